Source: an optimization exercise on an open RTL-to-GDS flow (aim: small area). Production flows keep margins and buffers that such runs may drop. Where RTL was checked, it was by simulation tests only, not by an equivalence proof against the original. Order is by start time. A run may have started before the one above it ended, and the first run may already hold edits. Not every run is shown, and edits may drop behaviour that the tests do not exercise. For runs 1 and 2, only the layout was checked, not whether the RTL still works. Power is estimated from default activity; no workload was simulated.

File: flow/config.mk
export PLATFORM = sky130hd
export DESIGN_NAME = rcsw_rx
export DESIGN_NICKNAME = rcsw_rx
export VERILOG_FILES = /design/flow/design.v
export SDC_FILE = /design/flow/constraint.sdc
export NUM_CORES = 4
export LEC_CHECK = 0
export CAP_MARGIN = 20
export CORE_MARGIN = 2
export CORE_UTILIZATION = 75
export CTS_BUF_LIST = sky130_fd_sc_hd__clkbuf_8
export CTS_CLUSTER_DIAMETER = 40
export CTS_CLUSTER_SIZE = 20
export PLACE_DENSITY = 0.85
export SLEW_MARGIN = 20
File: flow/constraint.sdc
create_clock -name core_clock -period 40.0 [get_ports {clk}]
set_input_delay 8.0000 -clock core_clock [delete_from_list [all_inputs] [get_ports {clk}]]
set_output_delay 8.0000 -clock core_clock [all_outputs]
set_load 0.01 [all_outputs]
File: flow/design.v
module rcsw_rx (
    input  wire        clk,
    input  wire        rst,           
    input  wire [7:0]  rxtol,         
    input  wire        edge_valid,
    input  wire [31:0] edge_t,        
    output wire        edge_ready,
    input  wire        clear,         
    output reg         avail,
    output wire [31:0] res_value,
    output wire [7:0]  res_bitlen,
    output wire [31:0] res_delay
);
    localparam [2:0] P_CLR = 3'd0, P_IDLE = 3'd1, P_R1 = 3'd2, P_R2 = 3'd3, P_R3 = 3'd4;
    reg  [4:0]  cnt;
    reg  [2:0]  ph;
    reg  [31:0] E;       
    reg  [31:0] LT;      
    reg  [31:0] CODE;    
    reg  [31:0] RV;      
    reg  [15:0] PER;     
    reg  [15:0] TOL;     
    reg  [15:0] RD;      
    reg  [5:0]  BL;      
    reg         z;
    reg         o;
    reg  [5:0]  k;
    reg         rpt0;    
    reg         prevL;   
    reg         prevM;   
    reg         fvalid;  
    reg         f1, f3;  
    reg         fsr, cmr, insr, firstr, nbr;
    wire r1 = (ph == P_R1);
    wire r2 = (ph == P_R2);
    wire r3 = (ph == P_R3);
    wire c0 = (cnt == 5'd0);
    wire clr = rst || (ph == P_CLR);
    wire fs_c;
    assign edge_ready = (cnt == 5'd31) &&
                        ((ph == P_IDLE) || (r1 && !fs_c) || r3);
    wire take = edge_ready && edge_valid;
    wire [5:0] a = {r3, cnt};
    reg  bor;
    wire bin  = c0 ? 1'b0 : bor;
    wire dbit = E[0] ^ LT[0] ^ bin;
    wire bout = (~E[0] & LT[0]) | (~(E[0] ^ LT[0]) & bin);
    localparam [31:0] K_L = 32'd100000;
    localparam [31:0] K_5 = 32'd5001;
    localparam [31:0] K_B = 32'd344472;     
    reg  gL, g5, gB;
    wire gL_n = (dbit != K_L[cnt]) ? dbit : (c0 ? 1'b1 : gL);
    wire g5_n = (dbit != K_5[cnt]) ? dbit : (c0 ? 1'b1 : g5);
    wire gB_n = (dbit != K_B[cnt]) ? dbit : (c0 ? 1'b1 : gB);
    wire pc = cnt[4] ? 1'b0 : PER[4];    
    wire pm = cnt[4] ? 1'b0 : PER[3];    
    wire tc = cnt[4] ? 1'b0 : TOL[10];   
    reg  cs, c3, ch1, ch3;
    wire cs_i  = c0 ? 1'b0 : cs;
    wire c3_i  = c0 ? 1'b0 : c3;
    wire ch1_i = c0 ? 1'b0 : ch1;
    wire ch3_i = c0 ? 1'b0 : ch3;
    wire sb  = dbit ^ tc ^ cs_i;                   
    wire p3b = pc ^ pm ^ c3_i;                     
    wire h1b = pc ^ tc ^ ch1_i;                    
    wire h3b = p3b ^ tc ^ ch3_i;                   
    reg  nL1, nU1, nL3, nU3;
    wire nL1_n = (sb  != pc)   ? sb  : (c0 ? 1'b1 : nL1);
    wire nU1_n = (h1b != dbit) ? h1b : (c0 ? 1'b1 : nU1);
    wire nL3_n = (sb  != p3b)  ? sb  : (c0 ? 1'b1 : nL3);
    wire nU3_n = (h3b != dbit) ? h3b : (c0 ? 1'b1 : nU3);
    wire c31   = (cnt == 5'd31);
    wire upd   = r1 && c31;
    wire sync  = (gL_n && prevL) || (g5_n && prevM);
    wire noise = !sync && g5_n;
    wire ordi  = !g5_n;
    wire full  = !z && !o && (k == 6'd33);
    wire cc0   = z;
    wire n1    = nL1_n && nU1_n;
    wire n3    = nL3_n && nU3_n;
    wire b0    = f1 && n3;
    wire b1    = f3 && n1;
    assign fs_c = sync || noise || (ordi && cc0);
    wire cm_c  = sync && rpt0 && !z && o && (k >= 6'd24) && fvalid;
    wire ins_c = ordi && !z && o;
    wire fst_c = (k == 6'd0);
    reg  [2:0] cy;
    wire [2:0] cy_i = (r2 && c0) ? 3'd0 : cy;
    wire t0  = r2 ? E[0] : 1'b0;
    wire t15 = (r2 && cnt[4:1] == 4'd0) ? 1'b0 : E[17];
    wire [3:0] ysum = t0 + E[27] + E[22] + t15 + (a == 6'd14) + cy_i;
    wire ybit = ysum[0];
    wire perw = (a >= 6'd20) && (a <= 6'd35);
    wire [7:0] ptap;
    assign ptap[0] = perw && ybit;
    genvar gj;
    generate
        for (gj = 1; gj < 8; gj = gj + 1) begin : g_ptap
            assign ptap[gj] = (a >= 6'd20 + gj) && (a <= 6'd35 + gj) && PER[16 - gj];
        end
    endgenerate
    reg  [2:0] cp;
    wire [2:0] cp_i = (a == 6'd20) ? 3'd0 : cp;
    wire [3:0] psum = (rxtol[0] & ptap[0]) + (rxtol[1] & ptap[1]) + (rxtol[2] & ptap[2]) +
                      (rxtol[3] & ptap[3]) + (rxtol[4] & ptap[4]) + (rxtol[5] & ptap[5]) +
                      (rxtol[6] & ptap[6]) + (rxtol[7] & ptap[7]) + cp_i;
    wire pbit = psum[0];
    wire pwin = (a >= 6'd20) && (a <= 6'd51);
    wire qd  = r3 ? CODE[22] : 1'b0;
    wire nq  = (a <= 6'd41) ? ~pbit : 1'b1;
    reg  [1:0] cv;
    wire [1:0] cv_i = (a == 6'd22) ? 2'd0 : cv;
    wire [2:0] vsum = qd + nq + (a == 6'd32) + cv_i;
    wire vwin = (a >= 6'd22) && (a <= 6'd57);
    wire vbit = vwin && vsum[0];
    reg  [4:0] VD;
    reg  [1:0] cw;
    wire [1:0] cw_i = (a == 6'd22) ? 2'd0 : cw;
    wire [2:0] wsum = vbit + VD[2] + VD[4] + cw_i;
    wire wbit = wsum[0];
    wire tolw = (a >= 6'd42) && (a <= 6'd57);
    reg  dly;
    wire E_in  = r1 ? dbit : E[0];
    wire LT_in = clr ? 1'b0 : (r1 ? E[0] : LT[0]);
    reg  CODE_in;
    always @(*) begin
        if (insr)
            CODE_in = c0 ? nbr : (firstr ? 1'b0 : dly);
        else if ((r2 || r3) && fsr && pwin)
            CODE_in = pbit;
        else
            CODE_in = CODE[0];
    end
    wire RV_in  = clr ? 1'b0 : ((r2 && cmr) ? CODE[0] : RV[0]);
    wire PER_in = ((r2 || r3) && fsr && perw) ? ybit : PER[0];
    wire RD_in  = clr ? 1'b0 : (((r2 || r3) && cmr && perw) ? PER[0] : RD[0]);
    wire TOL_in = (r3 && fsr && tolw) ? wbit : TOL[0];
    always @(posedge clk) begin
        if (take)
            E <= edge_t;
        else
            E <= {E_in, E[31:1]};
        LT   <= {LT_in, LT[31:1]};
        CODE <= {CODE_in, CODE[31:1]};
        RV   <= {RV_in, RV[31:1]};
        PER  <= {PER_in, PER[15:1]};
        TOL  <= {TOL_in, TOL[15:1]};
        RD   <= {RD_in, RD[15:1]};
        dly  <= CODE[0];
        VD   <= {VD[3:0], vbit};
        bor <= bout;
        gL <= gL_n; g5 <= g5_n; gB <= gB_n;
        cs  <= (dbit & tc) | (dbit & cs_i) | (tc & cs_i);
        c3  <= (pc & pm) | (pc & c3_i) | (pm & c3_i);
        ch1 <= (pc & tc) | (pc & ch1_i) | (tc & ch1_i);
        ch3 <= (p3b & tc) | (p3b & ch3_i) | (tc & ch3_i);
        nL1 <= nL1_n; nU1 <= nU1_n; nL3 <= nL3_n; nU3 <= nU3_n;
        cy <= ysum[3:1];
        cp <= psum[3:1];
        cv <= vsum[2:1];
        cw <= wsum[2:1];
    end
    always @(posedge clk) begin
        if (rst) begin
            cnt   <= 5'd0;
            ph    <= P_CLR;
            z     <= 1'b1;
            rpt0  <= 1'b1;
            prevL <= 1'b0;
            prevM <= 1'b0;
            avail <= 1'b0;
            BL    <= 6'd0;
            fsr   <= 1'b0;
            cmr   <= 1'b0;
            insr  <= 1'b0;
        end else begin
            cnt <= cnt + 5'd1;
            case (ph)
            P_CLR:  if (cnt == 5'd31) ph <= P_IDLE;
            P_IDLE: if (take) ph <= P_R1;
            P_R1:   if (cnt == 5'd31) ph <= fs_c ? P_R2 : (take ? P_R1 : P_IDLE);
            P_R2:   if (cnt == 5'd31) ph <= P_R3;
            default: if (cnt == 5'd31) ph <= take ? P_R1 : P_IDLE;
            endcase
            if (clear)
                avail <= 1'b0;
            if (c31)
                insr <= upd && ins_c;
            if (upd) begin
                fsr    <= fs_c;
                cmr    <= cm_c;
                nbr    <= !b0;
                firstr <= fst_c;
                if (cm_c) begin
                    avail <= 1'b1;
                    BL    <= k;
                end
                if (sync || noise) begin
                    rpt0   <= sync ? 1'b0 : 1'b1;
                    prevL  <= gL_n;
                    prevM  <= g5_n && !gL_n;
                    fvalid <= !gB_n;
                    z      <= 1'b0;
                    k      <= 6'd0;
                    o      <= 1'b0;
                end else if (full) begin
                    rpt0 <= 1'b1;
                    z    <= 1'b1;
                end else if (cc0) begin
                    prevL  <= 1'b0;
                    prevM  <= 1'b0;
                    fvalid <= 1'b1;
                    z      <= 1'b0;
                    k      <= 6'd0;
                    o      <= 1'b0;
                end else begin
                    if (!o) begin
                        f1 <= n1;
                        f3 <= n3;
                    end else begin
                        fvalid <= fvalid && (b0 || b1);
                        k      <= k + 6'd1;
                    end
                    o <= !o;
                end
            end
        end
    end
    genvar gk;
    generate
        for (gk = 0; gk < 32; gk = gk + 1) begin : g_rv
            assign res_value[gk] = RV[(gk + 1) % 32];
        end
        for (gk = 0; gk < 16; gk = gk + 1) begin : g_rd
            assign res_delay[gk] = RD[(gk + 5) % 16];
        end
    endgenerate
    assign res_delay[31:16] = 16'd0;
    assign res_bitlen = {2'b00, BL};
endmodule
File: flow/run.sh
#!/bin/bash
# synth_recipe.tcl (not shown) runs the flow's synth.tcl, then flattens the netlist and writes it again
# the make line also repeats each setting of config.mk as NAME=value (left out here)
make -C /OpenROAD-flow-scripts/flow DESIGN_CONFIG=/design/flow/config.mk WORK_HOME=/design/flow/orfs CLKGATE_MAP_FILE= SYNTH_SCRIPT=/design/flow/synth_recipe.tcl finish
==> qor.yml, run 1 <==
clock_skew_ns: 0.0201
fin_nets: 1014
numCtsBuffers: 26
drt-vias-per-instance: 6.18
crit_type: "reg2out"
place_area_um2: 9590
fin_area_um2: 10200
overflow: 0
r2r_start: "cnt[0]"
outcome: "no timing/DRC/antenna violations"
htreeDepth: 1
synth_ff_type: "dfxtp_1"
worstMarginPinSlew_ns: 0.974
syn_area_um2: 8690
path_common_cell: "nand2_1"
yosys_warnings: 1
synthCells: 850
area_growth_pct: 17.8
synth_edf_count: 12
endpoint: "edge_ready"
synthArstFlopShare_pct: 0
crit_chain: "inv_1, ha_1, nor3b_1, nand2_1, nand2_1, fa_1, o31a_1, o21a_4, a21o_4, nor3_1, o21a_1, clkdlybuf4s50_1"
finalCriticalPeriod_ns: 12.59
cp.arrival_ns: 4.59
hold_violations: 0
synth.avg_cell_area_um2: 10.2
coreArea_um2: 11400
clock_path_buffers: 3
clk_pin_slew_ns: 0.11
die_area_um2: 12500
yosysUniqueCellTypes: 69
drt_iter0_drc: 669
setup_viol: 0
path_depth: 12
ys_seq_elements: 238
pwr_density_cell_nw_per_um2: 45.9
peakVddDrop_mv: 0.0515
firstDrtPassIters: 5
fp.dieW_um: 112
antenna_found_initial: 0
dp_hpwl_um: 13400
worstReg2RegEnd: "cw[0]"
path_max_fanout: 68
finalCritPeriodShare_pct: 31.5
start_util_pct: 76.4
ctsHoldBuffers: 0
drc_errors: 0
totalWireLength_um: 21900
cp-start-kind: "flop"
path_delay_family: "simple AND/OR/NAND/NOR gates"
rows: 39
maxCapViolCount: 0
drt.antenna.violating_nets: 0
cts_tree: "built"
post-route-util_pct: 90.0
clock_latency_ns: 0.54
fin_tns_setup_ns: 0
max_freq_mhz: 79.4
slew_headroom_pct: 34.9
grt_pass1_wl_um: 34500
critical-path-max-stage-delay_ns: 0.56
ctsRootBufferMaster: "clkbuf_8"
critPathRequiredTime_ns: 32.00
grt_max_degree: 69
cts_sinks: 238
gr-usage-all-layers_pct: 34.3
die_height_um: 112
path_buf_inv: 2
pin_count: 118
r2r_cells: 23
postCtsSetupBuffers: 0
slowest_stage: "fa_1"
portBuffers: 99
min_path_type: "reg2reg"
drive_above_1_share_pct: 7.87
leakage_nw: 4.26
gp_congestion: 0.881
grt_pass1_vias: 6785
antennaDiodeCount: 0
wl_per_cell_um: 20.0
cts_resized: 0
r2r_slack_ns: 32.23
crit_path_end_kind: "output pin"
startpoint: "cnt[0]"
rsz0062_at_grt: "false"
drv_slew: 0
seq_area_frac_synth_pct: 56.2
via_count: 6775
## layout by cell type (no fill, tap or decap), types with 20 or more instances in the layout
| cell type | Yosys | routed |
|---|---|---|
| inv_1 | 31 | 33 |
| o21ai_0 | 50 | 50 |
| clkdlybuf4s50_1 | 0 | 99 |
| o211ai_1 | 33 | 33 |
| nand2_1 | 89 | 88 |
| nand3_1 | 73 | 73 |
| ha_1 | 20 | 20 |
| clkbuf_8 | 0 | 29 |
| dfxtp_1 | 226 | 226 |
| nor2_1 | 46 | 44 |
| a21oi_1 | 51 | 51 |
## final cells by class
cell class / instances / area (µm²)
clock buffer: 29 / 399
clock inverter: 19 / 216
fill: 482 / 1140
inverter: 32 / 120
multi-input combinational: 531 / 3380
sequential: 238 / 4880
tap: 143 / 179
timing repair buffer: 104 / 1050
## metal layers
metal / share of wire, % / GRT usage [%] / up-vias
met1: 36 / 42.1 / 3233
met2: 52 / 60.9 / 418
met3: 7.6 / 5.28 / 81
li1: - / - / 3043
met4: 3.9 / 13.3 / 0
met5: 0 / 0 / -
## power by group
| group | total [mW] | leakage (nW) | switching, mW | internal (mW) |
|---|---|---|---|---|
| sequential | 0.246 | 1.95 | 0.00253 | 0.243 |
| clock | 0.184 | 0.319 | 0.0971 | 0.0864 |
| combinational | 0.0405 | 1.99 | 0.0222 | 0.0183 |
## worst min-delay path by stage
| stage | endpoint | depth (start not counted) | from |
|---|---|---|---|
| 2_1_floorplan | CODE[0] | 0 | CODE[1] |
| 3_3_place_gp | CODE[23] | 0 | CODE[24] |
| 3_5_place_dp | TOL[11] | 0 | TOL[12] |
| 4_1_cts | TOL[11] | 0 | TOL[12] |
| 5_1_grt | TOL[11] | 0 | TOL[12] |
| 6_report | TOL[11] | 0 | TOL[12] |
## metrics by stage
step / hold WS, ns / total power [mW] / instances / setup WS [ns]
3_5_place_dp: 0.312 / 0.289 / 1047 / 27.30
2_1_floorplan: 0.310 / 0.278 / 867 / 28.14
5_1_grt: 0.327 / 0.483 / 1096 / 27.16
4_1_cts: 0.319 / 0.468 / 1095 / 27.44
3_3_place_gp: 0.311 / 0.284 / 1047 / 27.51
6_report: 0.317 / 0.470 / 1096 / 27.41
## Yosys cell counts (3+ instances only)
cell | number | share of area, %
mux2i_1 | 10 | 1.2
nand3_1 | 73 | 4.2
nand2_1 | 89 | 3.8
and3_1 | 6 | 0.43
buf_2 | 5 | 0.29
buf_6 | 4 | 0.52
nor2_1 | 46 | 2.0
buf_4 | 22 | 1.9
a211oi_1 | 5 | 0.43
nor4_1 | 3 | 0.22
clkbuf_1 | 32 | 1.4
a21o_1 | 3 | 0.26
xor2_1 | 3 | 0.30
xnor2_1 | 6 | 0.60
edfxtp_1 | 12 | 4.1
o22ai_1 | 3 | 0.22
fa_1 | 17 | 3.9
o21ai_0 | 50 | 2.9
inv_1 | 31 | 1.3
nand2b_1 | 10 | 0.72
nor2b_1 | 12 | 0.86
dfxtp_1 | 226 | 52
ha_1 | 20 | 2.9
o21a_1 | 5 | 0.43
mux2_2 | 4 | 0.52
o211ai_1 | 33 | 2.9
nor3b_1 | 4 | 0.35
nor3_1 | 13 | 0.75
a21oi_1 | 51 | 2.9
and2_1 | 5 | 0.36
## flip-flops by register name, indices dropped and copies added (netlist names), 2 cells and up
register  cells
LT           32
BL            6
cw            2
cnt           5
RV           32
cy            3
cv            2
VD            5
cp            3
E            32
k             6
PER          16
CODE         32
ph            3
RD           16
TOL          16
## cell families after synthesis
group | synth area share, %
AO/OA/AOI/OAI | 12.5
multiplexers | 1.93
flip-flops | 56.2
adder cells (fa/ha/maj) | 6.91
buffers and inverters | 5.73
XOR/XNOR | 0.907
other | 0.0432
AND/OR/NAND/NOR | 15.7
==> run 2, diff against run 1 <==
--- a/flow/design.v
+++ b/flow/design.v
@@ -21,7 +21,8 @@
     reg  [15:0] PER;     
     reg  [15:0] TOL;     
     reg  [15:0] RD;      
-    reg  [5:0]  BL;      
+    reg         BLN;
+    reg  [3:0]  BL;
     reg         z;
     reg         o;
     reg  [5:0]  k;
@@ -41,21 +42,23 @@
                         ((ph == P_IDLE) || (r1 && !fs_c) || r3);
     wire take = edge_ready && edge_valid;
     wire [5:0] a = {r3, cnt};
-    reg  bor;
+    reg  [11:0] SH;
+    reg  [2:0]  VDH;
+    wire bor = SH[0];
     wire bin  = c0 ? 1'b0 : bor;
     wire dbit = E[0] ^ LT[0] ^ bin;
     wire bout = (~E[0] & LT[0]) | (~(E[0] ^ LT[0]) & bin);
     localparam [31:0] K_L = 32'd100000;
     localparam [31:0] K_5 = 32'd5001;
     localparam [31:0] K_B = 32'd344472;     
-    reg  gL, g5, gB;
+    wire gL = SH[1], g5 = SH[2], gB = SH[3];
     wire gL_n = (dbit != K_L[cnt]) ? dbit : (c0 ? 1'b1 : gL);
     wire g5_n = (dbit != K_5[cnt]) ? dbit : (c0 ? 1'b1 : g5);
     wire gB_n = (dbit != K_B[cnt]) ? dbit : (c0 ? 1'b1 : gB);
     wire pc = cnt[4] ? 1'b0 : PER[4];    
     wire pm = cnt[4] ? 1'b0 : PER[3];    
     wire tc = cnt[4] ? 1'b0 : TOL[10];   
-    reg  cs, c3, ch1, ch3;
+    wire cs = SH[4], c3 = SH[5], ch1 = SH[6], ch3 = SH[7];
     wire cs_i  = c0 ? 1'b0 : cs;
     wire c3_i  = c0 ? 1'b0 : c3;
     wire ch1_i = c0 ? 1'b0 : ch1;
@@ -64,7 +67,7 @@
     wire p3b = pc ^ pm ^ c3_i;                     
     wire h1b = pc ^ tc ^ ch1_i;                    
     wire h3b = p3b ^ tc ^ ch3_i;                   
-    reg  nL1, nU1, nL3, nU3;
+    wire nL1 = SH[8], nU1 = SH[9], nL3 = SH[10], nU3 = SH[11];
     wire nL1_n = (sb  != pc)   ? sb  : (c0 ? 1'b1 : nL1);
     wire nU1_n = (h1b != dbit) ? h1b : (c0 ? 1'b1 : nU1);
     wire nL3_n = (sb  != p3b)  ? sb  : (c0 ? 1'b1 : nL3);
@@ -84,7 +87,7 @@
     wire cm_c  = sync && rpt0 && !z && o && (k >= 6'd24) && fvalid;
     wire ins_c = ordi && !z && o;
     wire fst_c = (k == 6'd0);
-    reg  [2:0] cy;
+    wire [2:0] cy = SH[2:0];
     wire [2:0] cy_i = (r2 && c0) ? 3'd0 : cy;
     wire t0  = r2 ? E[0] : 1'b0;
     wire t15 = (r2 && cnt[4:1] == 4'd0) ? 1'b0 : E[17];
@@ -99,7 +102,7 @@
             assign ptap[gj] = (a >= 6'd20 + gj) && (a <= 6'd35 + gj) && PER[16 - gj];
         end
     endgenerate
-    reg  [2:0] cp;
+    wire [2:0] cp = SH[5:3];
     wire [2:0] cp_i = (a == 6'd20) ? 3'd0 : cp;
     wire [3:0] psum = (rxtol[0] & ptap[0]) + (rxtol[1] & ptap[1]) + (rxtol[2] & ptap[2]) +
                       (rxtol[3] & ptap[3]) + (rxtol[4] & ptap[4]) + (rxtol[5] & ptap[5]) +
@@ -108,13 +111,13 @@
     wire pwin = (a >= 6'd20) && (a <= 6'd51);
     wire qd  = r3 ? CODE[22] : 1'b0;
     wire nq  = (a <= 6'd41) ? ~pbit : 1'b1;
-    reg  [1:0] cv;
+    wire [1:0] cv = SH[7:6];
     wire [1:0] cv_i = (a == 6'd22) ? 2'd0 : cv;
     wire [2:0] vsum = qd + nq + (a == 6'd32) + cv_i;
     wire vwin = (a >= 6'd22) && (a <= 6'd57);
     wire vbit = vwin && vsum[0];
-    reg  [4:0] VD;
-    reg  [1:0] cw;
+    wire [4:0] VD = {VDH, SH[11:10]};
+    wire [1:0] cw = SH[9:8];
     wire [1:0] cw_i = (a == 6'd22) ? 2'd0 : cw;
     wire [2:0] wsum = vbit + VD[2] + VD[4] + cw_i;
     wire wbit = wsum[0];
@@ -147,18 +150,16 @@
         TOL  <= {TOL_in, TOL[15:1]};
         RD   <= {RD_in, RD[15:1]};
         dly  <= CODE[0];
-        VD   <= {VD[3:0], vbit};
-        bor <= bout;
-        gL <= gL_n; g5 <= g5_n; gB <= gB_n;
-        cs  <= (dbit & tc) | (dbit & cs_i) | (tc & cs_i);
-        c3  <= (pc & pm) | (pc & c3_i) | (pm & c3_i);
-        ch1 <= (pc & tc) | (pc & ch1_i) | (tc & ch1_i);
-        ch3 <= (p3b & tc) | (p3b & ch3_i) | (tc & ch3_i);
-        nL1 <= nL1_n; nU1 <= nU1_n; nL3 <= nL3_n; nU3 <= nU3_n;
-        cy <= ysum[3:1];
-        cp <= psum[3:1];
-        cv <= vsum[2:1];
-        cw <= wsum[2:1];
+        if (r1)
+            SH <= {nU3_n, nL3_n, nU1_n, nL1_n,
+                   (p3b & tc) | (p3b & ch3_i) | (tc & ch3_i),
+                   (pc & tc) | (pc & ch1_i) | (tc & ch1_i),
+                   (pc & pm) | (pc & c3_i) | (pm & c3_i),
+                   (dbit & tc) | (dbit & cs_i) | (tc & cs_i),
+                   gB_n, g5_n, gL_n, bout};
+        else
+            SH <= {VD[0], vbit, wsum[2:1], vsum[2:1], psum[3:1], ysum[3:1]};
+        VDH <= VD[3:1];
     end
     always @(posedge clk) begin
         if (rst) begin
@@ -169,7 +170,8 @@
             prevL <= 1'b0;
             prevM <= 1'b0;
             avail <= 1'b0;
-            BL    <= 6'd0;
+            BLN   <= 1'b0;
+            BL    <= 4'd0;
             fsr   <= 1'b0;
             cmr   <= 1'b0;
             insr  <= 1'b0;
@@ -193,7 +195,8 @@
                 firstr <= fst_c;
                 if (cm_c) begin
                     avail <= 1'b1;
-                    BL    <= k;
+                    BLN   <= 1'b1;
+                    BL    <= {k[5], k[2:0]};
                 end
                 if (sync || noise) begin
                     rpt0   <= sync ? 1'b0 : 1'b1;
@@ -236,5 +239,5 @@
         end
     endgenerate
     assign res_delay[31:16] = 16'd0;
-    assign res_bitlen = {2'b00, BL};
+    assign res_bitlen = {2'b00, BL[3], BLN && !BL[3], BLN && !BL[3], BL[2:0]};
 endmodule
==> flow/flow/run.sh (new file) <==
#!/bin/bash
# The standard layout (standard.sh), with these changes to how it is built:
#  - synthesis maps the logic with an area-only ABC script (flow/abc_area.script,
#    no buffering or sizing for speed) and without the full-adder cells;
#    registers are mapped exactly as in the standard synthesis;
#  - the port buffers are the smallest buffer cell (buffer_ports -buffer_cell);
#  - the clock tree uses small clock buffers in small sink clusters and no
#    dummy loads.
# Everything standard.sh prints goes to standard.log in the work folder; ORFS
# keeps each tool's own log under orfs/logs/.
set -euo pipefail
cd "$(dirname "$0")/.."
rm -rf scripts_area
cp -r "$FLOW_HOME/scripts" scripts_area
cp flow/abc_area.script scripts_area/abc_area.script
export SCRIPTS_DIR="$PWD/scripts_area"
export BUFFER_PORTS_ARGS="-buffer_cell sky130_fd_sc_hd__buf_1"
export CTS_ARGS="-sink_clustering_enable -repair_clock_nets -dont_use_dummy_load -root_buf sky130_fd_sc_hd__clkbuf_8 -sink_clustering_buffer sky130_fd_sc_hd__clkbuf_4 -sink_clustering_size 11 -sink_clustering_max_diameter 45 -buf_list {sky130_fd_sc_hd__clkbuf_4 sky130_fd_sc_hd__clkbuf_8}"
bash standard.sh ADDER_MAP_FILE= finish > standard.log 2>&1
==> flow/flow/abc_area.script (new file) <==
strash
dch
map -a
strash
dch
map -a
topo
==> flow/standard.sh (new file) <==
#!/bin/bash
# synth_recipe.tcl (not shown) runs the flow's synth.tcl, then flattens the netlist and writes it again
# the make line also repeats each setting of config.mk as NAME=value (left out here)
make -C /OpenROAD-flow-scripts/flow DESIGN_CONFIG=/design/flow/config.mk WORK_HOME=/design/flow/orfs CLKGATE_MAP_FILE= SYNTH_SCRIPT=/design/flow/synth_recipe.tcl "${@:-finish}"
==> flow/config.mk (replaced) <==
export PLATFORM = sky130hd
export DESIGN_NAME = rcsw_rx
export DESIGN_NICKNAME = rcsw_rx
export VERILOG_FILES = /design/flow/design.v
export SDC_FILE = /design/flow/constraint.sdc
export NUM_CORES = 4
export LEC_CHECK = 0
export ABC_AREA = 1
export CAP_MARGIN = 20
export CORE_MARGIN = 2
export CORE_UTILIZATION = 40
export SLEW_MARGIN = 20
removed: flow/run.sh
==> run 2 against run 1 <==
Synthesized area fell by 17%. Clock skew increased by 0.037 ns. Sequential share of layout area grew 9.5 points. Utilization down 45 points. Highest routed layer unchanged. Synthesized cell count decreased by 6.9%. Final cell count grew 4.8%. Hold slack worse by 0.029 ns. Maximum frequency is 3.3% higher. Final area decreased by 21%. Non-clock buffer count is 1 lower. Combinational power shrank 58%. Clock power decreased by 45%.
==> qor.yml, run 2 <==
wl_per_cell_um: 12.6  # was 20.0 µm
cts_tree: "built"  # unchanged
cts_resized: 0  # unchanged
clock_path_buffers: 3  # unchanged
numCtsBuffers: 28  # was 26
fin_area_um2: 8080  # was 10,200 µm²
p_comb_share_pct: 4.9  # was 8.6%
synth.avg_cell_area_um2: 9.16  # was 10.2 µm²
pin_count: 118  # unchanged
ctsRootBufferMaster: "clkbuf_8"  # unchanged
final_common_cell: "dfxtp_1"  # unchanged
final_cell_mix: "213 x dfxtp_1, 158 x nand2_1, 110 x nor2_1"  # was 226 x dfxtp_1, 99 x clkdlybuf4s50_1, 88 x nand2_1
max_freq_mhz: 82.0  # was 79.4 MHz
seq_area_frac_synth_pct: 63.8  # was 56.2%
fp.dieW_um: 139  # was 112 µm
path_common_cell: "nor2_1"  # was nand2_1
p_switching_mw: 0.0792  # was 0.122 mW
yosysUniqueCellTypes: 33  # was 69
drc_errors: 0  # unchanged
overflow: 0  # unchanged
maxCapViolCount: 0  # unchanged
leakage_nw: 3.15  # was 4.26 nW
via_count: 5349  # was 6,775
coreArea_um2: 17800  # was 11,400 µm²
die_height_um: 139  # was 112 µm
critPathRequiredTime_ns: 32.00  # about the same
min_path_type: "reg2reg"  # unchanged
totalWireLength_um: 14500  # was 21,900 µm
fin_nets: 966  # was 1,014
ys_seq_elements: 225  # was 238
gp_congestion: 0.900  # was 0.881
cts_sinks: 225  # was 238
drive_above_1_share_pct: 4.35  # was 7.87%
drt_iter0_drc: 356  # was 669
path_buf_inv: 6  # was 2
worstMarginPinSlew_ns: 1.03  # was 0.974 ns
clock_latency_ns: 0.54  # about the same
swShare_pct: 22.6  # was 25.9%
synth_top_cell_by_area: "dfxtp_1"  # unchanged
crit_chain: "nor2_1, nand2_1, nor2_1, buf_4, clkinv_1, nand3_1, nand2_1, clkinv_1, o21a_1, nor2_1, nor2_1, clkinv_1, nor2_1, clkinv_1, o22ai_1, buf_1"  # was inv_1, ha_1, nor3b_1, nand2_1, nand2_1, fa_1, o31a_1, o21a_4, a21o_4, nor3_1, o21a_1, clkdlybuf4s50_1
yosys-top-cells-area: "dfxtp_1 59%, nand2_1 8.2%, nor2_1 5.7%, edfxtp_1 5.0%, clkinv_1 4.4%"  # was dfxtp_1 52%, nand3_1 4.2%, edfxtp_1 4.1%, fa_1 3.9%, nand2_1 3.8%
crit_path_end_kind: "output pin"  # unchanged
postCtsSetupBuffers: 0  # unchanged
htreeDepth: 1  # unchanged
cp-start-kind: "flop"  # unchanged
finalCritPeriodShare_pct: 30.5  # was 31.5%
synthCells: 791  # was 850
p_int_mw: 0.271  # was 0.348 mW
grt_pass1_vias: 4934  # was 6,785
synth_edf_count: 12  # unchanged
gr-usage-all-layers_pct: 14.9  # was 34.3%
rsz0062_at_grt: "false"  # unchanged
syn_area_um2: 7240  # was 8690 µm²
slowest_stage: "nor2_1"  # was fa_1
slew_headroom_pct: 30.7  # was 34.9%
dp_hpwl_um: 10400  # was 13,400 µm
synth_ff_type: "dfxtp_1"  # unchanged
finalPower_mw: 0.350  # was 0.470 mW
area_growth_pct: 11.6  # was 17.8%
drv_slew: 0  # unchanged
setup_viol: 0  # unchanged
synth_common_cells: "213 x dfxtp_1, 158 x nand2_1, 110 x nor2_1"  # was 226 x dfxtp_1, 89 x nand2_1, 73 x nand3_1
clk_pin_slew_ns: 0.10  # was 0.11 ns
finalCriticalPeriod_ns: 12.19  # was 12.59 ns
pwr_density_cell_nw_per_um2: 43.3  # was 45.9 nW/µm²
clock_skew_ns: 0.0566  # was 0.0201 ns
crit_type: "reg2out"  # unchanged
hold_ws_ns: 0.288  # was 0.317 ns
die_area_um2: 19200  # was 12,500 µm²
hold_violations: 0  # unchanged
path_max_fanout: 15  # was 68
grt_max_degree: 40  # was 69
drt-vias-per-instance: 4.66  # was 6.18
synthArstFlopShare_pct: 0  # unchanged
grt_pass1_wl_um: 23900  # was 34,500 µm
cp.arrival_ns: 4.19  # was 4.59 ns
ctsHoldBuffers: 0  # unchanged
synthMostInstantiatedCell: "dfxtp_1"  # unchanged
path_delay_family: "simple AND/OR/NAND/NOR gates"  # unchanged
antenna_found_initial: 0  # unchanged
drt.antenna.violating_nets: 0  # unchanged
start_util_pct: 40.6  # was 76.4%
portBuffers: 99  # unchanged
pwr-share-seq_pct: 65.9  # was 52.3%
firstDrtPassIters: 5  # unchanged
outcome: "no timing/DRC/antenna violations"  # unchanged
synth_top_cell_area_share_pct: 58.9  # was 52.1%
antennaDiodeCount: 0  # unchanged
critical-path-max-stage-delay_ns: 0.50  # was 0.56 ns
yosys_warnings: 1  # unchanged
rows: 49  # was 39
clockPowerShare_pct: 29.2  # was 39.1%
fin_tns_setup_ns: 0  # unchanged
peakVddDrop_mv: 0.0280  # was 0.0515 mV
place_area_um2: 7850  # was 9590 µm²
-- run 2: changes by cell type after synthesis, sizes merged, moves of 17 or more --
cell | previous run | this run
clkinv | 0 | 85
nand3 | 73 | 16
nand2 | 89 | 158
fa | 17 | 0
inv | 32 | 0
clkbuf | 32 | 0
ha | 20 | 0
o211ai | 33 | 2
nor2 | 47 | 110
-- run 2: area by class of cell --
cell class	instances	area, µm²
clock buffers	28	229
fillers	1769	9760
inverters	85	319
multi-input cells	479	2220
flip-flops and latches	225	4620
well taps	229	287
repair buffers	103	402
-- run 2: final timing paths --
| check | startpoint | to | slack [ns] | cells after the start |
|---|---|---|---|---|
| setup / recovery | cnt[1] | edge_ready | 27.81 | 16 |
| hold / removal | CODE[2] | CODE[1] | 0.29 | 0 |
| setup reg to reg | ph[0] | SH[9] | 34.05 | 37 |
| hold reg to reg | CODE[2] | CODE[1] | 0.29 | 0 |
-- run 2: metrics by stage --
stage | setup WS (ns) | utilization, % | std cells
2_1_floorplan | 28.85 | - | 808
3_3_place_gp | 28.61 | 44.0 | 1121
3_5_place_dp | 28.37 | 44.0 | 1121
4_1_cts | 27.78 | 45.3 | 1149
5_1_grt | 27.26 | 45.3 | 1149
6_report | 27.81 | 45.3 | 1149
-- run 2: metal layers --
layer / global-route usage [%] / vias to the layer above / wire [µm]
met5: 0 / - / 0
met4: 3.87 / 0 / 292
met3: 3.25 / 28 / 832
met2: 24.4 / 149 / 6560
met1: 20.2 / 2372 / 6770
li1: - / 2800 / -
-- run 2: power groups by stage --
stage | Sequential [mW] | Combinational (mW) | Clock (mW)
floorplan | 0.235 | 0.0132 | 0
global placement | 0.236 | 0.0170 | 0
detailed placement | 0.236 | 0.0170 | 0
CTS | 0.231 | 0.0171 | 0.109
global route | 0.231 | 0.0195 | 0.118
finish | 0.231 | 0.0171 | 0.102
-- run 2: kinds of logic (layout without fill, tap and decap cells) --
logic type | Yosys count | after routing | share of synthesized area, %
other cells | 1 | 18 | 0.0518
compound gates | 119 | 119 | 9.17
mux | 1 | 1 | 0.138
xor+xnor | 18 | 18 | 2.18
fa+ha+maj | 2 | 2 | 0.276
flops | 225 | 225 | 63.8
buf+inv | 104 | 216 | 6.37
simple gates | 321 | 321 | 18.0
==> run 3, diff against run 2 <==
==> flow/design.v (replaced) <==
module rcsw_rx (
    input  wire        clk,
    input  wire        rst,           
    input  wire [7:0]  rxtol,         
    input  wire        edge_valid,
    input  wire [31:0] edge_t,        
    output wire        edge_ready,
    input  wire        clear,         
    output reg         avail,
    output wire [31:0] res_value,
    output wire [7:0]  res_bitlen,
    output wire [31:0] res_delay
);
    localparam [2:0] P_CLR = 3'd0, P_IDLE = 3'd1, P_R1 = 3'd2, P_R2 = 3'd3, P_R3 = 3'd4;
    reg  [3:0]  cnt;
    reg  [2:0]  ph;
    reg  [31:0] E;       
    reg  [31:0] LT;      
    reg  [31:0] CODE;    
    reg  [31:0] RV;      
    reg  [15:0] PER;     
    reg  [15:0] TOL;     
    reg  [15:0] RD;      
    reg         BLN;
    reg  [3:0]  BL;
    reg         z;
    reg         o;
    reg  [5:0]  k;
    reg         rpt0;    
    reg         prevL;   
    reg         prevM;   
    reg         fvalid;  
    reg         f1, f3;  
    reg         fsr, cmr, insr, firstr, nbr;
    wire r1 = (ph == P_R1);
    wire r2 = (ph == P_R2);
    wire r3 = (ph == P_R3);
    wire c0 = (cnt == 4'd0);
    wire c15 = (cnt == 4'd15);
    wire clr = rst || (ph == P_CLR);
    wire fs_c;
    assign edge_ready = c15 && ((ph == P_IDLE) || (r1 && !fs_c) || r3);
    wire take = edge_ready && edge_valid;
    wire [4:0] a = {r3, cnt};
    reg  [11:0] SH;
    reg  [3:0]  SX;
    wire bor = SH[0];
    wire bin = c0 ? 1'b0 : bor;
    wire d0  = E[0] ^ LT[0] ^ bin;
    wire bm  = (~E[0] & LT[0]) | (~(E[0] ^ LT[0]) & bin);
    wire d1  = E[1] ^ LT[1] ^ bm;
    wire bout = (~E[1] & LT[1]) | (~(E[1] ^ LT[1]) & bm);
    localparam [31:0] K_L = 32'd100000;
    localparam [31:0] K_5 = 32'd5001;
    localparam [31:0] K_B = 32'd344472;     
    wire gL = SH[1], g5 = SH[2], gB = SH[3];
    wire [1:0] kL = K_L[2*cnt +: 2];
    wire [1:0] k5 = K_5[2*cnt +: 2];
    wire [1:0] kB = K_B[2*cnt +: 2];
    wire gL_n = (d1 != kL[1]) ? d1 : (d0 != kL[0]) ? d0 : (c0 ? 1'b1 : gL);
    wire g5_n = (d1 != k5[1]) ? d1 : (d0 != k5[0]) ? d0 : (c0 ? 1'b1 : g5);
    wire gB_n = (d1 != kB[1]) ? d1 : (d0 != kB[0]) ? d0 : (c0 ? 1'b1 : gB);
    wire p0 = cnt[3] ? 1'b0 : PER[4];    
    wire p1 = cnt[3] ? 1'b0 : PER[5];    
    wire pm = cnt[3] ? 1'b0 : PER[3];    
    wire t0 = cnt[3] ? 1'b0 : TOL[10];   
    wire t1 = cnt[3] ? 1'b0 : TOL[11];   
    wire cs = SH[4], c3 = SH[5], ch1 = SH[6], ch3 = SH[7];
    wire cs_i  = c0 ? 1'b0 : cs;
    wire c3_i  = c0 ? 1'b0 : c3;
    wire ch1_i = c0 ? 1'b0 : ch1;
    wire ch3_i = c0 ? 1'b0 : ch3;
    wire [1:0] s  = {d1, d0} + {t1, t0} + cs_i;
    wire       cs_o = ({1'b0, d1, d0} + {1'b0, t1, t0} + cs_i) >> 2;
    wire [2:0] p3w = {1'b0, p1, p0} + {1'b0, p0, pm} + c3_i;
    wire [1:0] p3 = p3w[1:0];
    wire [2:0] h1w = {1'b0, p1, p0} + {1'b0, t1, t0} + ch1_i;
    wire [1:0] h1 = h1w[1:0];
    wire [2:0] h3w = {1'b0, p3} + {1'b0, t1, t0} + ch3_i;
    wire [1:0] h3 = h3w[1:0];
    wire nL1 = SH[8], nU1 = SH[9], nL3 = SH[10], nU3 = SH[11];
    function ge2;    
        input [1:0] x;
        input [1:0] y;
        input       prev;
        begin
            ge2 = (x[1] != y[1]) ? x[1] : (x[0] != y[0]) ? x[0] : prev;
        end
    endfunction
    wire nL1_n = ge2(s,  {p1, p0}, c0 ? 1'b1 : nL1);
    wire nU1_n = ge2(h1, {d1, d0}, c0 ? 1'b1 : nU1);
    wire nL3_n = ge2(s,  p3,       c0 ? 1'b1 : nL3);
    wire nU3_n = ge2(h3, {d1, d0}, c0 ? 1'b1 : nU3);
    wire upd   = r1 && c15;
    wire sync  = (gL_n && prevL) || (g5_n && prevM);
    wire noise = !sync && g5_n;
    wire ordi  = !g5_n;
    wire full  = !z && !o && (k == 6'd33);
    wire n1    = nL1_n && nU1_n;
    wire n3    = nL3_n && nU3_n;
    wire b0    = f1 && n3;
    wire b1    = f3 && n1;
    assign fs_c = sync || noise || (ordi && z);
    wire cm_c  = sync && rpt0 && !z && o && (k >= 6'd24) && fvalid;
    wire ins_c = ordi && !z && o;
    wire fst_c = (k == 6'd0);
    wire [2:0] cy = SH[2:0];
    wire [2:0] cy_i = (r2 && c0) ? 3'd0 : cy;
    wire e0  = r2 ? E[0] : 1'b0;
    wire e1  = r2 ? E[1] : 1'b0;
    wire e17 = (r2 && c0) ? 1'b0 : E[17];
    wire e18 = (r2 && c0) ? 1'b0 : E[18];
    wire [4:0] ysum = e0 + E[27] + E[22] + e17 + (a == 5'd7) + cy_i +
                      ((e1 + E[28] + E[23] + e18) << 1);
    wire [1:0] y = ysum[1:0];
    wire perw = (a >= 5'd10) && (a <= 5'd17);
    wire [7:0] q0, q1;
    assign q0[0] = perw && y[0];
    assign q1[0] = perw && y[1];
    assign q1[1] = perw && y[0];
    genvar gj;
    generate
        for (gj = 1; gj < 8; gj = gj + 1) begin : g_q0
            assign q0[gj] = (a >= 10 + (gj + 1) / 2) && (a <= 10 + (15 + gj) / 2) && PER[16 - gj];
        end
        for (gj = 2; gj < 8; gj = gj + 1) begin : g_q1
            assign q1[gj] = (a >= 10 + gj / 2) && (a <= 10 + (14 + gj) / 2) && PER[17 - gj];
        end
    endgenerate
    wire [7:0] m0 = q0 & rxtol;
    wire [7:0] m1 = q1 & rxtol;
    wire [2:0] cp_i = (a == 5'd10) ? 3'd0 : SX[2:0];
    wire [4:0] psum = m0[0] + m0[1] + m0[2] + m0[3] + m0[4] + m0[5] + m0[6] + m0[7] + cp_i +
                      ((m1[0] + m1[1] + m1[2] + m1[3] + m1[4] + m1[5] + m1[6] + m1[7]) << 1);
    wire [1:0] pd = psum[1:0];
    wire pwin = (a >= 5'd10) && (a <= 5'd25);
    wire [1:0] qd = r3 ? CODE[23:22] : 2'b00;
    wire [1:0] nq = (a <= 5'd20) ? ~pd : 2'b11;
    wire [1:0] cv = SH[4:3];
    wire [1:0] cv_i = (a == 5'd11) ? 2'd0 : cv;
    wire [3:0] vsum = qd[0] + nq[0] + (a == 5'd16) + cv_i + ((qd[1] + nq[1]) << 1);
    wire vwin = (a >= 5'd11) && (a <= 5'd28);
    wire [1:0] v = vwin ? vsum[1:0] : 2'b00;
    wire [4:0] VH = {SX[3], SH[11:8]};
    wire [1:0] cw = SH[6:5];
    wire [1:0] cw_i = (a == 5'd11) ? 2'd0 : cw;
    wire [3:0] wsum = v[0] + VH[2] + VH[4] + cw_i + ((v[1] + VH[1] + VH[3]) << 1);
    wire [1:0] w = wsum[1:0];
    wire tolw = (a >= 5'd21) && (a <= 5'd28);
    reg  dly;
    wire [1:0] E_in  = r1 ? {d1, d0} : E[1:0];
    wire [1:0] LT_in = clr ? 2'b00 : (r1 ? E[1:0] : LT[1:0]);
    reg  [1:0] CODE_in;
    always @(*) begin
        if (insr)
            CODE_in = c0 ? {CODE[0] && !firstr, nbr}
                         : (firstr ? 2'b00 : {CODE[0], dly});
        else if ((r2 || r3) && fsr && pwin)
            CODE_in = pd;
        else
            CODE_in = CODE[1:0];
    end
    wire [1:0] RV_in  = clr ? 2'b00 : ((r2 && cmr) ? CODE[1:0] : RV[1:0]);
    wire [1:0] PER_in = ((r2 || r3) && fsr && perw) ? y : PER[1:0];
    wire [1:0] RD_in  = clr ? 2'b00 : (((r2 || r3) && cmr && perw) ? PER[1:0] : RD[1:0]);
    wire [1:0] TOL_in = (r3 && fsr && tolw) ? w : TOL[1:0];
    always @(posedge clk) begin
        if (take)
            E <= edge_t;
        else
            E <= {E_in, E[31:2]};
        LT   <= {LT_in, LT[31:2]};
        CODE <= {CODE_in, CODE[31:2]};
        RV   <= {RV_in, RV[31:2]};
        PER  <= {PER_in, PER[15:2]};
        TOL  <= {TOL_in, TOL[15:2]};
        RD   <= {RD_in, RD[15:2]};
        dly  <= CODE[1];
        if (r1)
            SH <= {nU3_n, nL3_n, nU1_n, nL1_n,
                   h3w[2], h1w[2], p3w[2], cs_o,
                   gB_n, g5_n, gL_n, bout};
        else
            SH <= {VH[1:0], v[0], v[1], 1'b0, wsum[3:2], vsum[3:2], ysum[4:2]};
        SX <= {VH[2], psum[4:2]};
    end
    always @(posedge clk) begin
        if (rst) begin
            cnt   <= 4'd0;
            ph    <= P_CLR;
            z     <= 1'b1;
            rpt0  <= 1'b1;
            prevL <= 1'b0;
            prevM <= 1'b0;
            avail <= 1'b0;
            BLN   <= 1'b0;
            BL    <= 4'd0;
            fsr   <= 1'b0;
            cmr   <= 1'b0;
            insr  <= 1'b0;
        end else begin
            cnt <= cnt + 4'd1;
            case (ph)
            P_CLR:  if (c15) ph <= P_IDLE;
            P_IDLE: if (take) ph <= P_R1;
            P_R1:   if (c15) ph <= fs_c ? P_R2 : (take ? P_R1 : P_IDLE);
            P_R2:   if (c15) ph <= P_R3;
            default: if (c15) ph <= take ? P_R1 : P_IDLE;
            endcase
            if (clear)
                avail <= 1'b0;
            if (c15)
                insr <= upd && ins_c;
            if (upd) begin
                fsr    <= fs_c;
                cmr    <= cm_c;
                nbr    <= !b0;
                firstr <= fst_c;
                if (cm_c) begin
                    avail <= 1'b1;
                    BLN   <= 1'b1;
                    BL    <= {k[5], k[2:0]};
                end
                if (sync || noise) begin
                    rpt0   <= sync ? 1'b0 : 1'b1;
                    prevL  <= gL_n;
                    prevM  <= g5_n && !gL_n;
                    fvalid <= !gB_n;
                    z      <= 1'b0;
                    k      <= 6'd0;
                    o      <= 1'b0;
                end else if (full) begin
                    rpt0 <= 1'b1;
                    z    <= 1'b1;
                end else if (z) begin
                    prevL  <= 1'b0;
                    prevM  <= 1'b0;
                    fvalid <= 1'b1;
                    z      <= 1'b0;
                    k      <= 6'd0;
                    o      <= 1'b0;
                end else begin
                    if (!o) begin
                        f1 <= n1;
                        f3 <= n3;
                    end else begin
                        fvalid <= fvalid && (b0 || b1);
                        k      <= k + 6'd1;
                    end
                    o <= !o;
                end
            end
        end
    end
    genvar gk;
    generate
        for (gk = 0; gk < 32; gk = gk + 1) begin : g_rv
            assign res_value[gk] = RV[(gk + 2) % 32];
        end
        for (gk = 0; gk < 16; gk = gk + 1) begin : g_rd
            assign res_delay[gk] = RD[(gk + 6) % 16];
        end
    endgenerate
    assign res_delay[31:16] = 16'd0;
    assign res_bitlen = {2'b00, BL[3], BLN && !BL[3], BLN && !BL[3], BL[2:0]};
endmodule
==> run 3 against run 2 <==
Final cell count rose by 18%. Power down 1.6%. Clock skew shrank 0.012 ns. First-iteration DRC count fell by 31%. Clock-buffer cell count up 1. Non-clock buffer count did not move. Via count rose by 18%. Synthesized area up 11%. Critical path type is now in2reg. Critical endpoint is now SH[5]. Largest cell class unchanged. Largest power group unchanged.
==> qor.yml, run 3 <==
outcome: "no timing/DRC/antenna violations"  # unchanged
yosys-top-cells-area: "dfxtp_1 53%, nand2_1 9.4%, nor2_1 6.7%, clkinv_1 5.5%, edfxtp_1 4.5%"  # was dfxtp_1 59%, nand2_1 8.2%, nor2_1 5.7%, edfxtp_1 5.0%, clkinv_1 4.4%
cts_tree: "built"  # unchanged
gr-usage-all-layers_pct: 15.6  # was 14.9%
cts_sinks: 225  # unchanged
area_growth_pct: 11.0  # was 11.6%
overflow: 0  # unchanged
synth_top_cell_by_area: "dfxtp_1"  # unchanged
ctsRootBufferMaster: "clkbuf_8"  # unchanged
synth.avg_cell_area_um2: 8.35  # was 9.16 µm²
swShare_pct: 22.3  # was 22.6%
leakage_nw: 3.61  # was 3.15 nW
die_height_um: 146  # was 139 µm
fin_tns_setup_ns: 0  # unchanged
wl_per_cell_um: 12.3  # was 12.6 µm
drv_slew: 0  # unchanged
path_max_fanout: 4  # was 15
stdcell_count: 1361  # was 1,149
synth_top_cell_area_share_pct: 52.9  # was 58.9%
crit_path_end_kind: "flop"  # was output pin
clock_latency_ns: 0.54  # about the same
crit_type: "in2reg"  # was reg2out
synth_edf_count: 12  # unchanged
synthAdderAreaFrac_pct: 0.621  # was 0.276%
fp.dieW_um: 146  # was 139 µm
yosys_warnings: 1  # unchanged
yosysUniqueCellTypes: 36  # was 33
via_count: 6307  # was 5,349
grt_pass1_vias: 5703  # was 4,934
critPathRequiredTime_ns: 40.36  # was 32.00 ns
slowest_stage: "or2_2"  # was nor2_1
synthMostInstantiatedCell: "dfxtp_1"  # unchanged
gp_congestion: 0.870  # was 0.900
synthMuxAreaShare_pct: 0  # was 0.138%
seq_area_frac_synth_pct: 57.3  # was 63.8%
setup_slack_ns: 26.69  # was 27.81 ns
finalCriticalPeriod_ns: 13.31  # was 12.19 ns
numCtsBuffers: 29  # was 28
worstReg2RegEnd: "SH[5]"  # was SH[9]
synth_comb_area_leader: "simple AND/OR/NAND/NOR gates"  # unchanged
p_int_mw: 0.268  # was 0.271 mW
slew_headroom_pct: 40.2  # was 30.7%
ys_seq_elements: 225  # unchanged
synthSimpleGateAreaFrac_pct: 21.4  # was 18.0%
hold_ws_ns: 0.284  # was 0.288 ns
place_ws_ns: 26.28  # was 28.37 ns
hold_violations: 0  # unchanged
pwr_density_cell_nw_per_um2: 38.5  # was 43.3 nW/µm²
dp_hpwl_um: 12600  # was 10,400 µm
cp.arrival_ns: 13.67  # was 4.19 ns
placed_cells: 1332  # was 1,121
firstDrtPassIters: 4  # was 5
pin_count: 118  # unchanged
critical-path-max-stage-delay_ns: 0.28  # was 0.50 ns
synthArstFlopShare_pct: 0  # unchanged
p_comb_share_pct: 3.7  # was 4.9%
cp-start-kind: "input pin"  # was flop
syn_area_um2: 8060  # was 7240 µm²
pwr-share-seq_pct: 66.0  # was 65.9%
antenna_found_initial: 1  # was 0
finalCritPeriodShare_pct: 33.3  # was 30.5%
grt_max_degree: 44  # was 40
max_freq_mhz: 75.2  # was 82.0 MHz
clockPowerShare_pct: 30.3  # was 29.2%
postCtsSetupBuffers: 0  # unchanged
num-fill-cells: 2019  # was 1,769
start_util_pct: 41.0  # was 40.6%
htreeDepth: 1  # unchanged
synthXorXnorAreaFrac_pct: 3.58  # was 2.18%
maxCapViolCount: 0  # unchanged
totalWireLength_um: 16800  # was 14,500 µm
path_common_cell: "nand2_1"  # was nor2_1
synth_common_cells: "213 x dfxtp_1, 201 x nand2_1, 143 x nor2_1"  # was 213 x dfxtp_1, 158 x nand2_1, 110 x nor2_1
r2r_start: "cnt[1]"  # was ph[0]
coreArea_um2: 19700  # was 17,800 µm²
cts_resized: 0  # unchanged
final_common_cell: "dfxtp_1"  # unchanged
clock_path_buffers: 3  # unchanged
grt_pass1_wl_um: 27400  # was 23,900 µm
drc_errors: 0  # unchanged
synthCells: 966  # was 791
drt_iter0_drc: 244  # was 356
startpoint: "rxtol[0]"  # was cnt[1]
rsz0062_at_grt: "false"  # unchanged
r2r_slack_ns: 30.64  # was 34.05 ns
clock_skew_ns: 0.0446  # was 0.0566 ns
peakVddDrop_mv: 0.0172  # was 0.0280 mV
fin_nets: 1142  # was 966
antennaDiodeCount: 0  # unchanged
min_path_type: "reg2reg"  # unchanged
ctsHoldBuffers: 0  # unchanged
p_switching_mw: 0.0768  # was 0.0792 mW
drive_above_1_share_pct: 4.20  # was 4.35%
synth_ff_type: "dfxtp_1"  # unchanged
rows: 51  # was 49
setup_viol: 0  # unchanged
worstMarginPinSlew_ns: 0.890  # was 1.03 ns
synth_compound_gate_area_share_pct: 9.71  # was 9.17%
final_cell_mix: "213 x dfxtp_1, 201 x nand2_1, 143 x nor2_1"  # was 213 x dfxtp_1, 158 x nand2_1, 110 x nor2_1
portBuffers: 99  # unchanged
drt-vias-per-instance: 4.63  # was 4.66
r2r_cells: 61  # was 37
die_area_um2: 21300  # was 19,200 µm²
drt.antenna.violating_nets: 0  # unchanged
clk_pin_slew_ns: 0.11  # was 0.10 ns
endpoint: "SH[5]"  # was edge_ready
-- run 3: logic make-up (layout without fill, tap and decap cells) --
logic type,after synthesis,count (layout)
buffers and inverters,138,251
adder cells (fa/ha/maj),5,5
flip-flops,225,225
other,1,18
AO/OA/AOI/OAI,141,141
AND/OR/NAND/NOR,423,423
XOR/XNOR,33,33
-- run 3: worst min-delay path by stage --
stage | slack, ns | start | end | cells after the start
2_1_floorplan | 0.31 | CODE[2] | CODE[0] | 0
5_1_grt | 0.27 | LT[30] | LT[28] | 0
3_3_place_gp | 0.31 | TOL[4] | TOL[2] | 0
3_5_place_dp | 0.31 | LT[8] | LT[6] | 0
6_report | 0.28 | LT[30] | LT[28] | 0
4_1_cts | 0.27 | LT[30] | LT[28] | 0
-- run 3: final cells by class --
type                       count  area, µm²  area share, %
tap                          265        332           3.70
clock buffer                  29        236           2.64
sequential                   225       4620           51.6
inverter                     119        447           4.99
multi-input combinational    620       2910           32.5
timing repair buffer         103        402           4.49
-- run 3: metal layers --
layer | up-vias | track usage, % | wire length [µm]
met1 | 2792 | 21.3 | 7900
met3 | 33 | 2.88 | 937
met2 | 142 | 25.3 | 7560
met5 | - | 0 | 0
li1 | 3340 | - | -
met4 | 0 | 4.90 | 358
-- run 3: power groups by stage --
stage	combinational (mW)	sequential (mW)	clock (mW)
3_3_place_gp	0.0126	0.233	0
6_report	0.0128	0.228	0.104
4_1_cts	0.0128	0.228	0.111
2_1_floorplan	0.00952	0.232	0
5_1_grt	0.0146	0.228	0.120
3_5_place_dp	0.0127	0.233	0
-- run 3: worst max-delay path: cells and delay by family --
kind	cells	cell delay (ns)
buf+inv	9	0.79
xor+xnor	8	1.27
compound gates	5	0.79
simple gates	22	2.80
-- run 3: through the flow --
| step | power (mW) | util, % | instance area [µm²] |
|---|---|---|---|
| final | 0.345 | 45.6 | 8950 |
| after global routing | 0.362 | 45.6 | 8950 |
| after CTS | 0.351 | 45.6 | 8950 |
| after detailed placement | 0.245 | 44.4 | 8720 |
| after global placement | 0.245 | 44.4 | 8720 |
| after floorplan | 0.242 | - | 8130 |
==> run 4, diff against run 3 <==
--- a/flow/design.v
+++ b/flow/design.v
@@ -121,10 +121,10 @@
     genvar gj;
     generate
         for (gj = 1; gj < 8; gj = gj + 1) begin : g_q0
-            assign q0[gj] = (a >= 10 + (gj + 1) / 2) && (a <= 10 + (15 + gj) / 2) && PER[16 - gj];
+            assign q0[gj] = (a <= 10 + (15 + gj) / 2) && PER[16 - gj];
         end
         for (gj = 2; gj < 8; gj = gj + 1) begin : g_q1
-            assign q1[gj] = (a >= 10 + gj / 2) && (a <= 10 + (14 + gj) / 2) && PER[17 - gj];
+            assign q1[gj] = (a <= 10 + (14 + gj) / 2) && PER[17 - gj];
         end
     endgenerate
     wire [7:0] m0 = q0 & rxtol;
@@ -133,8 +133,8 @@
     wire [4:0] psum = m0[0] + m0[1] + m0[2] + m0[3] + m0[4] + m0[5] + m0[6] + m0[7] + cp_i +
                       ((m1[0] + m1[1] + m1[2] + m1[3] + m1[4] + m1[5] + m1[6] + m1[7]) << 1);
     wire [1:0] pd = psum[1:0];
-    wire pwin = (a >= 5'd10) && (a <= 5'd25);
-    wire [1:0] qd = r3 ? CODE[23:22] : 2'b00;
+    wire pwin = (a >= 5'd10) && (a <= 5'd20);
+    wire [1:0] qd = (r3 && a <= 5'd25) ? CODE[23:22] : 2'b00;
     wire [1:0] nq = (a <= 5'd20) ? ~pd : 2'b11;
     wire [1:0] cv = SH[4:3];
     wire [1:0] cv_i = (a == 5'd11) ? 2'd0 : cv;
@@ -161,8 +161,10 @@
             CODE_in = CODE[1:0];
     end
     wire [1:0] RV_in  = clr ? 2'b00 : ((r2 && cmr) ? CODE[1:0] : RV[1:0]);
-    wire [1:0] PER_in = ((r2 || r3) && fsr && perw) ? y : PER[1:0];
-    wire [1:0] RD_in  = clr ? 2'b00 : (((r2 || r3) && cmr && perw) ? PER[1:0] : RD[1:0]);
+    wire perz = (a >= 5'd2) && (a <= 5'd9);
+    wire [1:0] PER_in = ((r2 || r3) && fsr && perw) ? y :
+                        ((r2 && fsr && perz) ? 2'b00 : PER[1:0]);
+    wire [1:0] RD_in  = clr ? 2'b00 : ((r2 && cmr && perz) ? PER[1:0] : RD[1:0]);
     wire [1:0] TOL_in = (r3 && fsr && tolw) ? w : TOL[1:0];
     always @(posedge clk) begin
         if (take)
==> run 4 against run 3 <==
Still clean. Critical endpoint is now edge_ready. Worst setup slack worse by 0.24 ns. Final cell count is 1.2% lower. Power up 3.3%. Critical path depth down 26. Sequential share of layout area rose by 0.42 points. Via count decreased by 0.36%. Global-route usage down 0.43 points. Sequential power about the same. Sequential cell count stayed put. Final area decreased by 0.81%. Critical path type is now reg2out. Non-clock buffer count shrank 2. Synthesized cell count decreased by 1.4%.
==> qor.yml, run 4 <==
finalCriticalPeriod_ns: 13.55  # was 13.31 ns
crit_type: "reg2out"  # was in2reg
via_count: 6284  # was 6,307
cp.arrival_ns: 5.55  # was 13.67 ns
synth_ff_type: "dfxtp_1"  # unchanged
clock_latency_ns: 0.54  # about the same
num-fill-cells: 1971  # was 2,019
antennaDiodeCount: 0  # unchanged
synth_top_cell_area_share_pct: 53.2  # was 52.9%
yosys_warnings: 1  # unchanged
r2r_start: "cnt[3]"  # was cnt[1]
drt.antenna.violating_nets: 0  # unchanged
cts_tree: "built"  # unchanged
synth_common_cells: "213 x dfxtp_1, 196 x nand2_1, 128 x nor2_1"  # was 213 x dfxtp_1, 201 x nand2_1, 143 x nor2_1
ctsHoldBuffers: 0  # unchanged
drt_iter0_drc: 360  # was 244
final_cell_mix: "213 x dfxtp_1, 196 x nand2_1, 128 x nor2_1"  # was 213 x dfxtp_1, 201 x nand2_1, 143 x nor2_1
min_from: "CODE[28]"  # was LT[30]
portBuffers: 99  # unchanged
postCtsSetupBuffers: 0  # unchanged
synth_top_cell_by_area: "dfxtp_1"  # unchanged
max_freq_mhz: 73.8  # was 75.2 MHz
r2r_slack_ns: 30.45  # was 30.64 ns
die_height_um: 146  # about the same
syn_area_um2: 8010  # was 8060 µm²
pwr_density_cell_nw_per_um2: 40.1  # was 38.5 nW/µm²
r2r_cells: 59  # was 61
peakVddDrop_mv: 0.0173  # was 0.0172 mV
fin_tns_setup_ns: 0  # unchanged
cts_resized: 0  # unchanged
outcome: "no timing/DRC/antenna violations"  # unchanged
yosysUniqueCellTypes: 34  # was 36
dp_hpwl_um: 12300  # was 12,600 µm
totalWireLength_um: 16400  # was 16,800 µm
fin_nets: 1125  # was 1,142
numCtsBuffers: 28  # was 29
seq_area_frac_synth_pct: 57.7  # was 57.3%
fp.dieW_um: 146  # about the same
place_ws_ns: 26.53  # was 26.28 ns
clk_pin_slew_ns: 0.10  # was 0.11 ns
maxCapViolCount: 0  # unchanged
wl_per_cell_um: 12.2  # was 12.3 µm
grt_pass1_wl_um: 26700  # was 27,400 µm
cts_sinks: 225  # unchanged
die_area_um2: 21200  # was 21,300 µm²
coreArea_um2: 19600  # was 19,700 µm²
synth_edf_count: 12  # unchanged
clock_skew_ns: 0.0620  # was 0.0446 ns
hold_violations: 0  # unchanged
final_common_cell: "dfxtp_1"  # unchanged
gr-usage-all-layers_pct: 15.2  # was 15.6%
path_max_fanout: 13  # was 4
ctsRootBufferMaster: "clkbuf_8"  # unchanged
busiest_layer: "met2"  # unchanged
grt_pass1_vias: 5596  # was 5,703
setup_viol: 0  # unchanged
min_path_type: "reg2reg"  # unchanged
antenna_found_initial: 0  # was 1
crit_path_end_kind: "output pin"  # was flop
pin_count: 118  # unchanged
min_to: "CODE[26]"  # was LT[28]
grtUsageMet2_pct: 24.2  # was 25.3%
clock_path_buffers: 3  # unchanged
worstMarginPinSlew_ns: 0.761  # was 0.890 ns
overflow: 0  # unchanged
firstDrtPassIters: 5  # was 4
worstHoldPathCells: 0  # unchanged
ys_seq_elements: 225  # unchanged
cp-start-kind: "flop"  # was input pin
slew_headroom_pct: 49.2  # was 40.2%
finalPower_mw: 0.356  # was 0.345 mW
drt-vias-per-instance: 4.68  # was 4.63
leakage_nw: 3.43  # was 3.61 nW
post-route-util_pct: 45.3  # was 45.6%
rows: 51  # unchanged
grt_max_degree: 44  # unchanged
critPathRequiredTime_ns: 32.00  # was 40.36 ns
synth.avg_cell_area_um2: 8.42  # was 8.35 µm²
rsz0062_at_grt: "false"  # unchanged
grt_use_met1_pct: 20.6  # was 21.3%
worstReg2RegEnd: "SH[5]"  # unchanged
drv_slew: 0  # unchanged
synthMostInstantiatedCell: "dfxtp_1"  # unchanged
drc_errors: 0  # unchanged
yosys-top-cells-area: "dfxtp_1 53%, nand2_1 9.2%, nor2_1 6.0%, clkinv_1 5.6%, edfxtp_1 4.5%"  # was dfxtp_1 53%, nand2_1 9.4%, nor2_1 6.7%, clkinv_1 5.5%, edfxtp_1 4.5%
htreeDepth: 1  # unchanged
start_util_pct: 40.9  # was 41.0%
drive_above_1_share_pct: 3.89  # was 4.20%
synthCells: 952  # was 966
setup_slack_ns: 26.45  # was 26.69 ns
finalCritPeriodShare_pct: 33.9  # was 33.3%
area_growth_pct: 10.8  # was 11.0%
synthArstFlopShare_pct: 0  # unchanged
grt_use_met3_pct: 3.23  # was 2.88%
gp_congestion: 0.906  # was 0.870
-- run 4: worst max-delay path, cell delays in order (launching register included) --
cell and delay, ns:
dfxtp_1 0.47, nor2_1 0.23, clkinv_1 0.13, nor2_1 0.59
clkinv_1 0.53, nand4_1 0.22, nand2_1 0.08, nand2_1 0.09
clkinv_1 0.08, nor2_1 0.55, o21ai_0 0.20, o21ai_0 0.15
nand2_1 0.15, nor2_1 0.21, clkinv_1 0.11, nor2_1 0.43
clkinv_1 0.31, o21ai_0 0.30, buf_1 0.19
-- run 4: routing by layer --
metal | part of all wire [%] | routed length (µm)
met2 | 44 | 7280
met4 | 2.4 | 387
met5 | 0 | 0
met3 | 4.8 | 784
met1 | 48 | 7950
-- run 4: where the power goes --
part,leakage [nW],switching [mW],total (mW),internal (mW)
clock,0.137,0.0659,0.102,0.0358
combinational,1.45,0.0161,0.0238,0.00775
sequential,1.84,0.00172,0.230,0.229
-- run 4: cell type report --
type                            instances  area (µm²)  share of cell area [%]
Timing Repair Buffer                  101         387                    4.35
Multi-Input combinational cell        606        2860                    32.2
Sequential cell                       225        4620                    52.1
Clock buffer                           28         229                    2.58
Inverter                              119         447                    5.03
Tap cell                              265         332                    3.73
-- run 4: stage by stage --
stage | area [µm²] | instances | hold WS [ns]
floorplan | 8080 | 969 | 0.310
global placement | 8650 | 1316 | 0.311
detailed placement | 8650 | 1316 | 0.312
CTS | 8880 | 1344 | 0.264
global route | 8880 | 1344 | 0.264
finish | 8880 | 1344 | 0.290
-- run 4: cells by family (layout without fill, tap and decap cells) --
family	after synthesis	in the layout	share of synthesized area (%)
AOI/OAI and AO/OA	148	148	10.3
xor gates and xnor gates	35	35	3.83
adders and majority gates	3	3	0.375
buffers and inverters	138	248	7.35
DFF	225	225	57.7
other	1	18	0.0468
and+or+nand+nor	402	402	20.4
-- run 4: how the worst max path moves through the flow --
stage	startpoint	end	slack [ns]	cells after the start
final	cnt[3]	edge_ready	26.45	18
after CTS	cnt[3]	edge_ready	26.48	18
after global routing	cnt[3]	edge_ready	25.65	18
after global placement	rxtol[1]	SH[6]	26.76	44
after detailed placement	rxtol[1]	SH[5]	26.53	41
after floorplan	rxtol[1]	SH[5]	27.19	42
==> run 5, diff against run 4 <==
--- a/flow/design.v
+++ b/flow/design.v
@@ -11,7 +11,7 @@
     output wire [7:0]  res_bitlen,
     output wire [31:0] res_delay
 );
-    localparam [2:0] P_CLR = 3'd0, P_IDLE = 3'd1, P_R1 = 3'd2, P_R2 = 3'd3, P_R3 = 3'd4;
+    localparam [2:0] P_CLR = 3'd0, P_IDLE = 3'd1, P_R1 = 3'd2, P_R2 = 3'd3, P_R6 = 3'd7;
     reg  [3:0]  cnt;
     reg  [2:0]  ph;
     reg  [31:0] E;       
@@ -34,16 +34,18 @@
     reg         fsr, cmr, insr, firstr, nbr;
     wire r1 = (ph == P_R1);
     wire r2 = (ph == P_R2);
-    wire r3 = (ph == P_R3);
+    wire rf = (ph >= P_R2);      
+    wire r6 = (ph == P_R6);
     wire c0 = (cnt == 4'd0);
     wire c15 = (cnt == 4'd15);
     wire clr = rst || (ph == P_CLR);
     wire fs_c;
-    assign edge_ready = c15 && ((ph == P_IDLE) || (r1 && !fs_c) || r3);
+    assign edge_ready = c15 && ((ph == P_IDLE) || (r1 && !fs_c) || r6);
     wire take = edge_ready && edge_valid;
-    wire [4:0] a = {r3, cnt};
+    wire [2:0] rr = ph - P_R2;
+    wire [6:0] a = {rr, cnt};
     reg  [11:0] SH;
-    reg  [3:0]  SX;
+    reg  [1:0]  SX;
     wire bor = SH[0];
     wire bin = c0 ? 1'b0 : bor;
     wire d0  = E[0] ^ LT[0] ^ bin;
@@ -110,43 +112,44 @@
     wire e1  = r2 ? E[1] : 1'b0;
     wire e17 = (r2 && c0) ? 1'b0 : E[17];
     wire e18 = (r2 && c0) ? 1'b0 : E[18];
-    wire [4:0] ysum = e0 + E[27] + E[22] + e17 + (a == 5'd7) + cy_i +
+    wire [4:0] ysum = e0 + E[27] + E[22] + e17 + (a == 7'd7) + cy_i +
                       ((e1 + E[28] + E[23] + e18) << 1);
     wire [1:0] y = ysum[1:0];
-    wire perw = (a >= 5'd10) && (a <= 5'd17);
-    wire [7:0] q0, q1;
-    assign q0[0] = perw && y[0];
-    assign q1[0] = perw && y[1];
-    assign q1[1] = perw && y[0];
-    genvar gj;
-    generate
-        for (gj = 1; gj < 8; gj = gj + 1) begin : g_q0
-            assign q0[gj] = (a <= 10 + (15 + gj) / 2) && PER[16 - gj];
-        end
-        for (gj = 2; gj < 8; gj = gj + 1) begin : g_q1
-            assign q1[gj] = (a <= 10 + (14 + gj) / 2) && PER[17 - gj];
-        end
-    endgenerate
-    wire [7:0] m0 = q0 & rxtol;
-    wire [7:0] m1 = q1 & rxtol;
-    wire [2:0] cp_i = (a == 5'd10) ? 3'd0 : SX[2:0];
-    wire [4:0] psum = m0[0] + m0[1] + m0[2] + m0[3] + m0[4] + m0[5] + m0[6] + m0[7] + cp_i +
-                      ((m1[0] + m1[1] + m1[2] + m1[3] + m1[4] + m1[5] + m1[6] + m1[7]) << 1);
+    wire perw = (a >= 7'd10) && (a <= 7'd17);
+    wire [6:0] am = a - 7'd10;
+    wire [1:0] pk = am[5:4];
+    wire [3:0] pcn = am[3:0];
+    wire pact = (a >= 7'd10) && (a <= 7'd73);
+    reg  [2:0] pt;    
+    always @(*) begin
+        case (pk)
+        2'd0:    pt = {y, PER[15]};
+        2'd1:    pt = {PER[15:14], PER[13]};
+        2'd2:    pt = {PER[13:12], PER[11]};
+        default: pt = {PER[11:10], PER[9]};
+        endcase
+    end
+    wire pval = ({2'b00, pcn} >= {3'b000, pk}) && ({2'b00, pcn} <= {3'b000, pk} + 5'd7);
+    wire [2:0] pp = pval ? pt : 3'b000;
+    wire [1:0] rk = rxtol[2 * pk +: 2];
+    wire [1:0] acc = (pk == 2'd0) ? 2'b00 : CODE[1:0];
+    wire [1:0] cp_i = (pcn == 4'd0) ? 2'd0 : SX[1:0];
+    wire [3:0] psum = acc[0] + (rk[0] & pp[1]) + (rk[1] & pp[0]) + cp_i +
+                      ((acc[1] + (rk[0] & pp[2]) + (rk[1] & pp[1])) << 1);
     wire [1:0] pd = psum[1:0];
-    wire pwin = (a >= 5'd10) && (a <= 5'd20);
-    wire [1:0] qd = (r3 && a <= 5'd25) ? CODE[23:22] : 2'b00;
-    wire [1:0] nq = (a <= 5'd20) ? ~pd : 2'b11;
+    wire [1:0] qd = (a >= 7'd64 && a <= 7'd73) ? CODE[23:22] : 2'b00;
+    wire [1:0] nq = (a <= 7'd68) ? ~pd : 2'b11;
     wire [1:0] cv = SH[4:3];
-    wire [1:0] cv_i = (a == 5'd11) ? 2'd0 : cv;
-    wire [3:0] vsum = qd[0] + nq[0] + (a == 5'd16) + cv_i + ((qd[1] + nq[1]) << 1);
-    wire vwin = (a >= 5'd11) && (a <= 5'd28);
+    wire [1:0] cv_i = (a == 7'd59) ? 2'd0 : cv;
+    wire [3:0] vsum = qd[0] + nq[0] + (a == 7'd64) + cv_i + ((qd[1] + nq[1]) << 1);
+    wire vwin = (a >= 7'd59) && (a <= 7'd76);
     wire [1:0] v = vwin ? vsum[1:0] : 2'b00;
-    wire [4:0] VH = {SX[3], SH[11:8]};
+    wire [4:0] VH = {SH[7], SH[11:8]};
     wire [1:0] cw = SH[6:5];
-    wire [1:0] cw_i = (a == 5'd11) ? 2'd0 : cw;
+    wire [1:0] cw_i = (a == 7'd59) ? 2'd0 : cw;
     wire [3:0] wsum = v[0] + VH[2] + VH[4] + cw_i + ((v[1] + VH[1] + VH[3]) << 1);
     wire [1:0] w = wsum[1:0];
-    wire tolw = (a >= 5'd21) && (a <= 5'd28);
+    wire tolw = (a >= 7'd69) && (a <= 7'd76);
     reg  dly;
     wire [1:0] E_in  = r1 ? {d1, d0} : E[1:0];
     wire [1:0] LT_in = clr ? 2'b00 : (r1 ? E[1:0] : LT[1:0]);
@@ -155,17 +158,17 @@
         if (insr)
             CODE_in = c0 ? {CODE[0] && !firstr, nbr}
                          : (firstr ? 2'b00 : {CODE[0], dly});
-        else if ((r2 || r3) && fsr && pwin)
+        else if (rf && fsr && pact)
             CODE_in = pd;
         else
             CODE_in = CODE[1:0];
     end
     wire [1:0] RV_in  = clr ? 2'b00 : ((r2 && cmr) ? CODE[1:0] : RV[1:0]);
-    wire perz = (a >= 5'd2) && (a <= 5'd9);
-    wire [1:0] PER_in = ((r2 || r3) && fsr && perw) ? y :
+    wire perz = (a >= 7'd2) && (a <= 7'd9);
+    wire [1:0] PER_in = (rf && fsr && perw) ? y :
                         ((r2 && fsr && perz) ? 2'b00 : PER[1:0]);
     wire [1:0] RD_in  = clr ? 2'b00 : ((r2 && cmr && perz) ? PER[1:0] : RD[1:0]);
-    wire [1:0] TOL_in = (r3 && fsr && tolw) ? w : TOL[1:0];
+    wire [1:0] TOL_in = (rf && fsr && tolw) ? w : TOL[1:0];
     always @(posedge clk) begin
         if (take)
             E <= edge_t;
@@ -183,8 +186,8 @@
                    h3w[2], h1w[2], p3w[2], cs_o,
                    gB_n, g5_n, gL_n, bout};
         else
-            SH <= {VH[1:0], v[0], v[1], 1'b0, wsum[3:2], vsum[3:2], ysum[4:2]};
-        SX <= {VH[2], psum[4:2]};
+            SH <= {VH[1:0], v[0], v[1], VH[2], wsum[3:2], vsum[3:2], ysum[4:2]};
+        SX <= psum[3:2];
     end
     always @(posedge clk) begin
         if (rst) begin
@@ -206,8 +209,8 @@
             P_CLR:  if (c15) ph <= P_IDLE;
             P_IDLE: if (take) ph <= P_R1;
             P_R1:   if (c15) ph <= fs_c ? P_R2 : (take ? P_R1 : P_IDLE);
-            P_R2:   if (c15) ph <= P_R3;
-            default: if (c15) ph <= take ? P_R1 : P_IDLE;
+            P_R6:   if (c15) ph <= take ? P_R1 : P_IDLE;
+            default: if (c15) ph <= ph + 3'd1;      
             endcase
             if (clear)
                 avail <= 1'b0;
--- a/flow/flow/run.sh
+++ b/flow/flow/run.sh
@@ -1,6 +1,6 @@
 #!/bin/bash
 # The standard layout (standard.sh), with these changes to how it is built:
-#  - synthesis maps the logic with an area-only ABC script (flow/abc_area.script,
+#  - synthesis maps the logic with an area-only ABC script (flow/abc_area.script: amap,
 #    no buffering or sizing for speed) and without the full-adder cells;
 #    registers are mapped exactly as in the standard synthesis;
 #  - the port buffers are the smallest buffer cell (buffer_ports -buffer_cell);
==> flow/flow/abc_area.script (replaced) <==
strash
dch -f
amap
topo
==> run 5 against run 4 <==
Still clean. Via count fell by 9.5%. Register-to-register slack improved by 1.8 ns. Worst setup slack improved by 0.78 ns. Largest power group unchanged. Maximum frequency rose by 6.1%. Non-clock buffer count did not move. Synthesized cell count fell by 18%. Combinational power fell by 22%.
==> qor.yml, run 5 <==
hold_violations: 0  # unchanged
stdcell_count: 1138  # was 1,344
gp_congestion: 0.885  # was 0.906
peakVddDrop_mv: 0.0198  # was 0.0173 mV
antennaDiodeCount: 0  # unchanged
seq_area_frac_synth_pct: 61.1  # was 57.7%
pin_count: 118  # unchanged
cts_resized: 0  # unchanged
drt_iter0_drc: 355  # was 360
drv_slew: 0  # unchanged
wl_per_cell_um: 13.8  # was 12.2 µm
die_area_um2: 19900  # was 21,200 µm²
grt_use_met1_pct: 22.9  # was 20.6%
ctsRootBufferMaster: "clkbuf_8"  # unchanged
synthMostInstantiatedCell: "dfxtp_1"  # unchanged
grt_max_degree: 38  # was 44
numCtsBuffers: 28  # unchanged
drc_errors: 0  # unchanged
final_common_cell: "dfxtp_1"  # unchanged
min_from: "LT[29]"  # was CODE[28]
syn_area_um2: 7500  # was 8010 µm²
outcome: "no timing/DRC/antenna violations"  # unchanged
worstHoldPathCells: 0  # unchanged
ys_seq_elements: 223  # was 225
placed_cells: 1110  # was 1,316
gr-usage-all-layers_pct: 16.0  # was 15.2%
clock_path_buffers: 3  # unchanged
setup_viol: 0  # unchanged
clock_skew_ns: 0.0712  # was 0.0620 ns
min_to: "LT[27]"  # was CODE[26]
totalWireLength_um: 15800  # was 16,400 µm
drt.antenna.violating_nets: 0  # unchanged
fin_tns_setup_ns: 0  # unchanged
seqCellArea_um2: 4580  # was 4620 µm²
slew_headroom_pct: 42.2  # was 49.2%
yosys_warnings: 1  # unchanged
ctsHoldBuffers: 0  # unchanged
rsz0062_at_grt: "false"  # unchanged
cp-start-kind: "flop"  # unchanged
die_height_um: 141  # was 146 µm
r2r_slack_ns: 32.21  # was 30.45 ns
yosysUniqueCellTypes: 43  # was 34
drive_above_1_share_pct: 3.32  # was 3.89%
area_growth_pct: 11.1  # was 10.8%
grtUsageMet2_pct: 24.6  # was 24.2%
yosys-top-cells-area: "dfxtp_1 56%, nor2_1 5.6%, edfxtp_1 4.8%, o21ai_0 4.0%, clkinv_1 3.8%"  # was dfxtp_1 53%, nand2_1 9.2%, nor2_1 6.0%, clkinv_1 5.6%, edfxtp_1 4.5%
hold_ws_ns: 0.298  # was 0.290 ns
finalPower_mw: 0.347  # was 0.356 mW
max_freq_mhz: 78.3  # was 73.8 MHz
pwr_density_cell_nw_per_um2: 41.6  # was 40.1 nW/µm²
r2r_start: "ph[0]"  # was cnt[3]
finalCritPeriodShare_pct: 31.9  # was 33.9%
via_count: 5690  # was 6,284
cp.arrival_ns: 4.77  # was 5.55 ns
cts_tree: "built"  # unchanged
r2r_cells: 47  # was 59
maxCapViolCount: 0  # unchanged
rows: 50  # was 51
post-route-util_pct: 45.0  # was 45.3%
synth_common_cells: "211 x dfxtp_1, 111 x nor2_1, 76 x clkinv_1"  # was 213 x dfxtp_1, 196 x nand2_1, 128 x nor2_1
synth_edf_count: 12  # unchanged
final_cell_mix: "211 x dfxtp_1, 111 x nor2_1, 99 x buf_1"  # was 213 x dfxtp_1, 196 x nand2_1, 128 x nor2_1
min_path_type: "reg2reg"  # unchanged
firstDrtPassIters: 5  # unchanged
grt_use_met3_pct: 3.53  # was 3.23%
synthCells: 777  # was 952
crit_path_end_kind: "output pin"  # unchanged
multi_input_area_um2: 2550  # was 2860 µm²
critPathRequiredTime_ns: 32.00  # about the same
dp_hpwl_um: 11400  # was 12,300 µm
antenna_found_initial: 0  # unchanged
fin_nets: 950  # was 1,125
leakage_nw: 3.00  # was 3.43 nW
worstMarginPinSlew_ns: 0.868  # was 0.761 ns
grt_pass1_vias: 5336  # was 5,596
drt-vias-per-instance: 5.00  # was 4.68
coreArea_um2: 18500  # was 19,600 µm²
start_util_pct: 40.5  # was 40.9%
busiest_layer: "met2"  # unchanged
crit_type: "reg2out"  # unchanged
postCtsSetupBuffers: 0  # unchanged
grt_pass1_wl_um: 26100  # was 26,700 µm
synth_ff_type: "dfxtp_1"  # unchanged
htreeDepth: 1  # unchanged
finalCriticalPeriod_ns: 12.77  # was 13.55 ns
overflow: 0  # unchanged
portBuffers: 99  # unchanged
synth.avg_cell_area_um2: 9.65  # was 8.42 µm²
num-fill-cells: 1830  # was 1,971
synth_top_cell_area_share_pct: 56.3  # was 53.2%
synth_top_cell_by_area: "dfxtp_1"  # unchanged
fp.dieW_um: 141  # was 146 µm
path_max_fanout: 11  # was 13
clk_pin_slew_ns: 0.10  # about the same
synthArstFlopShare_pct: 0  # unchanged
worstReg2RegEnd: "SH[5]"  # unchanged
clock_latency_ns: 0.54  # about the same
cts_sinks: 223  # was 225
## run 5: logic make-up (layout without fill, tap and decap cells)
| family | Yosys count | in the layout | share of synthesized area, % |
|---|---|---|---|
| DFF | 223 | 223 | 61.1 |
| other | 1 | 18 | 0.0500 |
| AOI/OAI and AO/OA | 232 | 232 | 20.7 |
| and+or+nand+nor | 226 | 226 | 12.4 |
| buffers and inverters | 95 | 205 | 5.71 |
## run 5: power breakdown
group | switching (mW) | total (mW) | internal (mW) | leakage, nW
sequential | 0.00130 | 0.227 | 0.225 | 1.82
clock | 0.0656 | 0.101 | 0.0358 | 0.137
combinational | 0.0120 | 0.0186 | 0.00661 | 1.05
total | 0.0789 | 0.347 | 0.268 | 3.00
## run 5: final cells by class
class / instances / share of cell area, %
Inverter: 76 / 3.43
Timing Repair Buffer: 101 / 4.64
Sequential cell: 223 / 55.0
Clock buffer: 28 / 2.75
Tap cell: 234 / 3.52
Multi-Input combinational cell: 476 / 30.6
## run 5: worst max path at each step
stage / to / cells past startpoint / start
after floorplan: SH[5] / 31 / rxtol[5]
after global placement: SH[5] / 32 / rxtol[5]
after detailed placement: SH[5] / 34 / rxtol[5]
after CTS: edge_ready / 17 / cnt[2]
after global routing: edge_ready / 17 / cnt[2]
final: edge_ready / 17 / cnt[2]
## run 5: stage by stage
stage	area, µm²	worst slack (ns)
final	8330	27.23
after global routing	8330	26.68
after CTS	8330	27.18
after detailed placement	8100	27.27
after global placement	8100	27.43
after floorplan	7560	27.89
## run 5: worst max-delay path, stage by stage, from the launching register on
cell,delay [ns]
dfxtp_1,0.38
nor2_1,0.34
nand2_1,0.36
nand2_1,0.19
nor2_1,0.07
a21oi_1,0.17
nor2_1,0.08
a21oi_1,0.53
clkinv_1,0.34
nor3_1,0.20
o22ai_1,0.15
a22o_1,0.30
nor2_1,0.19
clkinv_1,0.13
nor2_1,0.25
nand2_1,0.08
a31oi_1,0.30
buf_1,0.19
## run 5: routing by layer
layer  vias to the layer above  part of all wire (%)
li1                       2946                     -
met2                       160                    41
met5                         -                     0
met4                         0                   1.8
met1                      2559                    51
met3                        25                   6.1
==> run 6, diff against run 5 <==
--- a/flow/design.v
+++ b/flow/design.v
@@ -31,7 +31,7 @@
     reg         prevM;   
     reg         fvalid;  
     reg         f1, f3;  
-    reg         fsr, cmr, insr, firstr, nbr;
+    reg         fsr, cmr, insr, firstr;
     wire r1 = (ph == P_R1);
     wire r2 = (ph == P_R2);
     wire rf = (ph >= P_R2);      
@@ -54,7 +54,7 @@
     wire bout = (~E[1] & LT[1]) | (~(E[1] ^ LT[1]) & bm);
     localparam [31:0] K_L = 32'd100000;
     localparam [31:0] K_5 = 32'd5001;
-    localparam [31:0] K_B = 32'd344472;     
+    localparam [31:0] K_B = 32'd393216;
     wire gL = SH[1], g5 = SH[2], gB = SH[3];
     wire [1:0] kL = K_L[2*cnt +: 2];
     wire [1:0] k5 = K_5[2*cnt +: 2];
@@ -156,7 +156,7 @@
     reg  [1:0] CODE_in;
     always @(*) begin
         if (insr)
-            CODE_in = c0 ? {CODE[0] && !firstr, nbr}
+            CODE_in = c0 ? {CODE[0] && !firstr, !(f1 && nL3 && nU3)}
                          : (firstr ? 2'b00 : {CODE[0], dly});
         else if (rf && fsr && pact)
             CODE_in = pd;
@@ -219,7 +219,6 @@
             if (upd) begin
                 fsr    <= fs_c;
                 cmr    <= cm_c;
-                nbr    <= !b0;
                 firstr <= fst_c;
                 if (cm_c) begin
                     avail <= 1'b1;
==> run 6 against run 5 <==
Critical path depth up 4. Register-to-register slack worse by 0.57 ns. Utilization up 0.66 points. Sequential cell count down 1. Power down 0.17%. Clock skew down 0.0079 ns. Clock-buffer cell count unchanged. Via count down 0.49%. Largest cell class unchanged. Largest power group unchanged.
==> qor.yml, run 6 <==
outcome: "no timing/DRC/antenna violations"  # unchanged
leakage_nw: 3.05  # was 3.00 nW
peakVddDrop_mv: 0.0185  # was 0.0198 mV
drt.antenna.violating_nets: 0  # unchanged
p_switching_mw: 0.0793  # was 0.0789 mW
ctsRootBufferMaster: "clkbuf_8"  # unchanged
pin_count: 118  # unchanged
coreArea_um2: 18100  # was 18,500 µm²
hold_violations: 0  # unchanged
synthArstFlopShare_pct: 0  # unchanged
drc_errors: 0  # unchanged
portBuffers: 99  # unchanged
r2r_slack_ns: 31.64  # was 32.21 ns
grt_pass1_wl_um: 25800  # was 26,100 µm
min_to: "TOL[10]"  # was LT[27]
synth_ff_type: "dfxtp_1"  # unchanged
pwr-share-seq_pct: 65.1  # was 65.4%
clockPowerShare_pct: 29.3  # about the same
cp-start-kind: "flop"  # unchanged
yosysUniqueCellTypes: 39  # was 43
rows: 49  # was 50
fin_nets: 947  # was 950
finalCriticalPeriod_ns: 13.86  # was 12.77 ns
drv_slew: 0  # unchanged
seq_area_frac_synth_pct: 61.1  # about the same
yosys-top-cells-area: "dfxtp_1 57%, nor2_1 5.7%, edfxtp_1 4.4%, o21ai_0 4.0%, nand2_1 3.8%"  # was dfxtp_1 56%, nor2_1 5.6%, edfxtp_1 4.8%, o21ai_0 4.0%, clkinv_1 3.8%
firstDrtPassIters: 5  # unchanged
num-fill-cells: 1762  # was 1,830
htreeDepth: 1  # unchanged
dp_hpwl_um: 11400  # about the same
ctsHoldBuffers: 0  # unchanged
clk_pin_slew_ns: 0.11  # was 0.10 ns
clock_latency_ns: 0.53  # was 0.54 ns
slowest_stage: "nor2_1"  # was a21oi_1
clock_skew_ns: 0.0633  # was 0.0712 ns
syn_area_um2: 7450  # was 7500 µm²
via_count: 5662  # was 5,690
path_delay_family: "simple AND/OR/NAND/NOR gates"  # unchanged
synth.avg_cell_area_um2: 9.64  # was 9.65 µm²
placed_cells: 1102  # was 1,110
r2r_start: "cnt[0]"  # was ph[0]
max_freq_mhz: 72.2  # was 78.3 MHz
fp.dieW_um: 140  # was 141 µm
worstReg2RegEnd: "SH[5]"  # unchanged
drt-vias-per-instance: 5.01  # was 5.00
overflow: 0  # unchanged
stdcell_count: 1130  # was 1,138
cp.arrival_ns: 5.86  # was 4.77 ns
seqCellArea_um2: 4550  # was 4580 µm²
area_growth_pct: 11.2  # was 11.1%
clock_path_buffers: 3  # unchanged
final_common_cell: "dfxtp_1"  # unchanged
synthCells: 773  # was 777
synth_top_cell_by_area: "dfxtp_1"  # unchanged
p_comb_share_pct: 5.6  # was 5.4%
cts_resized: 0  # unchanged
drive_above_1_share_pct: 3.44  # was 3.32%
grt_pass1_vias: 5150  # was 5,336
synth_top_cell_area_share_pct: 56.7  # was 56.3%
swShare_pct: 22.9  # was 22.8%
finalCritPeriodShare_pct: 34.6  # was 31.9%
path_buf_inv: 7  # was 3
min_from: "TOL[12]"  # was LT[29]
ys_seq_elements: 222  # was 223
startpoint: "cnt[0]"  # was cnt[2]
worstMarginPinSlew_ns: 0.898  # was 0.868 ns
grt_max_degree: 39  # was 38
p_int_mw: 0.267  # was 0.268 mW
crit_type: "reg2out"  # unchanged
antennaDiodeCount: 0  # unchanged
crit_chain: "nor2_1, clkinv_1, nor2_1, clkinv_1, nand2_1, nor2_1, a21oi_1, nor2_1, a21oi_1, clkinv_1, o32a_1, a21oi_1, clkinv_1, a22oi_1, clkinv_1, nor2_1, clkinv_1, nor2_1, nand2_1, a31oi_1, buf_1"  # was nor2_1, nand2_1, nand2_1, nor2_1, a21oi_1, nor2_1, a21oi_1, clkinv_1, nor3_1, o22ai_1, a22o_1, nor2_1, clkinv_1, nor2_1, nand2_1, a31oi_1, buf_1
worstHoldPathCells: 0  # unchanged
r2r_cells: 43  # was 47
start_util_pct: 41.1  # was 40.5%
rsz0062_at_grt: "false"  # unchanged
final_cell_mix: "211 x dfxtp_1, 113 x nor2_1, 99 x buf_1"  # was 211 x dfxtp_1, 111 x nor2_1, 99 x buf_1
maxCapViolCount: 0  # unchanged
synthMostInstantiatedCell: "dfxtp_1"  # unchanged
crit_path_end_kind: "output pin"  # unchanged
critPathRequiredTime_ns: 32.00  # about the same
gp_congestion: 0.896  # was 0.885
pwr_density_cell_nw_per_um2: 41.8  # was 41.6 nW/µm²
die_area_um2: 19700  # was 19,900 µm²
cts_sinks: 222  # was 223
synth_edf_count: 11  # was 12
slew_headroom_pct: 39.9  # was 42.2%
numCtsBuffers: 28  # unchanged
cts_tree: "built"  # unchanged
wl_per_cell_um: 13.9  # was 13.8 µm
gr-usage-all-layers_pct: 16.0  # about the same
path_max_fanout: 14  # was 11
fin_tns_setup_ns: 0  # unchanged
antenna_found_initial: 0  # unchanged
synth_common_cells: "211 x dfxtp_1, 113 x nor2_1, 76 x nand2_1"  # was 211 x dfxtp_1, 111 x nor2_1, 76 x clkinv_1
drt_iter0_drc: 373  # was 355
min_path_type: "reg2reg"  # unchanged
setup_viol: 0  # unchanged
multi_input_area_um2: 2580  # was 2550 µm²
yosys_warnings: 1  # unchanged
totalWireLength_um: 15800  # about the same
postCtsSetupBuffers: 0  # unchanged
critical-path-max-stage-delay_ns: 0.72  # was 0.53 ns
die_height_um: 140  # was 141 µm
## run 6: cell count changes after synthesis, sizes merged, moves of 3 or more
cell,before,now
o22ai,18,13
o211ai,3,0
a21o,2,5
nor2b,12,15
a21oi,43,49
nor4,2,5
nor3,12,19
clkinv,76,63
## run 6: worst reg2reg max path: cells and delay by family (launching register included)
family | cells | cell delay, ns
AO/OA/AOI/OAI | 20 | 4.12
flip-flops | 1 | 0.37
AND/OR/NAND/NOR | 21 | 3.18
buffers and inverters | 2 | 0.53
## run 6: worst max-delay path by stage
| stage | endpoint | cells past startpoint | slack (ns) |
|---|---|---|---|
| after floorplan | edge_ready | 20 | 27.89 |
| after global placement | edge_ready | 21 | 27.13 |
| after detailed placement | edge_ready | 21 | 26.76 |
| after CTS | edge_ready | 21 | 26.19 |
| after global routing | edge_ready | 21 | 25.47 |
| final | edge_ready | 21 | 26.14 |
## run 6: stage by stage
step	instance area (µm²)	hold WS, ns	total power [mW]	worst slack (ns)	utilization, %
2_1_floorplan	7510	0.310	0.245	27.89	-
3_3_place_gp	8050	0.310	0.249	27.13	44.4
3_5_place_dp	8050	0.312	0.249	26.76	44.4
4_1_cts	8280	0.283	0.352	26.19	45.6
5_1_grt	8280	0.282	0.364	25.47	45.6
6_report	8280	0.291	0.346	26.14	45.6
## run 6: logic make-up after synthesis
kind of cell	after synthesis	synth area share [%]
buffers and inverters	82	5.09
DFF	222	61.1
AOI/OAI and AO/OA	226	20.1
and+or+nand+nor	242	13.6
other	1	0.0503
## run 6: final cells by class
type                       count  share of cell area [%]
inverter                      63                    2.86
timing repair buffer         102                    4.76
multi-input combinational    486                    31.2
sequential                   222                    55.0
tap                          229                    3.46
clock buffer                  28                    2.77
## run 6: per-layer routing
layer	GRT usage [%]	vias to the layer above	wire length [µm]
met5	0	-	0
met4	5.05	0	396
met3	3.38	35	1130
met2	23.7	189	6290
met1	23.4	2501	7940
li1	-	2937	-
## run 6: power groups by stage
stage                     sequential (mW)  clock, mW  combinational [mW]
after global routing                0.226      0.117              0.0221
after detailed placement            0.230          0              0.0192
after floorplan                     0.230          0              0.0152
final                               0.225      0.101              0.0195
after global placement              0.230          0              0.0191
after CTS                           0.225      0.107              0.0193
==> run 7, diff against run 6 <==
--- a/flow/design.v
+++ b/flow/design.v
@@ -31,7 +31,7 @@
     reg         prevM;   
     reg         fvalid;  
     reg         f1, f3;  
-    reg         fsr, cmr, insr, firstr;
+    reg         fsr, cmr, insr;
     wire r1 = (ph == P_R1);
     wire r2 = (ph == P_R2);
     wire rf = (ph >= P_R2);      
@@ -62,24 +62,18 @@
     wire gL_n = (d1 != kL[1]) ? d1 : (d0 != kL[0]) ? d0 : (c0 ? 1'b1 : gL);
     wire g5_n = (d1 != k5[1]) ? d1 : (d0 != k5[0]) ? d0 : (c0 ? 1'b1 : g5);
     wire gB_n = (d1 != kB[1]) ? d1 : (d0 != kB[0]) ? d0 : (c0 ? 1'b1 : gB);
-    wire p0 = cnt[3] ? 1'b0 : PER[4];    
-    wire p1 = cnt[3] ? 1'b0 : PER[5];    
-    wire pm = cnt[3] ? 1'b0 : PER[3];    
-    wire t0 = cnt[3] ? 1'b0 : TOL[10];   
-    wire t1 = cnt[3] ? 1'b0 : TOL[11];   
-    wire cs = SH[4], c3 = SH[5], ch1 = SH[6], ch3 = SH[7];
-    wire cs_i  = c0 ? 1'b0 : cs;
-    wire c3_i  = c0 ? 1'b0 : c3;
-    wire ch1_i = c0 ? 1'b0 : ch1;
-    wire ch3_i = c0 ? 1'b0 : ch3;
-    wire [1:0] s  = {d1, d0} + {t1, t0} + cs_i;
-    wire       cs_o = ({1'b0, d1, d0} + {1'b0, t1, t0} + cs_i) >> 2;
-    wire [2:0] p3w = {1'b0, p1, p0} + {1'b0, p0, pm} + c3_i;
-    wire [1:0] p3 = p3w[1:0];
-    wire [2:0] h1w = {1'b0, p1, p0} + {1'b0, t1, t0} + ch1_i;
-    wire [1:0] h1 = h1w[1:0];
-    wire [2:0] h3w = {1'b0, p3} + {1'b0, t1, t0} + ch3_i;
-    wire [1:0] h3 = h3w[1:0];
+    wire p0  = cnt[3] ? 1'b0 : PER[4];    
+    wire pm  = cnt[3] ? 1'b0 : PER[3];    
+    wire pmm = cnt[3] ? 1'b0 : PER[2];    
+    wire h0  = cnt[3] ? 1'b0 : TOL[10];   
+    wire h1  = cnt[3] ? 1'b0 : TOL[11];   
+    wire cs = SH[4], cg = SH[5];
+    wire cs_i = c0 ? 1'b0 : cs;
+    wire cg_i = c0 ? 1'b0 : cg;
+    wire [2:0] sw = {1'b0, d1, d0} + {1'b0, h1, h0} + cs_i;
+    wire [1:0] s  = sw[1:0];
+    wire [2:0] gw = {1'b0, h1, h0} + {1'b0, p0, pm} + cg_i;
+    wire [1:0] g  = gw[1:0];
     wire nL1 = SH[8], nU1 = SH[9], nL3 = SH[10], nU3 = SH[11];
     function ge2;    
         input [1:0] x;
@@ -89,10 +83,10 @@
             ge2 = (x[1] != y[1]) ? x[1] : (x[0] != y[0]) ? x[0] : prev;
         end
     endfunction
-    wire nL1_n = ge2(s,  {p1, p0}, c0 ? 1'b1 : nL1);
-    wire nU1_n = ge2(h1, {d1, d0}, c0 ? 1'b1 : nU1);
-    wire nL3_n = ge2(s,  p3,       c0 ? 1'b1 : nL3);
-    wire nU3_n = ge2(h3, {d1, d0}, c0 ? 1'b1 : nU3);
+    wire nL1_n = ge2(s,        {p0, pm},  c0 ? 1'b1 : nL1);
+    wire nU1_n = ge2({h1, h0}, {d1, d0},  c0 ? 1'b1 : nU1);
+    wire nL3_n = ge2(s,        {pm, pmm}, c0 ? 1'b1 : nL3);
+    wire nU3_n = ge2(g,        {d1, d0},  c0 ? 1'b1 : nU3);
     wire upd   = r1 && c15;
     wire sync  = (gL_n && prevL) || (g5_n && prevM);
     wire noise = !sync && g5_n;
@@ -105,7 +99,6 @@
     assign fs_c = sync || noise || (ordi && z);
     wire cm_c  = sync && rpt0 && !z && o && (k >= 6'd24) && fvalid;
     wire ins_c = ordi && !z && o;
-    wire fst_c = (k == 6'd0);
     wire [2:0] cy = SH[2:0];
     wire [2:0] cy_i = (r2 && c0) ? 3'd0 : cy;
     wire e0  = r2 ? E[0] : 1'b0;
@@ -150,14 +143,17 @@
     wire [3:0] wsum = v[0] + VH[2] + VH[4] + cw_i + ((v[1] + VH[1] + VH[3]) << 1);
     wire [1:0] w = wsum[1:0];
     wire tolw = (a >= 7'd69) && (a <= 7'd76);
+    wire hc_i = (a == 7'd69) ? 1'b0 : SH[0];
+    wire [2:0] hsum = {1'b0, w} + {1'b0, PER[11:10]} + hc_i;
     reg  dly;
     wire [1:0] E_in  = r1 ? {d1, d0} : E[1:0];
     wire [1:0] LT_in = clr ? 2'b00 : (r1 ? E[1:0] : LT[1:0]);
+    wire first = (k == 6'd1);
     reg  [1:0] CODE_in;
     always @(*) begin
         if (insr)
-            CODE_in = c0 ? {CODE[0] && !firstr, !(f1 && nL3 && nU3)}
-                         : (firstr ? 2'b00 : {CODE[0], dly});
+            CODE_in = c0 ? {CODE[0] && !first, !(f1 && nL3 && nU3)}
+                         : (first ? 2'b00 : {CODE[0], dly});
         else if (rf && fsr && pact)
             CODE_in = pd;
         else
@@ -168,7 +164,7 @@
     wire [1:0] PER_in = (rf && fsr && perw) ? y :
                         ((r2 && fsr && perz) ? 2'b00 : PER[1:0]);
     wire [1:0] RD_in  = clr ? 2'b00 : ((r2 && cmr && perz) ? PER[1:0] : RD[1:0]);
-    wire [1:0] TOL_in = (rf && fsr && tolw) ? w : TOL[1:0];
+    wire [1:0] TOL_in = (rf && fsr && tolw) ? hsum[1:0] : TOL[1:0];
     always @(posedge clk) begin
         if (take)
             E <= edge_t;
@@ -183,10 +179,11 @@
         dly  <= CODE[1];
         if (r1)
             SH <= {nU3_n, nL3_n, nU1_n, nL1_n,
-                   h3w[2], h1w[2], p3w[2], cs_o,
+                   2'b00, gw[2], sw[2],
                    gB_n, g5_n, gL_n, bout};
         else
-            SH <= {VH[1:0], v[0], v[1], VH[2], wsum[3:2], vsum[3:2], ysum[4:2]};
+            SH <= {VH[1:0], v[0], v[1], VH[2], wsum[3:2], vsum[3:2], ysum[4:3],
+                   (a >= 7'd18) ? hsum[2] : ysum[2]};
         SX <= psum[3:2];
     end
     always @(posedge clk) begin
@@ -219,7 +216,6 @@
             if (upd) begin
                 fsr    <= fs_c;
                 cmr    <= cm_c;
-                firstr <= fst_c;
                 if (cm_c) begin
                     avail <= 1'b1;
                     BLN   <= 1'b1;
==> run 7 against run 6 <==
Sequential power about the same. Clock power about the same. Non-clock buffer count unchanged. Register-to-register slack lost 0.28 ns. Synthesized cell count increased by 0.65%. Final area shrank 0.68%. Clock skew up 0.0045 ns. Hold slack better by 0.027 ns. Maximum frequency increased by 4.9%. Critical endpoint unchanged. Largest cell class unchanged. Largest power group unchanged.
==> qor.yml, run 7 <==
grt_pass1_wl_um: 26100  # was 25,800 µm
cts_sinks: 221  # was 222
path_buf_inv: 6  # was 7
slew_headroom_pct: 41.0  # was 39.9%
critical-path-max-stage-delay_ns: 0.52  # was 0.72 ns
postCtsSetupBuffers: 0  # unchanged
path_common_cell: "nor2_1"
drt.antenna.violating_nets: 0  # unchanged
synth_edf_count: 10  # was 11
worstMarginPinSlew_ns: 0.874  # was 0.898 ns
ctsRootBufferMaster: "clkbuf_8"  # unchanged
portBuffers: 99  # unchanged
gp_congestion: 0.911  # was 0.896
cp-start-kind: "flop"  # unchanged
post-route-util_pct: 45.5  # was 45.6%
synthXorXnorAreaFrac_pct: 0  # unchanged
crit_chain: "nor2_1, clkinv_1, nor2_1, clkinv_1, nand2_1, nor2_1, a21oi_1, nor2_1, nor4_1, a221oi_1, nor2_1, clkinv_1, a22oi_1, clkinv_1, nor2_1, clkinv_1, nor2_1, nand2_1, a31oi_1, buf_1"  # was nor2_1, clkinv_1, nor2_1, clkinv_1, nand2_1, nor2_1, a21oi_1, nor2_1, a21oi_1, clkinv_1, o32a_1, a21oi_1, clkinv_1, a22oi_1, clkinv_1, nor2_1, clkinv_1, nor2_1, nand2_1, a31oi_1, buf_1
yosys_warnings: 1  # unchanged
synthMostInstantiatedCell: "dfxtp_1"  # unchanged
rsz0062_at_grt: "false"  # unchanged
path_delay_family: "simple AND/OR/NAND/NOR gates"  # unchanged
r2r_start: "cnt[0]"  # unchanged
dp_hpwl_um: 11800  # was 11,400 µm
pwr_density_cell_nw_per_um2: 42.7  # was 41.8 nW/µm²
drt_iter0_drc: 279  # was 373
die_area_um2: 19600  # was 19,700 µm²
min_to: "CODE[25]"  # was TOL[10]
synth_comb_area_leader: "compound AO/OA/AOI/OAI gates"  # unchanged
leakage_nw: 3.00  # was 3.05 nW
synth_top_cell_by_area: "dfxtp_1"  # unchanged
synth_common_cells: "211 x dfxtp_1, 122 x nor2_1, 72 x clkinv_1"  # was 211 x dfxtp_1, 113 x nor2_1, 76 x nand2_1
yosys-top-cells-area: "dfxtp_1 57%, nor2_1 6.2%, o21ai_0 4.3%, edfxtp_1 4.1%, o22a_1 3.8%"  # was dfxtp_1 57%, nor2_1 5.7%, edfxtp_1 4.4%, o21ai_0 4.0%, nand2_1 3.8%
ys_seq_elements: 221  # was 222
wl_per_cell_um: 14.0  # was 13.9 µm
num-fill-cells: 1749  # was 1,762
synth_ff_type: "dfxtp_1"  # unchanged
r2r_slack_ns: 31.36  # was 31.64 ns
overflow: 0  # unchanged
synthAdderAreaFrac_pct: 0  # unchanged
drv_slew: 0  # unchanged
clk_pin_slew_ns: 0.12  # was 0.11 ns
cp.arrival_ns: 5.21  # was 5.86 ns
antenna_found_initial: 0  # unchanged
peakVddDrop_mv: 0.0233  # was 0.0185 mV
max_freq_mhz: 75.7  # was 72.2 MHz
synth_compound_gate_area_share_pct: 19.7  # was 20.1%
path_max_fanout: 9  # was 14
clock_skew_ns: 0.0678  # was 0.0633 ns
numCtsBuffers: 27  # was 28
seq_area_frac_synth_pct: 61.1  # about the same
slowest_stage: "a21oi_1"  # was nor2_1
antennaDiodeCount: 0  # unchanged
coreArea_um2: 18100  # about the same
die_height_um: 140  # about the same
clock_path_buffers: 3  # unchanged
crit_type: "reg2out"  # unchanged
htreeDepth: 1  # unchanged
finalCriticalPeriod_ns: 13.21  # was 13.86 ns
final_common_cell: "dfxtp_1"  # unchanged
area_growth_pct: 11.1  # was 11.2%
gr-usage-all-layers_pct: 16.3  # was 16.0%
pin_count: 118  # unchanged
hold_violations: 0  # unchanged
crit_path_end_kind: "output pin"  # unchanged
finalCritPeriodShare_pct: 33.0  # was 34.6%
clock_latency_ns: 0.53  # about the same
rows: 49  # unchanged
fp.dieW_um: 140  # about the same
synth.avg_cell_area_um2: 9.51  # was 9.64 µm²
grt_max_degree: 40  # was 39
min_from: "CODE[27]"  # was TOL[12]
via_count: 5671  # was 5,662
fin_nets: 951  # was 947
drc_errors: 0  # unchanged
ctsHoldBuffers: 0  # unchanged
totalWireLength_um: 15900  # was 15,800 µm
r2r_cells: 47  # was 43
critPathRequiredTime_ns: 32.00  # about the same
synthSimpleGateAreaFrac_pct: 13.5  # was 13.6%
final_cell_mix: "211 x dfxtp_1, 122 x nor2_1, 99 x buf_1"  # was 211 x dfxtp_1, 113 x nor2_1, 99 x buf_1
fin_tns_setup_ns: 0  # unchanged
synthArstFlopShare_pct: 0  # unchanged
synthCells: 778  # was 773
min_path_type: "reg2reg"  # unchanged
yosysUniqueCellTypes: 38  # was 39
firstDrtPassIters: 26  # was 5
start_util_pct: 40.9  # was 41.1%
drt-vias-per-instance: 5.00  # was 5.01
maxCapViolCount: 0  # unchanged
outcome: "no timing/DRC/antenna violations"  # unchanged
setup_viol: 0  # unchanged
drive_above_1_share_pct: 3.31  # was 3.44%
worstHoldPathCells: 0  # unchanged
synthMuxAreaShare_pct: 0  # unchanged
worstReg2RegEnd: "SH[0]"  # was SH[5]
cts_resized: 0  # unchanged
synth_top_cell_area_share_pct: 57.1  # was 56.7%
syn_area_um2: 7400  # was 7450 µm²
cts_tree: "built"  # unchanged
grt_pass1_vias: 5203  # was 5,150
[run 7: cell types whose count changed in the layout (fill, tap and decap cells not counted), moves of 3 or more]
cell       delta
a21o_1        -5
a31oi_1       +3
a2111oi_0     +3
nand2_1       -5
clkinv_1      +9
a222oi_1      -3
nor2_1        +9
a21oi_1       +4
o21ai_0       +5
[run 7: cell families after synthesis]
kind of cell,Yosys count
and+or+nand+nor,241
AOI/OAI and AO/OA,224
DFF,221
buffers and inverters,91
other,1
[run 7: layout make-up]
type / count / area [µm²] / share of cell area [%]
clock buffer: 27 / 221 / 2.69
inverter: 72 / 270 / 3.29
tap: 229 / 287 / 3.48
timing repair buffer: 102 / 394 / 4.79
multi-input combinational: 483 / 2530 / 30.7
sequential: 221 / 4520 / 55.0
[run 7: worst reg2reg max path, delay by kind of cell (launching register included)]
kind / cells / cell delay [ns]
flip-flops: 1 / 0.40
AND/OR/NAND/NOR: 22 / 2.97
AO/OA/AOI/OAI: 23 / 4.59
buffers and inverters: 2 / 0.61
[run 7: worst max path at each step]
stage | slack (ns) | startpoint | endpoint | cells past startpoint
2_1_floorplan | 27.68 | rxtol[5] | SH[0] | 31
6_report | 26.79 | cnt[0] | edge_ready | 20
3_3_place_gp | 27.14 | rxtol[5] | SH[0] | 32
3_5_place_dp | 26.98 | rxtol[5] | SH[0] | 35
4_1_cts | 26.76 | cnt[0] | edge_ready | 20
5_1_grt | 26.12 | cnt[0] | edge_ready | 20
[run 7: power by group]
group	leakage (nW)	internal (mW)	switching (mW)
clock network	0.132	0.0347	0.0657
logic	1.04	0.00924	0.0171
registers	1.82	0.223	0.00125
[run 7: metrics by stage]
| step | instance area, µm² | setup slack (ns) | cells | hold slack [ns] | power (mW) |
|---|---|---|---|---|---|
| final | 8220 | 26.79 | 1134 | 0.318 | 0.351 |
| after global routing | 8220 | 26.12 | 1134 | 0.325 | 0.368 |
| after CTS | 8220 | 26.76 | 1134 | 0.319 | 0.356 |
| after detailed placement | 8000 | 26.98 | 1107 | 0.312 | 0.256 |
| after global placement | 8000 | 27.14 | 1107 | 0.310 | 0.256 |
| after floorplan | 7460 | 27.68 | 795 | 0.310 | 0.250 |
[run 7: layer usage]
layer  share of wire, %  wire [µm]  GRT usage, %  vias up
met5                  0          0             0        -
met4                2.0        325          4.63        0
met3                6.6       1050          3.11       28
met2                 42       6640          25.1      224
met1                 49       7840          23.4     2494
li1                   -          -             -     2925
==> run 8, diff against run 7 <==
--- a/flow/config.mk
+++ b/flow/config.mk
@@ -8,5 +8,5 @@
 export ABC_AREA = 1
 export CAP_MARGIN = 20
 export CORE_MARGIN = 2
-export CORE_UTILIZATION = 40
+export CORE_UTILIZATION = 35
 export SLEW_MARGIN = 20
==> run 8 against run 7 <==
Largest power group unchanged. Non-clock buffer count increased by 2. Sequential share of layout area down 0.63 points. Critical path type unchanged. Sequential power is essentially flat. Worst setup slack improved by 0.061 ns. Critical path depth is the same. Register-to-register slack worse by 0.02 ns. Final cell count grew 4.5%. Hold slack worse by 0.029 ns. Power grew 1.3%. Still clean. Clock power grew 5%.
==> qor.yml, run 8 <==
outcome: "no timing/DRC/antenna violations"  # unchanged
path_buf_inv: 7  # was 6
gr-usage-all-layers_pct: 14.4  # was 16.3%
grt_pass1_wl_um: 25900  # was 26,100 µm
critPathRequiredTime_ns: 32.00  # about the same
path_delay_family: "simple AND/OR/NAND/NOR gates"  # unchanged
seq_area_frac_synth_pct: 61.1  # unchanged
cp-start-kind: "flop"  # unchanged
grtUsageMet2_pct: 22.0  # was 25.1%
place_area_um2: 8080  # was 8000 µm²
peakVddDrop_mv: 0.0266  # was 0.0233 mV
min_from: "CODE[30]"  # was CODE[27]
numCtsBuffers: 30  # was 27
synth_common_cells: "211 x dfxtp_1, 122 x nor2_1, 72 x clkinv_1"  # unchanged
fp.dieW_um: 149  # was 140 µm
die_height_um: 149  # was 140 µm
place_ws_ns: 27.01  # was 26.98 ns
pwr_density_cell_nw_per_um2: 42.8  # was 42.7 nW/µm²
setup_slack_ns: 26.85  # was 26.79 ns
portBuffers: 99  # unchanged
crit_chain: "nor2_1, clkinv_1, nor2_1, clkinv_1, nand2_1, o22ai_1, nand2_1, o21ai_0, clkinv_1, a221oi_1, nor2_1, clkinv_1, a22oi_1, clkinv_1, nor2_1, clkinv_1, nor2_1, nand2_1, a31oi_1, buf_1"  # was nor2_1, clkinv_1, nor2_1, clkinv_1, nand2_1, nor2_1, a21oi_1, nor2_1, nor4_1, a221oi_1, nor2_1, clkinv_1, a22oi_1, clkinv_1, nor2_1, clkinv_1, nor2_1, nand2_1, a31oi_1, buf_1
worstMarginPinSlew_ns: 0.848  # was 0.874 ns
worstReg2RegEnd: "SH[0]"  # unchanged
overflow: 0  # unchanged
hold_violations: 0  # unchanged
grt_use_met1_pct: 19.9  # was 23.4%
clk_pin_slew_ns: 0.12  # about the same
cp.arrival_ns: 5.15  # was 5.21 ns
clock_skew_ns: 0.0696  # was 0.0678 ns
drv_slew: 0  # unchanged
path_max_fanout: 9  # unchanged
drt.antenna.violating_nets: 0  # unchanged
antennaDiodeCount: 0  # unchanged
r2r_cells: 48  # was 47
finalCriticalPeriod_ns: 13.15  # was 13.21 ns
synth.avg_cell_area_um2: 9.51  # unchanged
pin_count: 118  # unchanged
clock_path_buffers: 3  # unchanged
postCtsSetupBuffers: 0  # unchanged
clock_latency_ns: 0.55  # was 0.53 ns
syn_area_um2: 7400  # unchanged
finalCritPeriodShare_pct: 32.9  # was 33.0%
ctsHoldBuffers: 0  # unchanged
cts_resized: 0  # unchanged
synth_edf_count: 10  # unchanged
start_util_pct: 35.4  # was 40.9%
ys_seq_elements: 221  # unchanged
slowest_stage: "nor2_1"  # was a21oi_1
worstHoldPathCells: 0  # unchanged
final_cell_mix: "211 x dfxtp_1, 122 x nor2_1, 99 x buf_1"  # unchanged
setup_viol: 0  # unchanged
drt_iter0_drc: 325  # was 279
yosys-top-cells-area: "dfxtp_1 57%, nor2_1 6.2%, o21ai_0 4.3%, edfxtp_1 4.1%, o22a_1 3.8%"  # unchanged
dp_hpwl_um: 11800  # about the same
firstDrtPassIters: 5  # was 26
busiest_layer: "met2"  # unchanged
area_growth_pct: 12.4  # was 11.1%
path_common_cell: "clkinv_1"  # was nor2_1
totalWireLength_um: 16000  # was 15,900 µm
final_common_cell: "dfxtp_1"  # unchanged
synthArstFlopShare_pct: 0  # unchanged
rsz0062_at_grt: "false"  # unchanged
post-route-util_pct: 39.8  # was 45.5%
synthMostInstantiatedCell: "dfxtp_1"  # unchanged
grt_max_degree: 40  # unchanged
finalPower_mw: 0.356  # was 0.351 mW
placed_cells: 1155  # was 1,107
drt-vias-per-instance: 4.78  # was 5.00
fin_area_um2: 8320  # was 8220 µm²
stdcell_count: 1185  # was 1,134
fin_nets: 956  # was 951
grt_pass1_vias: 5266  # was 5,203
crit_type: "reg2out"  # unchanged
rows: 53  # was 49
hold_ws_ns: 0.289  # was 0.318 ns
maxCapViolCount: 0  # unchanged
ctsRootBufferMaster: "clkbuf_8"  # unchanged
min_path_type: "reg2reg"  # unchanged
synth_top_cell_by_area: "dfxtp_1"  # unchanged
drive_above_1_share_pct: 3.85  # was 3.31%
leakage_nw: 3.02  # was 3.00 nW
htreeDepth: 1  # unchanged
fin_tns_setup_ns: 0  # unchanged
r2r_slack_ns: 31.34  # was 31.36 ns
drc_errors: 0  # unchanged
synth_top_cell_area_share_pct: 57.1  # unchanged
slew_headroom_pct: 43.1  # was 41.0%
die_area_um2: 22300  # was 19,600 µm²
yosys_warnings: 1  # unchanged
r2r_start: "cnt[0]"  # unchanged
crit_path_end_kind: "output pin"  # unchanged
via_count: 5670  # was 5,671
grt_use_met3_pct: 3.84  # was 3.11%
synth_ff_type: "dfxtp_1"  # unchanged
antenna_found_initial: 0  # unchanged
cts_tree: "built"  # unchanged
min_to: "CODE[28]"  # was CODE[25]
cts_sinks: 221  # unchanged
max_freq_mhz: 76.0  # was 75.7 MHz
coreArea_um2: 20900  # was 18,100 µm²
gp_congestion: 0.921  # was 0.911
wl_per_cell_um: 13.5  # was 14.0 µm
yosysUniqueCellTypes: 38  # unchanged
synthCells: 778  # unchanged
critical-path-max-stage-delay_ns: 0.55  # was 0.52 ns
==> run 8: cell count changes in the layout (fill, tap and decap cells not counted), sizes merged <==
cell / change
buf: +2
clkbuf: +3
==> run 8: where the power goes <==
| part | switching, mW | internal (mW) | total (mW) |
|---|---|---|---|
| Combinational | 0.0171 | 0.00950 | 0.0266 |
| Sequential | 0.00129 | 0.223 | 0.225 |
| Clock | 0.0666 | 0.0380 | 0.105 |
==> run 8: kinds of logic (layout without fill, tap and decap cells) <==
logic type,after synthesis,after routing,share of synthesized area (%)
flip-flops,221,221,61.1
AND/OR/NAND/NOR,241,241,13.5
buffers and inverters,91,206,5.58
AO/OA/AOI/OAI,224,224,19.7
other,1,18,0.0507
==> run 8: worst max path at each step <==
stage	startpoint	endpoint	slack, ns	depth (start not counted)
finish	cnt[0]	edge_ready	26.85	20
global route	cnt[0]	edge_ready	26.30	20
CTS	cnt[0]	edge_ready	26.91	20
detailed placement	rxtol[5]	SH[0]	27.01	34
global placement	rxtol[5]	SH[0]	27.13	33
floorplan	rxtol[5]	SH[0]	27.68	31
==> run 8: layout make-up <==
class                   instances  area (µm²)
clock buffers                  30         244
fillers                      2091       12600
inverters                      72         270
multi-input cells             483        2530
flip-flops and latches        221        4520
well taps                     275         344
repair buffers                104         409
==> run 8: layer usage <==
| metal | part of all wire, % | wire (µm) |
|---|---|---|
| met5 | 0 | 0 |
| met3 | 8.2 | 1310 |
| met4 | 1.9 | 302 |
| met1 | 49 | 7790 |
| met2 | 41 | 6610 |

## static timing again, ports no longer ideal
The flow's constraints put no driver on any port. The routed layouts listed below were extracted and timed again, unchanged, in two steps. Step 1 assumes that a clkbuf_16 drives the clock port and a buf_2 every other input. Step 2 also shifts input and output timing later by t, the mid clock arrival at the registers, as if the neighbouring blocks saw the same clock. Slacks: ideal / step 1 / step 2; pairs: ideal / step 1.
run | t (ns) | slack for setup (ns) | hold slack, ns
run 1 | 0.568 | 27.407 / 27.370 / 27.219 | 0.317 / 0.317 / 0.317
run 2 | 0.548 | 27.811 / 27.773 / 28.321 | 0.288 / 0.288 / 0.288
run 3 | 0.557 | 26.694 / 26.710 / 26.152 | 0.284 / 0.284 / 0.284
run 4 | 0.546 | 26.450 / 26.409 / 26.518 | 0.290 / 0.290 / 0.290
run 5 | 0.543 | 27.232 / 27.192 / 27.187 | 0.298 / 0.298 / 0.298
run 6 | 0.535 | 26.145 / 26.106 / 26.642 | 0.291 / 0.291 / 0.291
run 7 | 0.540 | 26.788 / 26.749 / 26.897 | 0.318 / 0.318 / 0.318
run 8 | 0.550 | 26.850 / 26.811 / 26.957 | 0.289 / 0.289 / 0.289
After both steps every run listed still meets setup and hold. For run 3, which loses most, drivers alone change the setup slack by +0.016 ns; drivers and shift together by -0.542 ns.
